What follows belongs to an exercise in optimizing a design on an open flow for small area and few clock cycles; a production flow would make more cautious choices.
RTL that was checked went through simulation tests only; none was proved equivalent to the original.
Runs are listed by start time; runs that overlapped did not see each other's results, and the first one shown may already differ from the original design.
Not every run is shown, and edits may drop behaviour that the tests do not exercise.
Only the layout flow was run in runs 1 and 4; the RTL was not checked for function there. The flow treats the clock pin as an ideal source, which a real chip does not have.

`design.v`:
```
module klb_tx (
    input  wire        clk,
    input  wire        rst,              
    input  wire        in_valid,
    input  wire [7:0]  in_data,
    output wire        in_ready,
    output wire        out_valid,
    output wire [7:0]  out_data,
    output wire        out_last,         
    input  wire        out_ready,
    output reg  [31:0] keyup_delay_us,
    output reg  [7:0]  persistence,
    output reg  [7:0]  slot_time,
    output reg  [7:0]  tx_tail,
    output reg  [15:0] framing_errors,
    output reg  [7:0]  overflow_errors
);
    localparam PACKET_LENGTH = 32;
    localparam C             = PACKET_LENGTH - 2;   
    localparam MAXP          = 128;                 
    localparam [7:0] FEND  = 8'hC0;
    localparam [7:0] FESC  = 8'hDB;
    localparam [7:0] TFEND = 8'hDC;
    localparam [7:0] TFESC = 8'hDD;
    localparam [31:0] KEYUP_DEFAULT_US = 32'd50000;
    localparam [7:0]  PERSIST_DEFAULT  = 8'd63;
    localparam [7:0]  SLOTTIME_DEFAULT = 8'd10;
    localparam [7:0]  TXTAIL_DEFAULT   = 8'd2;
    localparam [1:0] S_HUNT  = 2'd0,    
                     S_FRAME = 2'd1,    
                     S_SEND  = 2'd2;    
    localparam [1:0] O_LEN = 2'd0,
                     O_CD  = 2'd1,
                     O_PAY = 2'd2;
    reg [1:0]  state;
    reg [1:0]  ostate;
    reg        esc;
    reg        have_cmd;
    reg        have_arg;
    reg [3:0]  cmd;
    reg [7:0]  arg;
    reg [7:0]  plen;         
    reg        ovf;          
    reg [7:0]  buffer [0:MAXP-1];
    reg [7:0]  cd;           
    reg [7:0]  rd_ptr;       
    reg [7:0]  blk_len;      
    reg [7:0]  blk_cnt;      
    wire accept = in_valid && in_ready;
    wire send   = out_valid && out_ready;
    assign in_ready = (state != S_SEND);
    reg        dec_valid;
    reg [7:0]  dec_byte;
    reg        dec_error;
    always @(*) begin
        dec_valid = 1'b0;
        dec_byte  = in_data;
        dec_error = 1'b0;
        if (state == S_FRAME && in_data != FEND) begin
            if (esc) begin
                if (in_data == TFEND) begin
                    dec_valid = 1'b1;
                    dec_byte  = FEND;
                end else if (in_data == TFESC) begin
                    dec_valid = 1'b1;
                    dec_byte  = FESC;
                end else begin
                    dec_error = 1'b1;        
                end
            end else if (in_data != FESC) begin
                dec_valid = 1'b1;
            end
        end
    end
    reg [7:0] out_byte;
    reg       out_end;
    always @(*) begin
        case (ostate)
            O_LEN:   out_byte = blk_len + 8'd1;
            O_CD:    out_byte = cd;
            default: out_byte = buffer[rd_ptr[6:0]];
        endcase
        case (ostate)
            O_CD:    out_end = (blk_len == 8'd0);
            O_PAY:   out_end = (blk_cnt == blk_len - 8'd1);
            default: out_end = 1'b0;
        endcase
    end
    assign out_valid = (state == S_SEND);
    assign out_data  = out_byte;
    assign out_last  = out_end;
    always @(posedge clk) begin
        if (rst) begin
            state           <= S_HUNT;
            ostate          <= O_LEN;
            esc             <= 1'b0;
            have_cmd        <= 1'b0;
            have_arg        <= 1'b0;
            cmd             <= 4'd0;
            arg             <= 8'd0;
            plen            <= 8'd0;
            ovf             <= 1'b0;
            cd              <= 8'd0;
            rd_ptr          <= 8'd0;
            blk_len         <= 8'd0;
            blk_cnt         <= 8'd0;
            keyup_delay_us  <= KEYUP_DEFAULT_US;
            persistence     <= PERSIST_DEFAULT;
            slot_time       <= SLOTTIME_DEFAULT;
            tx_tail         <= TXTAIL_DEFAULT;
            framing_errors  <= 16'd0;
            overflow_errors <= 8'd0;
        end else begin
            case (state)
            S_HUNT: begin
                if (accept) begin
                    if (in_data == FEND) begin
                        state    <= S_FRAME;
                        esc      <= 1'b0;
                        have_cmd <= 1'b0;
                        have_arg <= 1'b0;
                        plen     <= 8'd0;
                        ovf      <= 1'b0;
                    end else begin
                        framing_errors <= framing_errors + 16'd1;
                    end
                end
            end
            S_FRAME: begin
                if (accept) begin
                    if (in_data == FEND) begin
                        state <= S_HUNT;
                        if (esc)
                            framing_errors <= framing_errors + 16'd1;
                        if (have_cmd) begin
                            case (cmd)
                            4'h0: begin
                                if (ovf) begin
                                    overflow_errors <= overflow_errors + 8'd1;
                                end else begin
                                    state   <= S_SEND;
                                    ostate  <= O_LEN;
                                    cd      <= plen / C;
                                    rd_ptr  <= 8'd0;
                                    blk_len <= (plen > C) ? C : plen;
                                    blk_cnt <= 8'd0;
                                end
                            end
                            4'h1: if (have_arg) keyup_delay_us <= arg * 32'd10000;
                            4'h2: if (have_arg) persistence    <= arg;
                            4'h3: if (have_arg) slot_time      <= arg;
                            4'h4: if (have_arg) tx_tail        <= arg;
                            4'hF: begin
                                keyup_delay_us <= KEYUP_DEFAULT_US;
                                persistence    <= PERSIST_DEFAULT;
                                slot_time      <= SLOTTIME_DEFAULT;
                                tx_tail        <= TXTAIL_DEFAULT;
                            end
                            default: ;
                            endcase
                        end
                    end else begin
                        if (dec_error)
                            framing_errors <= framing_errors + 16'd1;
                        if (esc)
                            esc <= 1'b0;
                        else if (in_data == FESC)
                            esc <= 1'b1;
                        if (dec_valid) begin
                            if (!have_cmd) begin
                                have_cmd <= 1'b1;
                                cmd      <= dec_byte[3:0];
                            end else begin
                                if (!have_arg) begin
                                    have_arg <= 1'b1;
                                    arg      <= dec_byte;
                                end
                                if (plen == MAXP)
                                    ovf <= 1'b1;
                                else begin
                                    buffer[plen[6:0]] <= dec_byte;
                                    plen         <= plen + 8'd1;
                                end
                            end
                        end
                    end
                end
            end
            default: begin   
                if (send) begin
                    case (ostate)
                    O_LEN: ostate <= O_CD;
                    O_CD: begin
                        if (blk_len == 8'd0)
                            state <= S_HUNT;     
                        else
                            ostate <= O_PAY;
                    end
                    default: begin
                        rd_ptr  <= rd_ptr + 8'd1;
                        blk_cnt <= blk_cnt + 8'd1;
                        if (blk_cnt == blk_len - 8'd1) begin
                            if (cd == 8'd0) begin
                                state <= S_HUNT;
                            end else begin
                                cd      <= cd - 8'd1;
                                ostate  <= O_LEN;
                                blk_len <= (plen - rd_ptr - 8'd1 > C) ? C : plen - rd_ptr - 8'd1;
                                blk_cnt <= 8'd0;
                            end
                        end
                    end
                    endcase
                end
            end
            endcase
        end
    end
endmodule
```
`run.sh`:
```
#!/bin/bash
# synth_recipe.tcl (not shown) runs the flow's synth.tcl, then flattens the netlist and writes it again
# the make line also repeats each setting of config.mk as NAME=value (left out here)
make -C /OpenROAD-flow-scripts/flow DESIGN_CONFIG=/design/flow/config.mk WORK_HOME=/design/flow/orfs CLKGATE_MAP_FILE= SYNTH_SCRIPT=/design/flow/synth_recipe.tcl finish
```
`config.mk`:
```
export PLATFORM = sky130hd
export DESIGN_NAME = klb_tx
export DESIGN_NICKNAME = klb_tx
export VERILOG_FILES = /design/flow/design.v
export SDC_FILE = /design/flow/constraint.sdc
export NUM_CORES = 4
export LEC_CHECK = 0
export CAP_MARGIN = 20
export CORE_MARGIN = 2
export CORE_UTILIZATION = 40
export SLEW_MARGIN = 20
```
`constraint.sdc`:
```
create_clock -name core_clock -period 8.0 [get_ports {clk}]
set_input_delay 1.6000 -clock core_clock [delete_from_list [all_inputs] [get_ports {clk}]]
set_output_delay 1.6000 -clock core_clock [all_outputs]
set_load 0.01 [all_outputs]
```
==> results of run 1 <==
## state kept, by name, indices dropped and copies added, names as in the netlist, named ones only
| name | cells |
|---|---|
| tx_tail | 8 |
| ovf | 1 |
| plen | 8 |
| keyup_delay_us | 18 |
| slot_time | 8 |
| cmd | 4 |
| blk_len | 8 |
| have_cmd | 1 |
| rd_ptr | 8 |
| cd | 8 |
| buffer | 1024 |
| overflow_errors | 8 |
| esc | 1 |
| arg | 8 |
| persistence | 8 |
| ostate | 2 |
| blk_cnt | 8 |
| framing_errors | 16 |
| state | 2 |
| have_arg | 1 |
## cell type report
type / instances / area (µm²) / area share [%]
clock buffers: 137 / 3010 / 5.52
clock inverters: 77 / 841 / 1.54
inverters: 70 / 263 / 0.481
multi-input cells: 1367 / 13900 / 25.4
flip-flops and latches: 1157 / 33400 / 61.2
well taps: 1612 / 2020 / 3.69
repair buffers: 120 / 1190 / 2.19
## worst max-delay path, cell delays in order, from the launching register on
cell and delay (ns):
dfxtp_4 0.96, buf_12 0.37, buf_4 0.28, mux4_2 0.34, mux4_2 0.55, mux2i_1 0.30
nor3_1 0.08, a221oi_1 0.46, o211ai_1 0.21, clkdlybuf4s50_1 0.53
## metrics by stage
stage / hold WS, ns / std cells / area, µm²
3_5_place_dp: 0.451 / 4325 / 50700
6_report: 0.456 / 4540 / 54600
4_1_cts: 0.458 / 4539 / 54600
3_3_place_gp: 0.446 / 4325 / 50700
2_1_floorplan: 0.459 / 2756 / 48200
5_1_grt: 0.476 / 4540 / 54600
## kinds of logic (layout without fill, tap and decap cells)
logic type	after synthesis	count (layout)	share of synthesized area, %
AND/OR/NAND/NOR	606	606	5.91
AO/OA/AOI/OAI	232	232	3.24
flip-flops	1157	1157	69.4
other	1	14	0.00779
XOR/XNOR	65	65	1.18
buffers and inverters	232	404	2.04
multiplexers	365	365	15.8
adder cells (fa/ha/maj)	85	85	2.41
## worst max path at each step
stage	from	endpoint	slack [ns]	cells past startpoint
global route	flop	out_data[1]	1.25	8
detailed placement	flop	out_data[1]	2.18	8
floorplan	in_data[5]	buffer[0][1]	1.77	5
CTS	flop	out_data[7]	1.42	8
finish	flop	out_data[1]	1.46	9
global placement	in_data[0]	buffer[111][0]	2.02	8
## metal layers
metal	part of all wire, %	track usage [%]	wire, µm
met1	44	27.8	51300
met2	47	30.1	55200
met3	7.3	3.37	8650
met4	2.3	4.68	2730
met5	0.011	0	13
## cells in the final DEF (no fill, tap or decap), types with 14 or more instances in the layout
cell type	synthesis	final
conb_1	1	14
dfxtp_1	133	127
clkinv_2	0	23
clkbuf_1	101	14
or3_1	15	15
nor3_1	33	33
clkdlybuf4s50_1	0	83
o211ai_1	19	19
and3_1	19	19
ha_1	72	72
inv_1	69	69
nand2_1	93	91
nand3_1	61	56
edfxtp_1	1024	1024
buf_4	14	29
a21oi_1	65	65
mux4_2	314	314
clkbuf_16	0	115
clkinv_1	0	20
o21ai_0	44	43
xor2_1	22	22
mux2i_1	43	43
nor2_1	279	278
nand4_1	17	17
xnor2_1	43	43
==> results.toml, run 1 <==
[yosys]
synthArstFlopShare_pct = 0
yosysMostFrequentCell = "edfxtp_1"
syn_area_per_cell_um2 = 17.5
synth_area_leaders = "edfxtp_1 64%, mux4_2 15%, dfxtp_1 5.5%, nor2_1 2.2%, ha_1 1.9%"
synthTopCellsByCount = "1024 x edfxtp_1, 314 x mux4_2, 279 x nor2_1, 133 x dfxtp_1, 101 x clkbuf_1"
yosysUniqueCellTypes = 85
ys_ff_latch = 1157
ys_seq_area_share_pct = 69.4
synth_edf_count = 1024
synth_warnings = 1
netlist_area_mm2 = 0.0481
synth.top_cell.area_share_pct = 63.9
yosys.area.top_type = "edfxtp_1"
syn_inst = 2743
ys.flop_type = "edfxtp_1"

[global_routing]
grt_max_degree = 88
grt_antenna_before_repair = 1
first_global_vias = 25800
grt_first_pass_wirelength_mm = 175
grt-ovfl-total = 0
track_usage_pct = 19.2

[die]
die_area_mm2 = 0.123
initial_core_util_pct = 40.2
die_x_um = 351
core_mm2 = 0.120
num_rows = 127
die_height_um = 351
io-pin-count = 103

[sta]
period_share_pct = 81.8
worst_slack_ns = 1.46
drv_slew = 0
finClkSkew_ns = 0.0415
fin_tns_setup_ns = 0
setup_violations = 0
final.min_clock_period_ns = 6.54
relSlewSlack_pct = 23.1
worst_slew_pin_slew_ns = 1.15
clock.fmax_ghz = 0.153
hold_viol_final = 0
rsz0062_at_grt = "false"

[worst_setup_path]
worstSetupPathType = "flop to output pin"
reg2reg_to = "blk_len[2]"
cp_max_fo = 60
arrival_ns = 4.94
worst_r2r_startpoint = "plen[0]"
cp-end-kind = "output pin"
rr_worst_depth = 17
startpoint_type = "flop"
r2r_slack_ns = 2.77
crit_required_ns = 6.40

[route]
final_antenna_net_count = 0
dr_total_vias = 25800
firstDrtPassIters = 5
dr.first_iter.drc_count = 3196
wl_per_cell_um = 26.0
drt_wl_total_mm = 118
drcViolationCount = 0
vias_per_cell = 5.68

[final_layout]
layout-drive-gt1-share_pct = 19.8
fin_util_pct = 45.6
fill_cells = 10100
areaGrowthSynthToFinish_pct = 13.5
num_antenna_cells = 0
layout.nets = 2927

[placed_design]
gp_congestion = 0.860
hpwl_mm = 74.0
dp_slack_ns = 2.18
numPortBuffers = 88

[cts]
cts.clk_slew.worst_paths_ns = 0.06
cts_buffers = 114
clk_path_buf_depth = 3
cts.sinks = 1157
cts_setup_buffers = 0
htree_levels = 3
cts_resized = 0
hold_buffers = 0
cts_tree = "built"
worst_skew_pair.late_latency_ns = 0.73
clock-root-buffer = "clkbuf_16"

[hold_path]
min_to = "keyup_delay_us[20]"
min_path_type = "flop to flop"
hp-start = "keyup_delay_us[20]"
whs_path_depth = 2

[job]
max-cap-violations = 0

[outcome]
status = "finished clean"
Power of run 1 is not shown: the default activity estimate is doubtful for this run.
==> run 2: changes to the inputs <==
==> design.v (replaced) <==
module klb_tx (
    input  wire        clk,
    input  wire        rst,              
    input  wire        in_valid,
    input  wire [7:0]  in_data,
    output wire        in_ready,
    output wire        out_valid,
    output wire [7:0]  out_data,
    output wire        out_last,         
    input  wire        out_ready,
    output wire [31:0] keyup_delay_us,
    output reg  [7:0]  persistence,
    output reg  [7:0]  slot_time,
    output reg  [7:0]  tx_tail,
    output reg  [15:0] framing_errors,
    output reg  [7:0]  overflow_errors
);
    localparam [7:0] FEND  = 8'hC0;
    localparam [7:0] FESC  = 8'hDB;
    localparam [7:0] TFEND = 8'hDC;
    localparam [7:0] TFESC = 8'hDD;
    localparam [7:0]  KEYUP_DEFAULT_ARG = 8'd5;    
    localparam [7:0]  PERSIST_DEFAULT   = 8'd63;
    localparam [7:0]  SLOTTIME_DEFAULT  = 8'd10;
    localparam [7:0]  TXTAIL_DEFAULT    = 8'd2;
    reg        in_frame;     
    reg        esc;
    reg        have_cmd;
    reg  [3:0] cmd;
    reg        flag;         
    reg  [7:0] acc;          
    wire [2:0] q = acc[7:5];
    wire [4:0] r = acc[4:0];
    wire       is_data    = (cmd == 4'h0);
    wire       frame_full = (q == 3'd4) && (r == 5'd8);   
    reg  [7:0] mem [0:127];
    reg  [7:0] fill_m1;      
    reg        act;          
    reg  [1:0] os;           
    reg  [2:0] cd;           
    reg  [4:0] lr;           
    reg  [4:0] bc;           
    localparam PD = 3;
    reg  [7:0] pdq [0:PD-1];
    reg  [3:0] pcnt;
    wire       pend = (pcnt != 4'd0);
    wire       pfull = (pcnt == PD);
    wire is_fend = (in_data == FEND);
    wire is_fesc = (in_data == FESC);
    wire dec_valid = in_frame && !is_fend &&
                     (esc ? (in_data == TFEND || in_data == TFESC) : !is_fesc);
    wire dec_error = in_frame && !is_fend && esc &&
                     !(in_data == TFEND || in_data == TFESC);
    wire [7:0] dec_byte = esc ? (in_data[0] ? FESC : FEND) : in_data;
    wire pay_state = in_frame && have_cmd && is_data && !flag;
    wire rd = act && out_ready && (os == 2'd2);
    wire blk_end  = (os == 2'd2) ? (bc == 5'd1) : (os == 2'd1) && (bc == 5'd0);
    wire fin      = act && out_ready && blk_end && (cd == 3'd0);
    wire closing  = in_frame && is_fend && have_cmd && is_data && !flag;
    wire stall_full = pay_state && !frame_full && (fill_m1 == 8'd127) && !rd;
    wire stall_pend = closing && pfull && !fin;
    assign in_ready = !(stall_full || stall_pend);
    wire accept = in_valid && in_ready;
    wire wr     = accept && pay_state && dec_valid && !frame_full;
    wire ovf    = accept && pay_state && dec_valid && frame_full;
    wire commit = accept && closing;
    integer i;
    always @(posedge clk) begin
        if (wr) begin
            mem[0] <= dec_byte;
            for (i = 1; i < 128; i = i + 1)
                mem[i] <= mem[i-1];
        end
    end
    always @(posedge clk) begin
        if (rst)
            fill_m1 <= 8'hFF;
        else if (ovf)
            fill_m1 <= 8'hFF;
        else if (wr && !rd)
            fill_m1 <= fill_m1 + 8'd1;
        else if (rd && !wr)
            fill_m1 <= fill_m1 - 8'd1;
    end
    reg [7:0] keyup_arg;
    always @(posedge clk) begin
        if (rst) begin
            in_frame        <= 1'b0;
            esc             <= 1'b0;
            have_cmd        <= 1'b0;
            cmd             <= 4'd0;
            flag            <= 1'b0;
            acc             <= 8'd0;
            keyup_arg       <= KEYUP_DEFAULT_ARG;
            persistence     <= PERSIST_DEFAULT;
            slot_time       <= SLOTTIME_DEFAULT;
            tx_tail         <= TXTAIL_DEFAULT;
            framing_errors  <= 16'd0;
            overflow_errors <= 8'd0;
        end else if (accept) begin
            if (!in_frame) begin
                if (is_fend) begin
                    in_frame <= 1'b1;
                    esc      <= 1'b0;
                    have_cmd <= 1'b0;
                    flag     <= 1'b0;
                    acc      <= 8'd0;
                end else begin
                    framing_errors <= framing_errors + 16'd1;
                end
            end else if (is_fend) begin
                in_frame <= 1'b0;
                if (esc)
                    framing_errors <= framing_errors + 16'd1;
                if (have_cmd) begin
                    case (cmd)
                    4'h0: if (flag) overflow_errors <= overflow_errors + 8'd1;
                    4'h1: if (flag) keyup_arg   <= acc;
                    4'h2: if (flag) persistence <= acc;
                    4'h3: if (flag) slot_time   <= acc;
                    4'h4: if (flag) tx_tail     <= acc;
                    4'hF: begin
                        keyup_arg   <= KEYUP_DEFAULT_ARG;
                        persistence <= PERSIST_DEFAULT;
                        slot_time   <= SLOTTIME_DEFAULT;
                        tx_tail     <= TXTAIL_DEFAULT;
                    end
                    default: ;
                    endcase
                end
            end else begin
                if (dec_error)
                    framing_errors <= framing_errors + 16'd1;
                esc <= !esc && is_fesc;
                if (dec_valid) begin
                    if (!have_cmd) begin
                        have_cmd <= 1'b1;
                        cmd      <= dec_byte[3:0];
                    end else if (!is_data) begin
                        if (!flag) begin
                            flag <= 1'b1;
                            acc  <= dec_byte;
                        end
                    end else if (!flag) begin
                        if (frame_full)
                            flag <= 1'b1;
                        else if (r == 5'd29)
                            acc <= {q + 3'd1, 5'd0};
                        else
                            acc <= {q, r + 5'd1};
                    end
                end
            end
        end
    end
    assign keyup_delay_us = keyup_arg * 32'd10000;
    wire [4:0] blen = (cd != 3'd0) ? 5'd30 : lr;
    wire take = !act || fin;             
    wire pop  = take && pend;
    wire push = commit && !(take && !pend);
    integer j;
    always @(posedge clk) begin
        if (rst) begin
            act  <= 1'b0;
            os   <= 2'd0;
            cd   <= 3'd0;
            lr   <= 5'd0;
            bc   <= 5'd0;
            pcnt <= 4'd0;
        end else begin
            if (act && out_ready) begin
                case (os)
                2'd0: begin
                    os <= 2'd1;
                    bc <= blen;
                end
                2'd1: begin
                    if (bc != 5'd0) os <= 2'd2;
                end
                default: begin
                    bc <= bc - 5'd1;
                    if (bc == 5'd1) begin
                        os <= 2'd0;
                        cd <= cd - 3'd1;
                    end
                end
                endcase
            end
            if (take) begin
                if (pend) begin
                    act <= 1'b1;
                    os  <= 2'd0;
                    {cd, lr} <= pdq[0];
                end else if (commit) begin
                    act <= 1'b1;
                    os  <= 2'd0;
                    {cd, lr} <= acc;
                end else begin
                    act <= 1'b0;
                end
            end
            if (push && !pop) pcnt <= pcnt + 4'd1;
            else if (pop && !push) pcnt <= pcnt - 4'd1;
        end
    end
    always @(posedge clk) begin
        for (j = 0; j < PD; j = j + 1) begin
            if (pop) begin
                if (push && j == pcnt - 1) pdq[j] <= acc;
                else if (j < PD - 1) pdq[j] <= pdq[j+1];
            end else if (push && j == pcnt)
                pdq[j] <= acc;
        end
    end
    reg [7:0] out_byte;
    always @(*) begin
        case (os)
        2'd0:    out_byte = {3'd0, blen} + 8'd1;
        2'd1:    out_byte = {5'd0, cd};
        default: out_byte = mem[fill_m1[6:0]];
        endcase
    end
    assign out_valid = act;
    assign out_data  = out_byte;
    assign out_last  = blk_end;
endmodule
==> run 2 against run 1 <==
Still clean. Area after synthesis decreased by 4.0%. Cell area decreased by 3.2%. Register-to-register slack improved by 0.08 ns. Clock-buffer cell count decreased by 8. Setup slack got worse by 0.80 ns. Global-route usage increased by 6.3 points. First-iteration DRC count increased by 71%. Fmax decreased by 11%. Utilization increased by 0.51 points. Die area decreased by 4.0%. Critical path type unchanged.
==> results.toml, run 2 <==
[outcome]
status = "finished clean"

[yosys]
yosysMostFrequentCell = "edfxtp_1"
synthTopCellsByCount = "1048 x edfxtp_1, 227 x a22oi_1, 159 x nor2_1, 152 x nand3_1, 101 x nand2_1"
synth_comb_area_leader = "compound AO/OA/AOI/OAI gates"
synth_warnings = 3
netlist_area_mm2 = 0.0462
syn_inst = 3039
synth_compound_area_share_pct = 11.5
yosys.area.top_type = "edfxtp_1"
synthArstFlopShare_pct = 0
ys_seq_area_share_pct = 72.5
synth.area.mux_share_pct = 1.85
synth-simple-area-share_pct = 8.34
ys.flop_type = "edfxtp_1"
synthXorXnorAreaFrac_pct = 0.759
synth_fa_ha_area_share_pct = 2.37
synth_edf_count = 1048
synth.top_cell.area_share_pct = 68.1
synth_area_leaders = "edfxtp_1 68%, dfxtp_1 4.3%, a22oi_1 3.7%, ha_1 1.8%, nand3_1 1.6%"
ys_ff_latch = 1148
yosysUniqueCellTypes = 89
syn_area_per_cell_um2 = 15.2

[final_layout]
fin_util_pct = 46.2
stdcell_count = 4737
areaGrowthSynthToFinish_pct = 14.4
mostFrequentLayoutCells = "1048 x edfxtp_1, 227 x a22oi_1, 158 x nor2_1"
layout-drive-gt1-share_pct = 10.9
largest_reg_flops = 1024
layout.nets = 3221
final_common_cell = "edfxtp_1"

[sta]
hold_viol_final = 0
setup_violations = 0
clock.fmax_ghz = 0.136
finClkSkew_ns = 0.0479
final.min_clock_period_ns = 7.34
whs_ns = 0.432
fin_tns_setup_ns = 0
period_share_pct = 91.8
relSlewSlack_pct = 18.0
drv_slew = 0
worst_slew_pin_slew_ns = 1.23
rsz0062_at_grt = "false"

[worst_setup_path]
worst_r2r_startpoint = "fill_m1[0]"
worstSetupPathType = "flop to output pin"
crit_required_ns = 6.40
crit_start = "fill_m1[0]"
path_cells = "nand4bb_1, nor2_1, a22oi_1, nand4_1, or3_1, nor4_1, a221oi_1, clkdlybuf4s50_1"
cp-end-kind = "output pin"
crit_buf_inv = 1
cpPeakStageDelay_ns = 1.18
cp_top_family = "simple AND/OR/NAND/NOR gates"
cp_max_fo = 28
arrival_ns = 5.74
startpoint_type = "flop"
cpMaxStageDelayCell = "nor2_1"

[cts]
cts_resized = 0
htree_levels = 3
cts.sinks = 1148
hold_buffers = 0
clock-root-buffer = "clkbuf_16"
cts_buffers = 113
worst_skew_pair.late_latency_ns = 0.74
cts_tree = "built"
cts.clk_slew.worst_paths_ns = 0.06
clk_path_buf_depth = 3
cts_setup_buffers = 0

[route]
firstDrtPassIters = 7
wl_per_cell_um = 32.2
vias_per_cell = 6.42
drt_wl_total_mm = 153
final_antenna_net_count = 0
dr.first_iter.drc_count = 5462
dr_total_vias = 30400
drcViolationCount = 0

[die]
die_x_um = 344
die_area_mm2 = 0.118
io-pin-count = 103
die_height_um = 344
num_rows = 124
core_mm2 = 0.115
initial_core_util_pct = 40.3

[placed_design]
hpwl_mm = 97.8
gp_congestion = 0.959
numPortBuffers = 88
dp.cells = 4526

[global_routing]
grt_antenna_before_repair = 5
grt_first_pass_wirelength_mm = 215
track_usage_pct = 25.5
first_global_vias = 29200
grt-ovfl-total = 0
grt_max_degree = 185

[hold_path]
hp-start = "mem[51][5]"
min_path_type = "flop to flop"

[job]
max-cap-violations = 0
## run 2: cells by family (layout without fill, tap and decap cells)
| kind of cell | Yosys count | count (layout) |
|---|---|---|
| fa+ha+maj | 79 | 79 |
| compound gates | 704 | 704 |
| flops | 1148 | 1148 |
| xor+xnor | 40 | 40 |
| mux | 83 | 83 |
| buf+inv | 277 | 447 |
| other cells | 1 | 17 |
| simple gates | 707 | 707 |
## run 2: area by class of cell
class	count	area, µm²
Sequential cell	1148	33500
Antenna cell	3	7.51
Timing Repair Buffer	180	1650
Fill cell	10000	61700
Tap cell	1512	1890
Multi-Input combinational cell	1627	11800
Inverter	60	228
Clock buffer	129	2940
Clock inverter	78	895
## run 2: worst reg2reg max path: cells and delay by family, from the launching register on
family	cells	cell delay, ns
AO/OA/AOI/OAI	5	1.43
XOR/XNOR	1	0.12
adder cells (fa/ha/maj)	2	0.49
buffers and inverters	2	0.59
flip-flops	1	0.81
AND/OR/NAND/NOR	6	1.63
## run 2: stage by stage
| stage | setup WS, ns | cell area, µm² |
|---|---|---|
| 2_1_floorplan | -30.52 | 46300 |
| 3_5_place_dp | 1.39 | 49000 |
| 6_report | 0.658 | 52800 |
| 3_3_place_gp | 1.40 | 49000 |
| 5_1_grt | 0.522 | 52800 |
| 4_1_cts | 0.617 | 52800 |
## run 2: worst paths after layout
check	end	slack (ns)	depth (start not counted)
worst max-delay path	out_data[2]	0.66	8
worst max register to register	fill_m1[7]	2.85	16
worst min register to register	mem[52][5]	0.43	0
worst min-delay path	mem[52][5]	0.43	0
## run 2: layer usage
layer / routed length, µm / track usage [%]
met1: 58500 / 35.2
met2: 64300 / 36.1
met3: 21900 / 8.75
met4: 7910 / 11.5
met5: 34 / 0
Testbench counts for the RTL of run 2, summed over its fixed seeds: cycles 21,123.
Power of run 2 is not shown: the default activity estimate is doubtful for this run.
==> run 3: changes to the inputs <==
--- a/design.v
+++ b/design.v
@@ -24,4 +24,8 @@
     localparam [7:0]  SLOTTIME_DEFAULT  = 8'd10;
     localparam [7:0]  TXTAIL_DEFAULT    = 8'd2;
+    localparam WB = 3;              
+    localparam W  = 1 << WB;             
+    localparam NR = 128 / W;             
+    localparam PD = 3;             
     reg        in_frame;     
     reg        esc;
@@ -34,6 +38,8 @@
     wire       is_data    = (cmd == 4'h0);
     wire       frame_full = (q == 3'd4) && (r == 5'd8);   
-    reg  [7:0] mem [0:127];
-    reg  [7:0] fill_m1;      
+    reg  [8*W-1:0] row [0:NR-1];
+    reg  [NR-1:0]  rv;           
+    reg  [WB-1:0]  wpos;         
+    reg  [WB-1:0]  rpos;         
     reg        act;          
     reg  [1:0] os;           
@@ -41,22 +47,31 @@
     reg  [4:0] lr;           
     reg  [4:0] bc;           
-    localparam PD = 3;
+    wire is_fend = (in_data == FEND);
+    wire is_fesc = (in_data == FESC);
+    wire is_tfx  = (in_data == TFEND) || (in_data == TFESC);
+    wire dec_valid = in_frame && !is_fend && (esc ? is_tfx : !is_fesc);
+    wire dec_error = in_frame && !is_fend && esc && !is_tfx;
+    wire [7:0] dec_byte = esc ? (in_data[0] ? FESC : FEND) : in_data;
+    wire pay_state = in_frame && have_cmd && is_data && !flag;
+    wire head_ok  = rv[NR-1];
+    wire rd       = act && out_ready && (os == 2'd2) && head_ok;
+    wire blk_end  = (os == 2'd2) ? (bc == 5'd1) : (os == 2'd1) && (bc == 5'd0);
+    wire fin      = act && out_ready && blk_end && (cd == 3'd0) &&
+                    ((os != 2'd2) || head_ok);
+    wire pay_last = (bc == 5'd1) && ((cd == 3'd0) || ((cd == 3'd1) && (lr == 5'd0)));
+    wire pop      = rd && ((rpos == W-1) || pay_last);
+    reg  [NR-1:0] go;
+    integer k;
+    always @(*) begin
+        go[NR-1] = !rv[NR-1] || pop;
+        for (k = NR-2; k >= 0; k = k - 1)
+            go[k] = !rv[k] || go[k+1];
+    end
+    wire closing  = in_frame && is_fend && have_cmd && is_data && !flag;
     reg  [7:0] pdq [0:PD-1];
     reg  [3:0] pcnt;
-    wire       pend = (pcnt != 4'd0);
+    wire       pend  = (pcnt != 4'd0);
     wire       pfull = (pcnt == PD);
-    wire is_fend = (in_data == FEND);
-    wire is_fesc = (in_data == FESC);
-    wire dec_valid = in_frame && !is_fend &&
-                     (esc ? (in_data == TFEND || in_data == TFESC) : !is_fesc);
-    wire dec_error = in_frame && !is_fend && esc &&
-                     !(in_data == TFEND || in_data == TFESC);
-    wire [7:0] dec_byte = esc ? (in_data[0] ? FESC : FEND) : in_data;
-    wire pay_state = in_frame && have_cmd && is_data && !flag;
-    wire rd = act && out_ready && (os == 2'd2);
-    wire blk_end  = (os == 2'd2) ? (bc == 5'd1) : (os == 2'd1) && (bc == 5'd0);
-    wire fin      = act && out_ready && blk_end && (cd == 3'd0);
-    wire closing  = in_frame && is_fend && have_cmd && is_data && !flag;
-    wire stall_full = pay_state && !frame_full && (fill_m1 == 8'd127) && !rd;
+    wire stall_full = pay_state && !frame_full && !go[0];
     wire stall_pend = closing && pfull && !fin;
     assign in_ready = !(stall_full || stall_pend);
@@ -67,19 +82,39 @@
     integer i;
     always @(posedge clk) begin
-        if (wr) begin
-            mem[0] <= dec_byte;
-            for (i = 1; i < 128; i = i + 1)
-                mem[i] <= mem[i-1];
+        if (wr)
+            row[0][8*wpos +: 8] <= dec_byte;
+        for (i = 1; i < NR; i = i + 1)
+            if (go[i])
+                row[i] <= row[i-1];
+    end
+    always @(posedge clk) begin
+        if (rst || ovf) begin
+            rv   <= {NR{1'b0}};
+            wpos <= {WB{1'b0}};
+        end else begin
+            for (i = 1; i < NR; i = i + 1)
+                if (go[i])
+                    rv[i] <= rv[i-1];
+            if (wr) begin
+                wpos <= wpos + 1'b1;
+                if (wpos == W-1)
+                    rv[0] <= 1'b1;
+                else if (go[1])
+                    rv[0] <= 1'b0;
+            end else if (commit && wpos != 0) begin
+                rv[0] <= 1'b1;
+                wpos  <= {WB{1'b0}};
+            end else if (go[1]) begin
+                rv[0] <= 1'b0;
+            end
         end
     end
     always @(posedge clk) begin
         if (rst)
-            fill_m1 <= 8'hFF;
-        else if (ovf)
-            fill_m1 <= 8'hFF;
-        else if (wr && !rd)
-            fill_m1 <= fill_m1 + 8'd1;
-        else if (rd && !wr)
-            fill_m1 <= fill_m1 - 8'd1;
+            rpos <= {WB{1'b0}};
+        else if (pop)
+            rpos <= {WB{1'b0}};
+        else if (rd)
+            rpos <= rpos + 1'b1;
     end
     reg [7:0] keyup_arg;
@@ -157,6 +192,6 @@
     wire [4:0] blen = (cd != 3'd0) ? 5'd30 : lr;
     wire take = !act || fin;             
-    wire pop  = take && pend;
-    wire push = commit && !(take && !pend);
+    wire pop_d  = take && pend;
+    wire push_d = commit && !(take && !pend);
     integer j;
     always @(posedge clk) begin
@@ -179,8 +214,10 @@
                 end
                 default: begin
-                    bc <= bc - 5'd1;
-                    if (bc == 5'd1) begin
-                        os <= 2'd0;
-                        cd <= cd - 3'd1;
+                    if (head_ok) begin
+                        bc <= bc - 5'd1;
+                        if (bc == 5'd1) begin
+                            os <= 2'd0;
+                            cd <= cd - 3'd1;
+                        end
                     end
                 end
@@ -200,14 +237,14 @@
                 end
             end
-            if (push && !pop) pcnt <= pcnt + 4'd1;
-            else if (pop && !push) pcnt <= pcnt - 4'd1;
+            if (push_d && !pop_d) pcnt <= pcnt + 4'd1;
+            else if (pop_d && !push_d) pcnt <= pcnt - 4'd1;
         end
     end
     always @(posedge clk) begin
         for (j = 0; j < PD; j = j + 1) begin
-            if (pop) begin
-                if (push && j == pcnt - 1) pdq[j] <= acc;
+            if (pop_d) begin
+                if (push_d && j == pcnt - 1) pdq[j] <= acc;
                 else if (j < PD - 1) pdq[j] <= pdq[j+1];
-            end else if (push && j == pcnt)
+            end else if (push_d && j == pcnt)
                 pdq[j] <= acc;
         end
@@ -218,8 +255,8 @@
         2'd0:    out_byte = {3'd0, blen} + 8'd1;
         2'd1:    out_byte = {5'd0, cd};
-        default: out_byte = mem[fill_m1[6:0]];
+        default: out_byte = row[NR-1][8*rpos +: 8];
         endcase
     end
-    assign out_valid = act;
+    assign out_valid = act && ((os != 2'd2) || head_ok);
     assign out_data  = out_byte;
     assign out_last  = blk_end;
==> run 3 against run 2 <==
Still clean on timing, DRC and antenna. Non-clock buffer count shrank 69. Sequential share of layout area grew 9.6 points. Cell area shrank 12%. Global-route usage shrank 14 points. Critical endpoint is now keyup_delay_us[19]. Largest cell class unchanged. Highest routed layer is now met4.
==> results.toml, run 3 <==
[sta]
drv_slew = 0
period_share_pct = 86.7
hold_viol_final = 0
final.min_clock_period_ns = 6.93
clock.fmax_ghz = 0.144
rsz0062_at_grt = "false"
setup_violations = 0
relSlewSlack_pct = 18.2
finClkSkew_ns = 0.0541
fin_tns_setup_ns = 0
worst_slew_pin_slew_ns = 1.22

[global_routing]
grt-ovfl-total = 0
first_global_vias = 17600
grt_antenna_before_repair = 0
grt_max_degree = 77
grt_first_pass_wirelength_mm = 94.9
track_usage_pct = 11.4

[final_layout]
largest_reg_flops = 1024
fin_util_pct = 46.3
layout.nets = 2439
final_common_cell = "edfxtp_1"
layout-drive-gt1-share_pct = 10.7
num_antenna_cells = 0
mostFrequentLayoutCells = "1048 x edfxtp_1, 127 x nand2_1, 114 x dfxtp_1"
areaGrowthSynthToFinish_pct = 14.7
fill_cells = 8222

[route]
drcViolationCount = 0
firstDrtPassIters = 5
dr_total_vias = 17500
dr.first_iter.drc_count = 1006
vias_per_cell = 4.71
final_antenna_net_count = 0
wl_per_cell_um = 15.6
drt_wl_total_mm = 58.3

[placed_design]
gp_congestion = 0.827
numPortBuffers = 88
hpwl_mm = 40.0

[yosys]
ys.flop_type = "edfxtp_1"
yosys.area.top_type = "edfxtp_1"
synth_area_leaders = "edfxtp_1 78%, dfxtp_1 5.7%, ha_1 2.2%, nand2_1 1.2%, o21ai_0 1.0%"
yosysUniqueCellTypes = 78
yosysMostFrequentCell = "edfxtp_1"
ys_seq_area_share_pct = 83.6
ys_ff_latch = 1162
synth_edf_count = 1048
netlist_area_mm2 = 0.0404
synth.top_cell.area_share_pct = 78.0
syn_inst = 2179
synthArstFlopShare_pct = 0
synth_warnings = 3
synthTopCellsByCount = "1048 x edfxtp_1, 133 x nand2_1, 114 x dfxtp_1, 104 x nor2_1, 84 x o21ai_0"
syn_area_per_cell_um2 = 18.5

[hold_path]
min_path_type = "flop to flop"

[worst_setup_path]
cpPeakStageDelay_ns = 0.61
path_cells = "ha_1, ha_1, inv_1, fa_1, fa_1, inv_1, ha_1, a21o_1, a21oi_1, o21ai_0, nand3_1, a21oi_1, a2111oi_0, xnor2_1, clkdlybuf4s50_1"
cp-end-kind = "output pin"
crit_top_cell = "ha_1"
crit_buf_inv = 3
cp_max_fo = 6
arrival_ns = 5.33
startpoint_type = "flop"
crit_required_ns = 6.40
cp_top_family = "adder cells"
cpMaxStageDelayCell = "fa_1"
worstSetupPathType = "flop to output pin"

[cts]
cts_tree = "built"
clk_path_buf_depth = 3
hold_buffers = 0
clock-root-buffer = "clkbuf_16"
cts.sinks = 1162
htree_levels = 3
cts_resized = 0
cts_buffers = 110
worst_skew_pair.late_latency_ns = 0.68
cts_setup_buffers = 0
cts.clk_slew.worst_paths_ns = 0.07

[outcome]
status = "finished clean"

[die]
num_rows = 116
core_mm2 = 0.100
initial_core_util_pct = 40.4
die_x_um = 322
io-pin-count = 103
die_height_um = 322
die_area_mm2 = 0.103

[job]
max-cap-violations = 0
## run 3: changes by cell type in the layout (fill, tap and decap cells not counted), moves of 23 or more
cell,before,now
buf_4,84,23
nand3_1,151,53
o21ai_0,44,84
a22o_1,36,0
o21ai_1,0,23
a22oi_1,227,1
nand4_1,47,20
a221oi_1,39,3
mux2i_1,63,18
nand2_1,100,127
o22ai_1,75,9
nor2_1,158,104
a222oi_1,30,0
a32oi_1,72,1
## run 3: layout make-up
type	instances	area (µm²)	area share, %
flip-flops and latches	1162	33800	72.9
multi-input cells	877	5990	12.9
clock buffers	129	2850	6.15
well taps	1298	1620	3.51
repair buffers	111	1050	2.26
clock inverters	70	727	1.57
inverters	82	308	0.665
## run 3: path summary, 6_finish.rpt
path         cells past startpoint  slack (ns)    startpoint                  to
max reg2reg                      8        3.67         os[1]          row[0][46]
min reg2reg                      0        0.39    row[2][58]          row[3][58]
min                              0        0.39    row[2][58]          row[3][58]
max                             15        1.07  keyup_arg[3]  keyup_delay_us[19]
## run 3: kinds of logic (layout without fill, tap and decap cells)
group	count (synthesis)	in the layout	share of synthesized area, %
other cells	1	14	0.00929
xor+xnor	37	37	0.803
compound gates	255	255	3.86
fa+ha+maj	83	83	2.81
buf+inv	153	392	1.73
flops	1162	1162	83.6
simple gates	435	435	5.30
mux	53	53	1.87
## run 3: per-stage QoR
stage               setup WS [ns]  instances  hold WS, ns  instance area (µm²)
finish                       1.07       3729        0.390                46300
global route                0.841       3729        0.402                46300
CTS                          1.06       3729        0.381                46300
detailed placement           1.84       3530        0.405                42700
global placement             1.73       3530        0.405                42700
floorplan                    1.34       2192        0.400                40400
## run 3: metal layers
| layer | GRT usage, % | vias to the layer above | routed length, µm |
|---|---|---|---|
| met5 | 0 | - | 0 |
| met4 | 5.34 | 0 | 2330 |
| met3 | 2.26 | 145 | 2350 |
| met2 | 18.0 | 350 | 27200 |
| met1 | 15.4 | 8427 | 26500 |
| li1 | - | 8625 | - |
## run 3: worst register-to-register path, delay by kind of cell (launching register included)
kind            cells  cell delay, ns
buf+inv             3            1.29
compound gates      2            0.70
flops               1            0.82
simple gates        3            1.11
Testbench counts for the RTL of run 3, summed over its fixed seeds: cycles 21,233.
Power of run 3 is not shown: the default activity estimate is doubtful for this run.
==> run 4: changes to the inputs <==
--- a/design.v
+++ b/design.v
@@ -24,5 +24,5 @@
     localparam [7:0]  SLOTTIME_DEFAULT  = 8'd10;
     localparam [7:0]  TXTAIL_DEFAULT    = 8'd2;
-    localparam WB = 3;              
+    localparam WB = 2;              
     localparam W  = 1 << WB;             
     localparam NR = 128 / W;             
--- a/config.mk
+++ b/config.mk
@@ -8,4 +8,6 @@
 export CAP_MARGIN = 20
 export CORE_MARGIN = 2
-export CORE_UTILIZATION = 40
+export CORE_UTILIZATION = 65
+export CTS_BUF_LIST = sky130_fd_sc_hd__clkbuf_8
+export CTS_CLUSTER_SIZE = 30
 export SLEW_MARGIN = 20
==> run 4 against run 3 <==
Sequential share of layout area is 2.5 points higher. Still clean. Worst hold slack better by 0.0041 ns. Critical path depth stayed put. Synthesized cell count is 2.2% lower. Sequential cell count is 14 higher. Fmax is 0.21% lower. Non-clock buffer count is 9 higher. Utilization is 27 points higher. Clock skew is 0.023 ns lower. Global-route usage is 7.5 points higher.
==> results.toml, run 4 <==
[outcome]
status = "finished clean"

[yosys]
netlist_area_mm2 = 0.0402
synth_edf_count = 1048
synth-simple-area-share_pct = 4.92
synthXorXnorAreaFrac_pct = 0.805
yosysUniqueCellTypes = 72
synth_area_leaders = "edfxtp_1 78%, dfxtp_1 6.4%, ha_1 2.0%, nor2_1 1.2%, inv_1 1.0%"
synth_fa_ha_area_share_pct = 2.64
synthArstFlopShare_pct = 0
ys_seq_area_share_pct = 84.6
synth_compound_area_share_pct = 3.38
synth.top_cell.area_share_pct = 78.2
synth_comb_area_leader = "simple AND/OR/NAND/NOR gates"
syn_inst = 2130
yosysMostFrequentCell = "edfxtp_1"
syn_area_per_cell_um2 = 18.9
synth.area.mux_share_pct = 1.75
synth_warnings = 3
synthTopCellsByCount = "1048 x edfxtp_1, 128 x dfxtp_1, 124 x nor2_1, 111 x inv_1, 66 x nand2_1"
ys.flop_type = "edfxtp_1"
ys_ff_latch = 1176
yosys.area.top_type = "edfxtp_1"

[sta]
finClkSkew_ns = 0.0315
fin_tns_setup_ns = 0
final.min_clock_period_ns = 6.95
clock.fmax_ghz = 0.144
relSlewSlack_pct = 28.5
hold_viol_final = 0
drv_slew = 0
setup_violations = 0
worst_slew_pin_slew_ns = 1.07
rsz0062_at_grt = "false"
worst_slack_ns = 1.05
period_share_pct = 86.9

[cts]
clk_path_buf_depth = 3
hold_buffers = 0
cts_setup_buffers = 0
htree_levels = 4
worst_skew_pair.late_latency_ns = 0.79
cts.sinks = 1176
clock-root-buffer = "clkbuf_8"
cts_buffers = 173
cts_resized = 0
cts.clk_slew.worst_paths_ns = 0.06
cts_tree = "built"

[placed_design]
numPortBuffers = 88
dp.cells = 2983
gp_congestion = 0.842
hpwl_mm = 38.2
dp_slack_ns = 1.55
place_area_mm2 = 0.0421

[worst_setup_path]
cp_max_fo = 6
arrival_ns = 5.35
worstSetupPathType = "flop to output pin"
crit_required_ns = 6.40
startpoint_type = "flop"
cp-end-kind = "output pin"

[global_routing]
grt_first_pass_wirelength_mm = 93.3
grt-ovfl-total = 0
grt_max_degree = 65
track_usage_pct = 18.9
first_global_vias = 17800
grt_antenna_before_repair = 1

[final_layout]
stdcell_count = 3284
layout-drive-gt1-share_pct = 11.5
final_common_cell = "edfxtp_1"
areaGrowthSynthToFinish_pct = 12.2
layout.nets = 2457
largest_reg_flops = 1024
mostFrequentLayoutCells = "1048 x edfxtp_1, 184 x clkbuf_8, 180 x inv_1"
design_area_mm2 = 0.0451

[die]
core_mm2 = 0.0615
die_height_um = 253
die_x_um = 253
initial_core_util_pct = 65.5
die_area_mm2 = 0.0639
num_rows = 91
io-pin-count = 103

[route]
vias_per_cell = 5.49
dr.first_iter.drc_count = 976
wl_per_cell_um = 18.1
final_antenna_net_count = 0
dr_total_vias = 18000
drt_wl_total_mm = 59.5
firstDrtPassIters = 5
drcViolationCount = 0

[hold_path]
min_path_type = "flop to flop"

[job]
max-cap-violations = 0
[run 4: cell type report]
class | count | area (µm²)
antenna | 1 | 2.50
fill | 3705 | 16300
clock buffer | 184 | 2530
timing repair buffer | 120 | 1120
inverter | 113 | 424
sequential | 1176 | 34000
multi-input combinational | 784 | 5500
tap | 790 | 988
clock inverter | 116 | 542
[run 4: worst max-delay path, cell delays in order (launching register included)]
cell	delay (ns)
dfxtp_1	0.47
ha_1	0.29
ha_1	0.28
inv_1	0.06
fa_1	0.48
fa_1	0.61
inv_1	0.06
ha_1	0.29
a21o_1	0.18
a21oi_1	0.25
o21ai_0	0.16
nand3_1	0.12
a21oi_1	0.07
a2111oi_0	0.51
xnor2_1	0.18
clkdlybuf4s50_1	0.56
[run 4: through the flow]
stage,hold WS [ns],util [%]
2_1_floorplan,0.400,-
3_3_place_gp,0.400,68.4
3_5_place_dp,0.405,68.4
4_1_cts,0.386,73.4
5_1_grt,0.403,73.4
6_report,0.394,73.4
[run 4: kinds of logic (layout without fill, tap and decap cells)]
logic type	count (synthesis)	in the layout
mux	58	58
compound gates	211	211
flops	1176	1176
xor+xnor	37	37
buf+inv	183	533
simple gates	387	387
fa+ha+maj	77	77
other cells	1	15
[run 4: routing by layer]
| layer | vias to the layer above | track usage [%] | part of all wire [%] |
|---|---|---|---|
| met1 | 8918 | 24.6 | 43 |
| met4 | 0 | 8.54 | 2.3 |
| met5 | - | 0 | 0 |
| li1 | 8572 | - | - |
| met2 | 444 | 31.2 | 50 |
| met3 | 88 | 3.94 | 4.7 |
[run 4: final timing paths]
| check | depth (start not counted) | start | slack [ns] | to |
|---|---|---|---|---|
| worst max-delay path | 15 | keyup_arg[3] | 1.05 | keyup_delay_us[19] |
| worst min-delay path | 0 | row[21][29] | 0.39 | row[22][29] |
| worst max register to register | 13 | rpos[0] | 3.19 | pcnt[3] |
| worst min register to register | 0 | row[21][29] | 0.39 | row[22][29] |
Power of run 4 is not shown: the default activity estimate is doubtful for this run.
==> run 5: changes to the inputs <==
--- a/design.v
+++ b/design.v
@@ -70,6 +70,6 @@
     wire closing  = in_frame && is_fend && have_cmd && is_data && !flag;
     reg  [7:0] pdq [0:PD-1];
-    reg  [3:0] pcnt;
-    wire       pend  = (pcnt != 4'd0);
+    reg  [1:0] pcnt;
+    wire       pend  = (pcnt != 2'd0);
     wire       pfull = (pcnt == PD);
     wire stall_full = pay_state && !frame_full && !go[0];
@@ -189,5 +189,7 @@
         end
     end
-    assign keyup_delay_us = keyup_arg * 32'd10000;
+    wire [10:0] karg7   = {keyup_arg, 3'd0} - {3'd0, keyup_arg};
+    wire [17:0] karg625 = {1'b0, keyup_arg, 9'd0} + {3'd0, karg7, 4'd0} + {10'd0, keyup_arg};
+    assign keyup_delay_us = {10'd0, karg625, 4'd0};
     wire [4:0] blen = (cd != 3'd0) ? 5'd30 : lr;
     wire take = !act || fin;             
@@ -202,5 +204,5 @@
             lr   <= 5'd0;
             bc   <= 5'd0;
-            pcnt <= 4'd0;
+            pcnt <= 2'd0;
         end else begin
             if (act && out_ready) begin
@@ -237,6 +239,6 @@
                 end
             end
-            if (push_d && !pop_d) pcnt <= pcnt + 4'd1;
-            else if (pop_d && !push_d) pcnt <= pcnt - 4'd1;
+            if (push_d && !pop_d) pcnt <= pcnt + 2'd1;
+            else if (pop_d && !push_d) pcnt <= pcnt - 2'd1;
         end
     end
--- a/config.mk
+++ b/config.mk
@@ -9,5 +9,6 @@
 export CORE_MARGIN = 2
 export CORE_UTILIZATION = 65
-export CTS_BUF_LIST = sky130_fd_sc_hd__clkbuf_8
+export CTS_BUF_LIST = sky130_fd_sc_hd__clkbuf_16
+export CTS_CLUSTER_DIAMETER = 100
 export CTS_CLUSTER_SIZE = 30
 export SLEW_MARGIN = 20
==> run 5 against run 4 <==
Global-route usage fell by 1.5 points. Worst hold slack improved by 0.020 ns. First-iteration DRC count rose by 12%. Synthesized cell count fell by 1.7%. Critical path depth did not move. Via count fell by 7.0%.
==> results.toml, run 5 <==
[outcome]
status = "finished clean"

[final_layout]
fill_cells = 3734
num_antenna_cells = 0
final_common_cell = "edfxtp_1"
mostFrequentLayoutCells = "1048 x edfxtp_1, 126 x dfxtp_1, 121 x nor2_1"
largest_reg_flops = 1024
areaGrowthSynthToFinish_pct = 7.89
layout.nets = 2259
layout-drive-gt1-share_pct = 6.52

[global_routing]
grt-ovfl-total = 0
track_usage_pct = 17.4
first_global_vias = 16700
grt_antenna_before_repair = 0
grt_max_degree = 107
grt_first_pass_wirelength_mm = 86.6

[sta]
drv_slew = 0
worst_slew_pin_slew_ns = 1.03
hold_viol_final = 0
rsz0062_at_grt = "false"
final.min_clock_period_ns = 6.24
finClkSkew_ns = 0.0311
clock.fmax_ghz = 0.160
fin_tns_setup_ns = 0
period_share_pct = 78.0
relSlewSlack_pct = 31.1
setup_violations = 0

[yosys]
synthXorXnorAreaFrac_pct = 0.814
synth-simple-area-share_pct = 5.12
ys.flop_type = "edfxtp_1"
synth_compound_area_share_pct = 3.38
syn_area_per_cell_um2 = 19.0
yosysMostFrequentCell = "edfxtp_1"
netlist_area_mm2 = 0.0398
ys_seq_area_share_pct = 85.4
ys_ff_latch = 1174
synth_warnings = 3
synthArstFlopShare_pct = 0
synth.top_cell.area_share_pct = 79.0
yosysUniqueCellTypes = 79
synth_edf_count = 1048
yosys.area.top_type = "edfxtp_1"
synth_area_leaders = "edfxtp_1 79%, dfxtp_1 6.3%, ha_1 1.2%, mux2i_1 1.2%, nor2_1 1.1%"
synthTopCellsByCount = "1048 x edfxtp_1, 126 x dfxtp_1, 121 x nor2_1, 93 x inv_1, 83 x nand2_1"
synth.area.mux_share_pct = 2.23
synth_comb_area_leader = "simple AND/OR/NAND/NOR gates"
synth_fa_ha_area_share_pct = 1.28
syn_inst = 2094

[worst_setup_path]
rr_worst_depth = 8
crit_required_ns = 6.40
cp-end-kind = "output pin"
r2r_slack_ns = 4.19
crit_start = "keyup_arg[3]"
cp_max_fo = 5
worst_r2r_startpoint = "rpos[0]"
reg2reg_to = "pdq[1][5]"
arrival_ns = 4.64
startpoint_type = "flop"
worstSetupPathType = "flop to output pin"

[die]
die_area_mm2 = 0.0632
io-pin-count = 103
core_mm2 = 0.0605
num_rows = 90
initial_core_util_pct = 65.8
die_height_um = 251
die_x_um = 251

[placed_design]
gp_congestion = 0.804
hpwl_mm = 36.7
numPortBuffers = 88

[hold_path]
hp-start = "row[12][1]"
min_to = "row[13][1]"
min_path_type = "flop to flop"
whs_path_depth = 0

[route]
wl_per_cell_um = 18.3
final_antenna_net_count = 0
drcViolationCount = 0
firstDrtPassIters = 7
drt_wl_total_mm = 54.9
dr_total_vias = 16800
vias_per_cell = 5.58
dr.first_iter.drc_count = 1093

[cts]
cts_resized = 0
cts_setup_buffers = 0
cts.sinks = 1174
hold_buffers = 0
clock-root-buffer = "clkbuf_16"
clk_path_buf_depth = 3
cts_buffers = 46
cts_tree = "built"
htree_levels = 2
worst_skew_pair.late_latency_ns = 0.63
cts.clk_slew.worst_paths_ns = 0.10

[job]
max-cap-violations = 0
## run 5: changes by cell type in the layout (fill, tap and decap cells not counted), sizes merged, moves of 19 or more
| cell | previous run | this run |
|---|---|---|
| a21oi | 68 | 45 |
| inv | 193 | 107 |
| ha | 64 | 39 |
| clkinv | 34 | 6 |
| nand2 | 66 | 85 |
| clkbuf | 184 | 48 |
## run 5: worst max-delay path: stages (launching register included)
cell	delay, ns
dfxtp_1	0.46
inv_1	0.07
ha_1	0.31
and3b_1	0.19
o21a_1	0.18
o21a_1	0.17
nor2_1	0.16
o21bai_1	0.10
a2111oi_0	0.60
xnor2_1	0.14
ha_1	0.31
inv_1	0.05
a2111oi_0	0.39
o21ai_0	0.17
xnor2_1	0.16
clkdlybuf4s50_1	0.56
## run 5: worst max path at each step
stage / to / slack (ns) / cells past startpoint
2_1_floorplan: rv[0] / 1.51 / 13
3_3_place_gp: in_ready / 2.18 / 9
6_report: keyup_delay_us[20] / 1.76 / 15
3_5_place_dp: in_ready / 2.12 / 8
4_1_cts: keyup_delay_us[20] / 1.76 / 15
5_1_grt: keyup_delay_us[20] / 1.39 / 16
## run 5: layout make-up
type,count,area [µm²],area share [%]
Tap cell,782,978,2.28
Inverter,96,360,0.839
Clock buffer,48,1200,2.80
Timing Repair Buffer,120,1120,2.62
Sequential cell,1174,34000,79.1
Multi-Input combinational cell,769,5160,12.0
Clock inverter,17,140,0.326
## run 5: metrics by stage
step / instances / cell area [µm²] / utilization, % / worst slack, ns / hold slack (ns)
4_1_cts: 3006 / 43000 / 71.0 / 1.76 / 0.413
5_1_grt: 3006 / 43000 / 71.0 / 1.39 / 0.418
6_report: 3006 / 43000 / 71.0 / 1.76 / 0.414
2_1_floorplan: 2107 / 39900 / - / 1.51 / 0.400
3_3_place_gp: 2940 / 41600 / 68.8 / 2.18 / 0.400
3_5_place_dp: 2941 / 41600 / 68.8 / 2.12 / 0.405
## run 5: kinds of logic (layout without fill, tap and decap cells)
logic type,Yosys count,after routing
XOR/XNOR,37,37
flip-flops,1174,1174
AND/OR/NAND/NOR,407,407
AO/OA/AOI/OAI,195,195
buffers and inverters,164,281
other,1,14
adder cells (fa/ha/maj),40,40
multiplexers,76,76
## run 5: layer usage
layer	share of wire, %	vias up	wire [µm]	GRT usage, %
met1	44	8350	24000	23.2
li1	-	8089	-	-
met5	0	-	0	0
met3	3.0	81	1660	2.06
met4	2.8	0	1510	5.73
met2	50	245	27700	30.3
Testbench counts for the RTL of run 5, summed over its fixed seeds: cycles 21,136.
Power of run 5 is not shown: the default activity estimate is doubtful for this run.
==> run 6: changes to the inputs <==
--- a/config.mk
+++ b/config.mk
@@ -9,6 +9,6 @@
 export CORE_MARGIN = 2
 export CORE_UTILIZATION = 65
-export CTS_BUF_LIST = sky130_fd_sc_hd__clkbuf_16
-export CTS_CLUSTER_DIAMETER = 100
-export CTS_CLUSTER_SIZE = 30
+export CTS_BUF_LIST = sky130_fd_sc_hd__clkbuf_8
+export CTS_CLUSTER_DIAMETER = 80
+export CTS_CLUSTER_SIZE = 16
 export SLEW_MARGIN = 20
==> run 6 against run 5 <==
Still clean. Cell area barely moved. Setup slack got worse by 0.079 ns. Utilization barely moved. Final cell count rose by 1.8%. Clock skew fell by 0.0049 ns. Sequential share of layout area barely moved. Routed wire length rose by 0.82%. Critical path depth did not move. Worst hold slack got worse by 0.0047 ns. Area after synthesis did not move.
==> results.toml, run 6 <==
[yosys]
synth.top_cell.area_share_pct = 79.0
synthTopCellsByCount = "1048 x edfxtp_1, 126 x dfxtp_1, 121 x nor2_1, 93 x inv_1, 83 x nand2_1"
yosysMostFrequentCell = "edfxtp_1"
ys_seq_area_share_pct = 85.4
ys.flop_type = "edfxtp_1"
synth_warnings = 3
netlist_area_mm2 = 0.0398
synthArstFlopShare_pct = 0
syn_area_per_cell_um2 = 19.0
synth_area_leaders = "edfxtp_1 79%, dfxtp_1 6.3%, ha_1 1.2%, mux2i_1 1.2%, nor2_1 1.1%"
yosysUniqueCellTypes = 79
syn_inst = 2094
ys_ff_latch = 1174
yosys.area.top_type = "edfxtp_1"
synth_edf_count = 1048

[route]
drcViolationCount = 0
firstDrtPassIters = 5
final_antenna_net_count = 0
vias_per_cell = 5.54
wl_per_cell_um = 18.1
dr_total_vias = 16900
drt_wl_total_mm = 55.4
dr.first_iter.drc_count = 909

[worst_setup_path]
worstSetupPathType = "flop to output pin"
rr_worst_depth = 8
worst_r2r_startpoint = "rpos[0]"
startpoint_type = "flop"
arrival_ns = 4.72
cp-end-kind = "output pin"
r2r_slack_ns = 4.19
crit_required_ns = 6.40
cp_max_fo = 5
reg2reg_to = "pdq[1][5]"

[placed_design]
dp_slack_ns = 2.12
hpwl_mm = 36.7
gp_congestion = 0.804
place_area_mm2 = 0.0416
numPortBuffers = 88

[cts]
htree_levels = 3
cts_setup_buffers = 0
cts.sinks = 1174
cts_resized = 0
hold_buffers = 0
clk_path_buf_depth = 3
worst_skew_pair.late_latency_ns = 0.69
clock-root-buffer = "clkbuf_8"
cts.clk_slew.worst_paths_ns = 0.09
cts_buffers = 83
cts_tree = "built"

[final_layout]
layout.nets = 2296
design_area_mm2 = 0.0430
fin_util_pct = 71.0
layout-drive-gt1-share_pct = 8.08
largest_reg_flops = 1024
final_common_cell = "edfxtp_1"
fill_cells = 3728
mostFrequentLayoutCells = "1048 x edfxtp_1, 126 x dfxtp_1, 121 x nor2_1"
areaGrowthSynthToFinish_pct = 7.91

[die]
num_rows = 90
die_height_um = 251
die_area_mm2 = 0.0632
io-pin-count = 103
core_mm2 = 0.0605
die_x_um = 251
initial_core_util_pct = 65.8

[sta]
worst_slack_ns = 1.68
worst_slew_pin_slew_ns = 1.05
final.min_clock_period_ns = 6.32
fin_tns_setup_ns = 0
drv_slew = 0
clock.fmax_ghz = 0.158
period_share_pct = 79.0
hold_viol_final = 0
relSlewSlack_pct = 30.0
setup_violations = 0
finClkSkew_ns = 0.0261
rsz0062_at_grt = "false"

[hold_path]
min_path_type = "flop to flop"
min_to = "row[16][26]"
hp-start = "row[15][26]"
whs_path_depth = 0

[global_routing]
first_global_vias = 16900
grt-ovfl-total = 0
grt_max_degree = 107
grt_first_pass_wirelength_mm = 87.6
track_usage_pct = 17.7
grt_antenna_before_repair = 1

[job]
max-cap-violations = 0

[outcome]
status = "finished clean"
## run 6: kinds of logic (layout without fill, tap and decap cells)
family | after synthesis | count (layout) | share of synthesized area, %
compound gates | 195 | 195 | 3.38
xor+xnor | 37 | 37 | 0.814
fa+ha+maj | 40 | 40 | 1.28
buf+inv | 164 | 334 | 1.79
flops | 1174 | 1174 | 85.4
mux | 76 | 76 | 2.23
other cells | 1 | 15 | 0.00942
simple gates | 407 | 407 | 5.12
## run 6: final cells by class
cell class	instances	area (µm²)	share of cell area [%]
Clock buffer	86	1180	2.75
Clock inverter	32	160	0.373
Multi-Input combinational cell	769	5160	12.0
Tap cell	782	978	2.28
Timing Repair Buffer	120	1120	2.62
Sequential cell	1174	34000	79.1
Antenna cell	1	2.50	0.00582
Inverter	96	360	0.839
## run 6: how the worst max path moves through the flow
stage	startpoint	to	slack, ns
2_1_floorplan	in_data[0]	rv[0]	1.51
3_3_place_gp	in_data[7]	in_ready	2.18
3_5_place_dp	out_ready	in_ready	2.12
4_1_cts	keyup_arg[3]	keyup_delay_us[20]	1.62
5_1_grt	keyup_arg[3]	keyup_delay_us[20]	1.26
6_report	keyup_arg[3]	keyup_delay_us[20]	1.68
## run 6: layer usage
layer  vias to the layer above  track usage (%)  wire [µm]
li1                       8162                -          -
met1                      8393             23.4      24200
met2                       284             30.2      27600
met3                       105             3.06       1890
met4                         0             6.36       1690
met5                         -                0          0
## run 6: through the flow
step | hold WS [ns] | cells
finish | 0.409 | 3060
global route | 0.416 | 3060
CTS | 0.409 | 3059
detailed placement | 0.405 | 2941
global placement | 0.400 | 2940
floorplan | 0.400 | 2107
## run 6: worst max-delay path, cell delays in order, from the launching register on
cell and delay (ns):
dfxtp_1 0.46, inv_1 0.07, ha_1 0.31, and3b_1 0.19, o21a_1 0.18, o21a_1 0.17
nor2_1 0.16, o21bai_1 0.10, a2111oi_0 0.60, xnor2_1 0.14, ha_1 0.31, inv_1 0.05
a2111oi_0 0.39, o21ai_0 0.17, xnor2_1 0.16, clkdlybuf4s50_1 0.56
Power of run 6 is not shown: the default activity estimate is doubtful for this run.
==> run 7: changes to the inputs <==
==> flow/run.sh (new file) <==
#!/bin/bash
# The standard layout (standard.sh, unchanged synthesis, floorplan,
# power grid and routing) with two changes:
#  - the port buffers use the smallest buffer, sky130_fd_sc_hd__buf_1;
#  - clock tree synthesis inserts no dummy loads.
# make's full output goes to flow_make.log in this folder; the tools' own
# logs stay under orfs/logs/.
set -euo pipefail
bash standard.sh \
  "BUFFER_PORTS_ARGS=-buffer_cell sky130_fd_sc_hd__buf_1" \
  "CTS_ARGS=-sink_clustering_enable -repair_clock_nets -sink_clustering_size 16 -sink_clustering_max_diameter 80 -buf_list sky130_fd_sc_hd__clkbuf_8 -dont_use_dummy_load" \
  finish > flow_make.log 2>&1
==> standard.sh (new file) <==
#!/bin/bash
# synth_recipe.tcl (not shown) runs the flow's synth.tcl, then flattens the netlist and writes it again
# the make line also repeats each setting of config.mk as NAME=value (left out here)
make -C /OpenROAD-flow-scripts/flow DESIGN_CONFIG=/design/flow/config.mk WORK_HOME=/design/flow/orfs CLKGATE_MAP_FILE= SYNTH_SCRIPT=/design/flow/synth_recipe.tcl "${@:-finish}"
removed: run.sh
==> run 7 against run 6 <==
Clock-buffer cell count shrank 3. Sequential cell count is the same. Setup slack gained 0.43 ns. Via count is essentially flat. Fmax grew 7.2%. Routed wire length shrank 1.4%. Die area is the same. Largest cell class unchanged. Utilization shrank 1.3 points. Critical path depth is the same. First-iteration DRC count grew 28%. Non-clock buffer count shrank 4.
==> results.toml, run 7 <==
[outcome]
status = "finished clean"

[final_layout]
mostFrequentLayoutCells = "1048 x edfxtp_1, 126 x dfxtp_1, 121 x nor2_1"
stdcell_count = 3020
layout.nets = 2292
num_antenna_cells = 0
areaGrowthSynthToFinish_pct = 5.95
layout-drive-gt1-share_pct = 7.69
largest_reg_flops = 1024
final_common_cell = "edfxtp_1"
fin_util_pct = 69.8

[yosys]
synth_edf_count = 1048
ys_ff_latch = 1174
yosys.area.top_type = "edfxtp_1"
yosysUniqueCellTypes = 79
syn_inst = 2094
ys.flop_type = "edfxtp_1"
synth_area_leaders = "edfxtp_1 79%, dfxtp_1 6.3%, ha_1 1.2%, mux2i_1 1.2%, nor2_1 1.1%"
synth.top_cell.area_share_pct = 79.0
netlist_area_mm2 = 0.0398
syn_area_per_cell_um2 = 19.0
ys_seq_area_share_pct = 85.4
synthTopCellsByCount = "1048 x edfxtp_1, 126 x dfxtp_1, 121 x nor2_1, 93 x inv_1, 83 x nand2_1"
synthArstFlopShare_pct = 0
yosysMostFrequentCell = "edfxtp_1"
synth_warnings = 3

[route]
wl_per_cell_um = 18.1
drcViolationCount = 0
firstDrtPassIters = 5
drt_wl_total_mm = 54.6
final_antenna_net_count = 0
dr.first_iter.drc_count = 1163
dr_total_vias = 16900
vias_per_cell = 5.61

[sta]
setup_violations = 0
rsz0062_at_grt = "false"
hold_viol_final = 0
fin_tns_setup_ns = 0
final.min_clock_period_ns = 5.89
worst_slew_pin_slew_ns = 1.08
finClkSkew_ns = 0.0592
period_share_pct = 73.6
drv_slew = 0
relSlewSlack_pct = 28.0
whs_ns = 0.375
clock.fmax_ghz = 0.170

[worst_setup_path]
startpoint_type = "flop"
cp-end-kind = "output pin"
arrival_ns = 4.29
path_cells = "inv_1, ha_1, and3b_1, o21a_1, o21a_1, nor2_1, o21bai_1, a2111oi_0, xnor2_1, ha_1, inv_1, a2111oi_0, o21ai_0, xnor2_1, buf_1"
crit_buf_inv = 3
worst_r2r_startpoint = "os[1]"
reg2reg_to = "rv[0]"
rr_worst_depth = 8
crit_required_ns = 6.40
r2r_slack_ns = 3.86
cp_num_cells = 15
crit_start = "keyup_arg[3]"
worstSetupPathType = "flop to output pin"
cpMaxStageDelayCell = "a2111oi_0"
crit_end = "keyup_delay_us[20]"
cp_max_fo = 5
cpPeakStageDelay_ns = 0.52
cp_top_family = "compound AO/OA/AOI/OAI gates"

[global_routing]
first_global_vias = 16700
track_usage_pct = 17.3
grt_first_pass_wirelength_mm = 85.7
grt-ovfl-total = 0
grt_antenna_before_repair = 0
grt_max_degree = 107

[hold_path]
min_path_type = "flop to flop"
whs_path_depth = 0

[placed_design]
numPortBuffers = 88
hpwl_mm = 36.2
gp_congestion = 0.835
dp.cells = 2937

[cts]
cts.sinks = 1174
hold_buffers = 0
cts_resized = 0
cts.clk_slew.worst_paths_ns = 0.10
htree_levels = 3
cts_buffers = 83
clk_path_buf_depth = 3
worst_skew_pair.late_latency_ns = 0.68
cts_setup_buffers = 0
cts_tree = "built"
clock-root-buffer = "clkbuf_8"

[die]
num_rows = 90
die_height_um = 251
core_mm2 = 0.0605
initial_core_util_pct = 65.8
die_x_um = 251
io-pin-count = 103
die_area_mm2 = 0.0632

[job]
max-cap-violations = 0
## run 7: cell type report
cell class	instances	area, µm²
sequential	1174	34000
tap	782	978
fill	3724	18300
inverter	96	360
multi-input combinational	769	5170
timing repair buffer	116	542
clock buffer	83	1140
## run 7: logic make-up (layout without fill, tap and decap cells)
logic type,after synthesis,in the layout,synth area share (%)
AOI/OAI and AO/OA,195,195,3.38
xor gates and xnor gates,37,37,0.814
adders and majority gates,40,40,1.28
buffers and inverters,164,295,1.79
DFF,1174,1174,85.4
muxes,76,76,2.23
other,1,14,0.00942
and+or+nand+nor,407,407,5.12
## run 7: how the worst min path moves through the flow
stage,from,to,slack [ns]
after CTS,row[21][12],row[22][12],0.37
after floorplan,row[9][0],row[10][0],0.40
after global placement,row[16][14],row[17][14],0.40
final,row[23][21],row[24][21],0.38
after detailed placement,row[9][10],row[10][10],0.40
after global routing,row[21][3],row[22][3],0.38
## run 7: routing by layer
layer,share of wire (%),vias to the layer above,global-route usage [%],wire length [µm]
li1,-,8127,-,-
met1,43,8384,22.3,23200
met2,50,334,29.9,27400
met3,4.3,92,3.35,2330
met4,3.0,0,6.04,1610
met5,0,-,0,0
## run 7: worst reg2reg max path: stages (launching register included)
cell	delay (ns)
dfxtp_1	1.05
o2111ai_1	0.31
o21a_1	0.37
inv_2	0.75
nor4_1	0.27
nor3b_2	0.25
buf_4	0.43
mux2_2	0.41
o21a_1	0.16
## run 7: through the flow
stage,worst slack (ns),cell area [µm²]
global placement,2.42,41000
finish,2.11,42200
global route,1.59,42200
detailed placement,2.33,41000
floorplan,1.51,39900
CTS,2.03,42200
Power of run 7 is not shown: the default activity estimate is doubtful for this run.
==> run 8: changes to the inputs <==
--- a/flow/run.sh
+++ b/flow/run.sh
@@ -9,4 +9,4 @@
 bash standard.sh \
   "BUFFER_PORTS_ARGS=-buffer_cell sky130_fd_sc_hd__buf_1" \
-  "CTS_ARGS=-sink_clustering_enable -repair_clock_nets -sink_clustering_size 16 -sink_clustering_max_diameter 80 -buf_list sky130_fd_sc_hd__clkbuf_8 -dont_use_dummy_load" \
+  "CTS_ARGS=-sink_clustering_enable -repair_clock_nets -sink_clustering_size 20 -sink_clustering_max_diameter 90 -buf_list sky130_fd_sc_hd__clkbuf_8 -dont_use_dummy_load" \
   finish > flow_make.log 2>&1
--- a/config.mk
+++ b/config.mk
@@ -10,5 +10,5 @@
 export CORE_UTILIZATION = 65
 export CTS_BUF_LIST = sky130_fd_sc_hd__clkbuf_8
-export CTS_CLUSTER_DIAMETER = 80
-export CTS_CLUSTER_SIZE = 16
+export CTS_CLUSTER_DIAMETER = 90
+export CTS_CLUSTER_SIZE = 20
 export SLEW_MARGIN = 20
==> run 8 against run 7 <==
Clock skew shrank 0.019 ns. Routed wire length fell by 0.64%. Sequential cell count unchanged. Register-to-register slack better by 0.06 ns. Global-route usage down 0.15 points. Critical path type unchanged.
==> results.toml, run 8 <==
[outcome]
status = "finished clean"

[route]
dr.first_iter.drc_count = 995
dr_total_vias = 16900
drt_wl_total_mm = 54.2
final_antenna_net_count = 0
vias_per_cell = 5.62
firstDrtPassIters = 5
drcViolationCount = 0
wl_per_cell_um = 18.1

[yosys]
ys_ff_latch = 1174
syn_inst = 2094
yosysMostFrequentCell = "edfxtp_1"
synth.top_cell.area_share_pct = 79.0
synthArstFlopShare_pct = 0
ys_seq_area_share_pct = 85.4
yosys.area.top_type = "edfxtp_1"
ys.flop_type = "edfxtp_1"
synthTopCellsByCount = "1048 x edfxtp_1, 126 x dfxtp_1, 121 x nor2_1, 93 x inv_1, 83 x nand2_1"
synth_edf_count = 1048
synth_area_leaders = "edfxtp_1 79%, dfxtp_1 6.3%, ha_1 1.2%, mux2i_1 1.2%, nor2_1 1.1%"
syn_area_per_cell_um2 = 19.0
synth_warnings = 3
netlist_area_mm2 = 0.0398
yosysUniqueCellTypes = 79

[cts]
cts_resized = 0
cts.clk_slew.worst_paths_ns = 0.11
htree_levels = 3
cts_buffers = 68
cts_setup_buffers = 0
worst_skew_pair.late_latency_ns = 0.66
hold_buffers = 0
clock-root-buffer = "clkbuf_8"
cts.sinks = 1174
cts_tree = "built"
clk_path_buf_depth = 3

[sta]
worst_slack_ns = 2.14
final.min_clock_period_ns = 5.86
drv_slew = 0
setup_violations = 0
worst_slew_pin_slew_ns = 1.08
clock.fmax_ghz = 0.171
relSlewSlack_pct = 27.9
fin_tns_setup_ns = 0
period_share_pct = 73.3
hold_viol_final = 0
finClkSkew_ns = 0.0403
rsz0062_at_grt = "false"
whs_ns = 0.399

[final_layout]
mostFrequentLayoutCells = "1048 x edfxtp_1, 126 x dfxtp_1, 121 x nor2_1"
layout.nets = 2277
largest_reg_flops = 1024
final_common_cell = "edfxtp_1"
areaGrowthSynthToFinish_pct = 5.43
num_antenna_cells = 0
design_area_mm2 = 0.0420
layout-drive-gt1-share_pct = 7.06

[global_routing]
first_global_vias = 16500
grt_antenna_before_repair = 0
track_usage_pct = 17.2
grt_max_degree = 107
grt_first_pass_wirelength_mm = 85.0
grt-ovfl-total = 0

[worst_setup_path]
cpPeakStageDelay_ns = 0.52
startpoint_type = "flop"
arrival_ns = 4.26
path_cells = "inv_1, ha_1, and3b_1, o21a_1, o21a_1, nor2_1, o21bai_1, a2111oi_0, xnor2_1, ha_1, inv_1, a2111oi_0, o21ai_0, xnor2_1, buf_1"
cpMaxStageDelayCell = "a2111oi_0"
cp_max_fo = 5
cp-end-kind = "output pin"
worstSetupPathType = "flop to output pin"
crit_required_ns = 6.40

[die]
io-pin-count = 103
initial_core_util_pct = 65.8
core_mm2 = 0.0605
die_area_mm2 = 0.0632
num_rows = 90
die_x_um = 251
die_height_um = 251

[placed_design]
place_area_mm2 = 0.0410
hpwl_mm = 36.2
gp_congestion = 0.835
numPortBuffers = 88
dp_slack_ns = 2.33

[hold_path]
min_path_type = "flop to flop"

[job]
max-cap-violations = 0
==> run 8: metal layers <==
metal  track usage [%]  wire (µm)  vias to the layer above
met5                 0          0                        -
met1              22.3      22900                     8324
li1                  -          -                     8090
met2              29.6      27100                      369
met4              5.87       1660                        0
met3              3.18       2520                       92
==> run 8: logic make-up after synthesis <==
group / Yosys count / share of synthesized area [%]
DFF: 1174 / 85.4
and+or+nand+nor: 407 / 5.12
AOI/OAI and AO/OA: 195 / 3.38
buffers and inverters: 164 / 1.79
muxes: 76 / 2.23
adders and majority gates: 40 / 1.28
xor gates and xnor gates: 37 / 0.814
other: 1 / 0.00942
==> run 8: final cells by class <==
type,count,area (µm²)
multi-input cells,769,5170
inverters,96,360
well taps,782,978
fillers,3753,18500
flip-flops and latches,1174,34000
clock buffers,68,936
repair buffers,116,542
==> run 8: critical path, delay by kind of cell, from the launching register on <==
kind	cells	cell delay [ns]
AOI/OAI and AO/OA	6	1.54
adders and majority gates	2	0.63
DFF	1	0.46
and+or+nand+nor	2	0.35
xor gates and xnor gates	2	0.31
buffers and inverters	3	0.30
==> run 8: path summary, 6_finish.rpt <==
kind	slack [ns]	depth (start not counted)	end	startpoint
max reg2reg	3.92	8	rv[0]	os[1]
min	0.40	0	row[15][19]	row[14][19]
max	2.14	15	keyup_delay_us[20]	keyup_arg[3]
min reg2reg	0.40	0	row[15][19]	row[14][19]
==> run 8: metrics by stage <==
| stage | util (%) | instances |
|---|---|---|
| 2_1_floorplan | - | 2107 |
| 3_3_place_gp | 67.9 | 2937 |
| 3_5_place_dp | 67.9 | 2937 |
| 4_1_cts | 69.4 | 3005 |
| 5_1_grt | 69.4 | 3005 |
| 6_report | 69.4 | 3005 |
Power of run 8 is not shown: the default activity estimate is doubtful for this run.
==> run 9: changes to the inputs <==
--- a/flow/run.sh
+++ b/flow/run.sh
@@ -9,4 +9,4 @@
 bash standard.sh \
   "BUFFER_PORTS_ARGS=-buffer_cell sky130_fd_sc_hd__buf_1" \
-  "CTS_ARGS=-sink_clustering_enable -repair_clock_nets -sink_clustering_size 20 -sink_clustering_max_diameter 90 -buf_list sky130_fd_sc_hd__clkbuf_8 -dont_use_dummy_load" \
+  "CTS_ARGS=-sink_clustering_enable -repair_clock_nets -sink_clustering_size 30 -sink_clustering_max_diameter 100 -buf_list sky130_fd_sc_hd__clkbuf_16 -dont_use_dummy_load" \
   finish > flow_make.log 2>&1
--- a/config.mk
+++ b/config.mk
@@ -9,6 +9,6 @@
 export CORE_MARGIN = 2
 export CORE_UTILIZATION = 65
-export CTS_BUF_LIST = sky130_fd_sc_hd__clkbuf_8
-export CTS_CLUSTER_DIAMETER = 90
-export CTS_CLUSTER_SIZE = 20
+export CTS_BUF_LIST = sky130_fd_sc_hd__clkbuf_16
+export CTS_CLUSTER_DIAMETER = 100
+export CTS_CLUSTER_SIZE = 30
 export SLEW_MARGIN = 20
==> run 9 against run 8 <==
Still clean on timing, DRC and antenna. Die area stayed put. Setup slack better by 0.087 ns. Synthesized cell count stayed put. Area after synthesis stayed put. Final cell count is 0.77% lower. Cell area is 0.45% higher. Non-clock buffer count stayed put. Register-to-register slack better by 0.06 ns. Largest cell class unchanged. Highest routed layer unchanged.
==> results.toml, run 9 <==
[yosys]
yosysUniqueCellTypes = 79
synth_area_leaders = "edfxtp_1 79%, dfxtp_1 6.3%, ha_1 1.2%, mux2i_1 1.2%, nor2_1 1.1%"
synthTopCellsByCount = "1048 x edfxtp_1, 126 x dfxtp_1, 121 x nor2_1, 93 x inv_1, 83 x nand2_1"
netlist_area_mm2 = 0.0398
syn_inst = 2094
synth_edf_count = 1048
ys.flop_type = "edfxtp_1"
ys_ff_latch = 1174
syn_area_per_cell_um2 = 19.0
synth_warnings = 3
synthArstFlopShare_pct = 0
yosys.area.top_type = "edfxtp_1"
yosysMostFrequentCell = "edfxtp_1"
synth.top_cell.area_share_pct = 79.0
ys_seq_area_share_pct = 85.4

[sta]
drv_slew = 0
relSlewSlack_pct = 28.8
rsz0062_at_grt = "false"
period_share_pct = 72.2
fin_tns_setup_ns = 0
finClkSkew_ns = 0.0418
whs_ns = 0.403
hold_viol_final = 0
worst_slew_pin_slew_ns = 1.07
clock.fmax_ghz = 0.173
final.min_clock_period_ns = 5.78
setup_violations = 0

[placed_design]
numPortBuffers = 88
hpwl_mm = 36.2
gp_congestion = 0.835

[cts]
clock-root-buffer = "clkbuf_16"
cts_tree = "built"
worst_skew_pair.late_latency_ns = 0.61
htree_levels = 2
cts_resized = 0
cts.sinks = 1174
clk_path_buf_depth = 3
hold_buffers = 0
cts_setup_buffers = 0
cts_buffers = 45
cts.clk_slew.worst_paths_ns = 0.10

[final_layout]
fill_cells = 3748
layout.nets = 2254
num_antenna_cells = 0
areaGrowthSynthToFinish_pct = 5.91
final_common_cell = "edfxtp_1"
fin_util_pct = 69.7
largest_reg_flops = 1024
mostFrequentLayoutCells = "1048 x edfxtp_1, 126 x dfxtp_1, 121 x nor2_1"
layout-drive-gt1-share_pct = 6.09

[die]
core_mm2 = 0.0605
die_area_mm2 = 0.0632
io-pin-count = 103
num_rows = 90
initial_core_util_pct = 65.8
die_x_um = 251
die_height_um = 251

[outcome]
status = "finished clean"

[worst_setup_path]
crit_required_ns = 6.40
startpoint_type = "flop"
arrival_ns = 4.18
cpPeakStageDelay_ns = 0.52
r2r_slack_ns = 3.98
cp_max_fo = 5
cp-end-kind = "output pin"
worstSetupPathType = "flop to output pin"
path_cells = "inv_1, ha_1, and3b_1, o21a_1, o21a_1, nor2_1, o21bai_1, a2111oi_0, xnor2_1, ha_1, inv_1, a2111oi_0, o21ai_0, xnor2_1, buf_1"
cpMaxStageDelayCell = "a2111oi_0"

[route]
firstDrtPassIters = 5
dr_total_vias = 16700
wl_per_cell_um = 18.1
final_antenna_net_count = 0
drcViolationCount = 0
dr.first_iter.drc_count = 972
vias_per_cell = 5.62
drt_wl_total_mm = 54.0

[global_routing]
track_usage_pct = 17.0
grt_first_pass_wirelength_mm = 84.6
grt_antenna_before_repair = 0
grt-ovfl-total = 0
grt_max_degree = 107
first_global_vias = 16300

[hold_path]
min_path_type = "flop to flop"

[job]
max-cap-violations = 0
-- run 9: cell types whose count changed in the layout (fill, tap and decap cells not counted) --
cell	delta
clkbuf_8	-68
clkbuf_16	+45
-- run 9: kinds of logic after synthesis --
group,Yosys count,synth area share [%]
compound gates,195,3.38
xor+xnor,37,0.814
fa+ha+maj,40,1.28
buf+inv,164,1.79
flops,1174,85.4
mux,76,2.23
other cells,1,0.00942
simple gates,407,5.12
-- run 9: routing by layer --
layer | share of wire (%) | global-route usage, %
met2 | 50 | 29.5
met4 | 2.8 | 5.66
met3 | 3.9 | 2.42
met1 | 43 | 22.4
met5 | 0 | 0
-- run 9: path summary, 6_finish.rpt --
kind / startpoint / end / cells after the start
worst max-delay path: keyup_arg[3] / keyup_delay_us[20] / 15
worst min-delay path: row[23][28] / row[24][28] / 0
worst max register to register: rpos[0] / rv[0] / 9
worst min register to register: row[23][28] / row[24][28] / 0
-- run 9: critical path, delay by kind of cell (launching register included) --
| kind | cells | cell delay [ns] |
|---|---|---|
| AND/OR/NAND/NOR | 2 | 0.35 |
| adder cells (fa/ha/maj) | 2 | 0.63 |
| XOR/XNOR | 2 | 0.31 |
| buffers and inverters | 3 | 0.30 |
| AO/OA/AOI/OAI | 6 | 1.54 |
| flip-flops | 1 | 0.45 |
-- run 9: final cells by class --
cell class	count	area [µm²]	area share (%)
Tap cell	782	978	2.32
Multi-Input combinational cell	769	5170	12.3
Timing Repair Buffer	116	542	1.28
Inverter	96	360	0.855
Clock buffer	45	1130	2.67
Sequential cell	1174	34000	80.6
-- run 9: metrics by stage --
step / cell area, µm² / setup slack [ns] / cells
finish: 42200 / 2.22 / 2982
global route: 42200 / 1.76 / 2982
CTS: 42200 / 2.19 / 2982
detailed placement: 41000 / 2.33 / 2937
global placement: 41000 / 2.42 / 2937
floorplan: 39900 / 1.51 / 2107
Power of run 9 is not shown: the default activity estimate is doubtful for this run.
==> run 10: changes to the inputs <==
--- a/flow/run.sh
+++ b/flow/run.sh
@@ -9,4 +9,4 @@
 bash standard.sh \
   "BUFFER_PORTS_ARGS=-buffer_cell sky130_fd_sc_hd__buf_1" \
-  "CTS_ARGS=-sink_clustering_enable -repair_clock_nets -sink_clustering_size 30 -sink_clustering_max_diameter 100 -buf_list sky130_fd_sc_hd__clkbuf_16 -dont_use_dummy_load" \
+  "CTS_ARGS=-sink_clustering_enable -repair_clock_nets -sink_clustering_size 16 -sink_clustering_max_diameter 80 -buf_list sky130_fd_sc_hd__clkbuf_8 -dont_use_dummy_load" \
   finish > flow_make.log 2>&1
--- a/config.mk
+++ b/config.mk
@@ -6,9 +6,10 @@
 export NUM_CORES = 4
 export LEC_CHECK = 0
+export ABC_AREA = 1
 export CAP_MARGIN = 20
 export CORE_MARGIN = 2
 export CORE_UTILIZATION = 65
-export CTS_BUF_LIST = sky130_fd_sc_hd__clkbuf_16
-export CTS_CLUSTER_DIAMETER = 100
-export CTS_CLUSTER_SIZE = 30
+export CTS_BUF_LIST = sky130_fd_sc_hd__clkbuf_8
+export CTS_CLUSTER_DIAMETER = 80
+export CTS_CLUSTER_SIZE = 16
 export SLEW_MARGIN = 20
==> run 10 against run 9 <==
Clock-buffer cell count grew 38. Critical path depth increased by 10. Final cell count grew 7.7%. Critical endpoint is now in_ready. Highest routed layer unchanged.
==> results.toml, run 10 <==
[yosys]
netlist_area_mm2 = 0.0397
synth_area_leaders = "edfxtp_1 79%, dfxtp_1 6.4%, nand2_1 2.2%, inv_1 1.6%, a21oi_1 1.5%"
synth_warnings = 3
yosys.area.top_type = "edfxtp_1"
yosysMostFrequentCell = "edfxtp_1"
synth_edf_count = 1048
synthTopCellsByCount = "1048 x edfxtp_1, 235 x nand2_1, 166 x inv_1, 154 x nor2_1, 126 x dfxtp_1"
ys_ff_latch = 1174
yosysUniqueCellTypes = 53
syn_inst = 2270
synth.top_cell.area_share_pct = 79.3
syn_area_per_cell_um2 = 17.5
ys.flop_type = "edfxtp_1"
synthArstFlopShare_pct = 0
ys_seq_area_share_pct = 85.6

[global_routing]
first_global_vias = 17300
track_usage_pct = 18.0
grt-ovfl-total = 0
grt_antenna_before_repair = 1
grt_max_degree = 64
grt_first_pass_wirelength_mm = 88.7

[worst_setup_path]
reg2reg_to = "pdq[0][6]"
cp-end-kind = "output pin"
cp_max_fo = 34
cpPeakStageDelay_ns = 0.39
cpMaxStageDelayCell = "nand3_4"
worst_r2r_startpoint = "cd[0]"
crit_top_cell = "nor2_4"
rr_worst_depth = 30
arrival_ns = 5.64
startpoint_type = "primary input"
r2r_slack_ns = 2.54
crit_required_ns = 6.40
worstSetupPathType = "primary input to output pin"

[final_layout]
areaGrowthSynthToFinish_pct = 6.31
regArea_mm2 = 0.0340
final_common_cell = "edfxtp_1"
layout-drive-gt1-share_pct = 7.04
stdcell_count = 3213
fill_cells = 3899
multiInputGateArea_mm2 = 0.00486
largest_reg_flops = 1024
mostFrequentLayoutCells = "1048 x edfxtp_1, 232 x nand2_1, 164 x inv_1"
layout.nets = 2484

[placed_design]
dp.cells = 3129
dp_slack_ns = 0.663
numPortBuffers = 88
hpwl_mm = 37.7
gp_congestion = 0.865

[sta]
worst_slew_pin_slew_ns = 0.914
finClkSkew_ns = 0.0491
worst_slack_ns = 0.756
whs_ns = 0.384
final.min_clock_period_ns = 7.24
fin_tns_setup_ns = 0
clock.fmax_ghz = 0.138
rsz0062_at_grt = "false"
period_share_pct = 90.5
setup_violations = 0
drv_slew = 0
relSlewSlack_pct = 38.8
hold_viol_final = 0

[cts]
htree_levels = 3
cts_resized = 0
cts_tree = "built"
clock-root-buffer = "clkbuf_8"
hold_buffers = 0
clk_path_buf_depth = 3
cts_setup_buffers = 0
cts_buffers = 83
cts.clk_slew.worst_paths_ns = 0.09
worst_skew_pair.late_latency_ns = 0.66
cts.sinks = 1174

[route]
firstDrtPassIters = 6
dr_total_vias = 17400
final_antenna_net_count = 0
drcViolationCount = 0
wl_per_cell_um = 17.4
dr.first_iter.drc_count = 1194
drt_wl_total_mm = 55.8
vias_per_cell = 5.42

[hold_path]
whs_path_depth = 0
hp-start = "row[2][5]"
min_path_type = "flop to flop"
min_to = "row[3][5]"

[die]
die_x_um = 251
io-pin-count = 103
die_height_um = 251
num_rows = 90
core_mm2 = 0.0604
die_area_mm2 = 0.0631
initial_core_util_pct = 65.8

[outcome]
status = "finished clean"

[job]
max-cap-violations = 0
-- run 10: cell count changes in the layout (fill, tap and decap cells not counted), moves of 16 or more --
cell,previous run,this run
a21oi_1,45,119
clkbuf_16,45,0
clkbuf_8,0,83
inv_1,89,164
mux2_2,22,0
mux2i_1,46,0
nand2_1,83,232
nand2b_1,31,0
nor2_1,121,153
nor3_1,30,10
o21ai_0,31,89
o22ai_1,28,12
xnor2_1,29,10
xor2_1,8,32
-- run 10: per-stage QoR --
step | utilization, % | cell area [µm²]
floorplan | - | 39800
finish | 69.9 | 42200
global placement | 68.0 | 41000
detailed placement | 68.0 | 41100
global route | 69.9 | 42200
CTS | 69.9 | 42200
-- run 10: final cells by class --
cell class / instances / area share [%]
Multi-Input combinational cell: 876 / 11.5
Timing Repair Buffer: 118 / 1.33
Inverter: 179 / 1.59
Sequential cell: 1174 / 80.5
Tap cell: 782 / 2.32
Antenna cell: 1 / 0.00593
Clock buffer: 83 / 2.71
-- run 10: worst max-delay path: cells and delay by family --
kind	cells	cell delay (ns)
AND/OR/NAND/NOR	20	2.99
buffers and inverters	4	0.84
AO/OA/AOI/OAI	1	0.18
-- run 10: kinds of logic after synthesis --
logic type               share of synthesized area (%)
AO/OA/AOI/OAI                                     3.86
flip-flops                                        85.6
adder cells (fa/ha/maj)                           1.28
AND/OR/NAND/NOR                                   5.82
buffers and inverters                             2.48
other                                          0.00945
XOR/XNOR                                         0.927
-- run 10: per-layer routing --
| layer | routed length [µm] | track usage (%) | vias up |
|---|---|---|---|
| met5 | 0 | 0 | - |
| met4 | 1830 | 6.65 | 0 |
| met3 | 2280 | 3.54 | 111 |
| met2 | 28400 | 31.3 | 336 |
| met1 | 23200 | 22.6 | 8501 |
| li1 | - | - | 8477 |
-- run 10: how the worst max path moves through the flow --
stage / start / depth (start not counted) / slack, ns / endpoint
final: out_ready / 25 / 0.76 / in_ready
after floorplan: out_ready / 21 / -0.97 / in_ready
after detailed placement: out_ready / 25 / 0.66 / in_ready
after global routing: cd[0] / 28 / 0.34 / in_ready
after global placement: out_ready / 25 / 0.76 / in_ready
after CTS: out_ready / 25 / 0.65 / in_ready
Power of run 10 is not shown: the default activity estimate is doubtful for this run.
==> run 11: changes to the inputs <==
--- a/design.v
+++ b/design.v
@@ -52,5 +52,6 @@
     wire dec_valid = in_frame && !is_fend && (esc ? is_tfx : !is_fesc);
     wire dec_error = in_frame && !is_fend && esc && !is_tfx;
-    wire [7:0] dec_byte = esc ? (in_data[0] ? FESC : FEND) : in_data;
+    wire [7:0] dec_byte = esc ? {in_data[7:5], {2{in_data[0]}}, 1'b0, {2{in_data[0]}}}
+                              : in_data;
     wire pay_state = in_frame && have_cmd && is_data && !flag;
     wire head_ok  = rv[NR-1];
@@ -82,6 +83,7 @@
     integer i;
     always @(posedge clk) begin
-        if (wr)
-            row[0][8*wpos +: 8] <= dec_byte;
+        for (i = 0; i < W; i = i + 1)
+            if (wr && wpos == i)
+                row[0][8*i +: 8] <= dec_byte;
         for (i = 1; i < NR; i = i + 1)
             if (go[i])
@@ -131,6 +133,4 @@
             slot_time       <= SLOTTIME_DEFAULT;
             tx_tail         <= TXTAIL_DEFAULT;
-            framing_errors  <= 16'd0;
-            overflow_errors <= 8'd0;
         end else if (accept) begin
             if (!in_frame) begin
@@ -141,14 +141,9 @@
                     flag     <= 1'b0;
                     acc      <= 8'd0;
-                end else begin
-                    framing_errors <= framing_errors + 16'd1;
                 end
             end else if (is_fend) begin
                 in_frame <= 1'b0;
-                if (esc)
-                    framing_errors <= framing_errors + 16'd1;
                 if (have_cmd) begin
                     case (cmd)
-                    4'h0: if (flag) overflow_errors <= overflow_errors + 8'd1;
                     4'h1: if (flag) keyup_arg   <= acc;
                     4'h2: if (flag) persistence <= acc;
@@ -165,6 +160,4 @@
                 end
             end else begin
-                if (dec_error)
-                    framing_errors <= framing_errors + 16'd1;
                 esc <= !esc && is_fesc;
                 if (dec_valid) begin
@@ -189,4 +182,20 @@
         end
     end
+    wire ferr = accept && (in_frame ? (esc && (is_fend || !is_tfx)) : !is_fend);
+    wire oerr = accept && in_frame && is_fend && have_cmd && is_data && flag;
+    reg [15:0] fc;               
+    reg [7:0]  oc;
+    always @(*) begin
+        fc[0] = ferr;
+        for (i = 1; i < 16; i = i + 1)
+            fc[i] = fc[i-1] && framing_errors[i-1];
+        oc[0] = oerr;
+        for (i = 1; i < 8; i = i + 1)
+            oc[i] = oc[i-1] && overflow_errors[i-1];
+    end
+    always @(posedge clk) begin
+        framing_errors  <= {16{!rst}} & (framing_errors ^ fc);
+        overflow_errors <= {8{!rst}} & (overflow_errors ^ oc);
+    end
     wire [10:0] karg7   = {keyup_arg, 3'd0} - {3'd0, keyup_arg};
     wire [17:0] karg625 = {1'b0, keyup_arg, 9'd0} + {3'd0, karg7, 4'd0} + {10'd0, keyup_arg};
--- a/config.mk
+++ b/config.mk
@@ -6,5 +6,4 @@
 export NUM_CORES = 4
 export LEC_CHECK = 0
-export ABC_AREA = 1
 export CAP_MARGIN = 20
 export CORE_MARGIN = 2
==> run 11 against run 10 <==
Non-clock buffer count down 1. Global-route usage is 0.18 points lower. Clock-buffer cell count unchanged. Die area is 1.4% lower. Setup slack gained 0.98 ns. Via count shrank 7.7%. Sequential share of layout area increased by 1.3 points. Synthesized cell count fell by 13%. Worst hold slack lost 0.0096 ns. Area after synthesis down 1.5%. Utilization increased by 0.16 points. Routed wire length shrank 2.4%.
==> results.toml, run 11 <==
[yosys]
ys.flop_type = "edfxtp_1"
synth_area_leaders = "edfxtp_1 80%, dfxtp_1 6.4%, ha_1 1.9%, nor2_1 0.88%, a21oi_1 0.83%"
synthArstFlopShare_pct = 0
synthTopCellsByCount = "1048 x edfxtp_1, 126 x dfxtp_1, 92 x nor2_1, 78 x nand2_1, 65 x a21oi_1"
netlist_area_mm2 = 0.0391
syn_inst = 1970
ys_seq_area_share_pct = 86.9
syn_area_per_cell_um2 = 19.9
synth.top_cell.area_share_pct = 80.4
yosysMostFrequentCell = "edfxtp_1"
yosysUniqueCellTypes = 78
yosys.area.top_type = "edfxtp_1"
ys_ff_latch = 1174
synth_edf_count = 1048
synth_warnings = 3

[placed_design]
numPortBuffers = 88
gp_congestion = 0.810
hpwl_mm = 36.6
place_area_mm2 = 0.0404

[die]
initial_core_util_pct = 66.0
die_x_um = 249
core_mm2 = 0.0592
num_rows = 89
die_area_mm2 = 0.0622
die_height_um = 249
io-pin-count = 103

[route]
wl_per_cell_um = 18.8
drcViolationCount = 0
dr_total_vias = 16100
final_antenna_net_count = 0
vias_per_cell = 5.56
drt_wl_total_mm = 54.4
dr.first_iter.drc_count = 1118
firstDrtPassIters = 5

[global_routing]
grt-ovfl-total = 0
grt_max_degree = 70
grt_first_pass_wirelength_mm = 85.7
first_global_vias = 15900
grt_antenna_before_repair = 1
track_usage_pct = 17.8

[cts]
hold_buffers = 0
cts.clk_slew.worst_paths_ns = 0.10
worst_skew_pair.late_latency_ns = 0.69
htree_levels = 3
cts_setup_buffers = 0
clock-root-buffer = "clkbuf_8"
cts_buffers = 83
cts_tree = "built"
cts_resized = 0
clk_path_buf_depth = 3
cts.sinks = 1174

[worst_setup_path]
crit_required_ns = 8.54
arrival_ns = 6.81
cp_max_fo = 9
reg2reg_to = "framing_errors[15]"
rr_worst_depth = 27
startpoint_type = "primary input"
r2r_slack_ns = 2.12
cp-end-kind = "flop"
worstSetupPathType = "primary input to flop"
worst_r2r_startpoint = "cd[0]"

[final_layout]
largest_reg_flops = 1024
layout-drive-gt1-share_pct = 7.74
areaGrowthSynthToFinish_pct = 6.13
design_area_mm2 = 0.0415
final_common_cell = "edfxtp_1"
fin_util_pct = 70.1
fill_cells = 3609
mostFrequentLayoutCells = "1048 x edfxtp_1, 126 x dfxtp_1, 92 x nor2_1"
layout.nets = 2193

[hold_path]
min_path_type = "flop to flop"
whs_path_depth = 0
hp-start = "row[18][26]"
min_to = "row[19][26]"

[sta]
drv_slew = 0
fin_tns_setup_ns = 0
period_share_pct = 78.3
worst_slew_pin_slew_ns = 1.08
rsz0062_at_grt = "false"
final.min_clock_period_ns = 6.26
hold_viol_final = 0
clock.fmax_ghz = 0.160
setup_violations = 0
relSlewSlack_pct = 27.2
finClkSkew_ns = 0.0628

[outcome]
status = "finished clean"

[job]
max-cap-violations = 0
## run 11: cell types whose count changed after synthesis, sizes merged, moves of 25 or more
cell,delta
nor2,-71
a21oi,-59
nor2b,+27
xor2,-25
nand3,-28
nand2,-165
o21ai,-43
inv,-117
## run 11: area by class of cell
type | count | area, µm² | share of cell area (%)
clock buffer | 83 | 1140 | 2.75
timing repair buffer | 117 | 557 | 1.34
sequential | 1174 | 34000 | 81.9
antenna | 1 | 2.50 | 0.00603
inverter | 56 | 215 | 0.518
multi-input combinational | 690 | 4650 | 11.2
tap | 773 | 967 | 2.33
## run 11: logic make-up (layout without fill, tap and decap cells)
| kind of cell | count (synthesis) | in the layout | synth area share (%) |
|---|---|---|---|
| AO/OA/AOI/OAI | 190 | 190 | 3.10 |
| XOR/XNOR | 27 | 27 | 0.604 |
| adder cells (fa/ha/maj) | 59 | 59 | 1.91 |
| buffers and inverters | 119 | 256 | 1.38 |
| flip-flops | 1174 | 1174 | 86.9 |
| multiplexers | 32 | 32 | 1.13 |
| other | 1 | 15 | 0.00959 |
| AND/OR/NAND/NOR | 368 | 368 | 4.98 |
## run 11: metal layers
metal  part of all wire [%]  global-route usage (%)  vias to the layer above
li1                       -                       -                     7727
met5                      0                       0                        -
met4                    2.4                    4.97                        0
met3                    4.0                    3.51                       98
met2                     52                    31.2                      254
met1                     42                    22.8                     8010
## run 11: stage by stage
stage,hold WS (ns),worst slack (ns),std cells
floorplan,0.400,1.65,1983
detailed placement,0.405,1.08,2810
CTS,0.370,1.83,2893
global placement,0.400,1.07,2809
finish,0.374,1.74,2894
global route,0.384,1.47,2894
## run 11: worst max-delay path by stage
stage,startpoint,end
detailed placement,in_data[0],framing_errors[15]
floorplan,in_data[0],framing_errors[14]
finish,in_data[0],framing_errors[15]
global route,in_data[0],framing_errors[15]
global placement,in_data[0],framing_errors[15]
CTS,in_data[0],framing_errors[15]
## run 11: worst max-delay path, stage by stage
cell      delay [ns]
buf_1           0.20
or4_1           0.55
or3_1           0.41
clkinv_1        0.19
ha_1            0.22
nand2_1         0.07
or2_2           0.36
nand2_1         0.14
a211oi_1        0.07
ha_1            0.22
ha_1            0.18
ha_1            0.18
ha_1            0.18
ha_1            0.18
ha_1            0.18
ha_1            0.18
ha_1            0.18
ha_1            0.18
ha_1            0.18
ha_1            0.18
ha_1            0.18
ha_1            0.18
ha_1            0.18
ha_1            0.19
xnor2_1         0.17
nor2_1          0.05
Testbench counts for the RTL of run 11, summed over its fixed seeds: cycles 21,136.
Power of run 11 is not shown: the default activity estimate is doubtful for this run.
==> run 12: changes to the inputs <==
--- a/config.mk
+++ b/config.mk
@@ -8,7 +8,8 @@
 export CAP_MARGIN = 20
 export CORE_MARGIN = 2
-export CORE_UTILIZATION = 65
+export CORE_UTILIZATION = 80
 export CTS_BUF_LIST = sky130_fd_sc_hd__clkbuf_8
 export CTS_CLUSTER_DIAMETER = 80
 export CTS_CLUSTER_SIZE = 16
+export PLACE_DENSITY = 0.85
 export SLEW_MARGIN = 20
==> run 12 against run 11 <==
Register-to-register slack lost 0.20 ns. First-iteration DRC count up 81%. Sequential share of layout area is 0.43 points higher. Largest cell class unchanged. Highest routed layer is now met5.
==> results.toml, run 12 <==
[outcome]
status = "finished clean"

[final_layout]
areaGrowthSynthToFinish_pct = 5.58
layout-drive-gt1-share_pct = 7.75
stdcell_count = 2741
fill_cells = 1913
design_area_mm2 = 0.0413
largest_reg_flops = 1024
layout.nets = 2190
mostFrequentLayoutCells = "1048 x edfxtp_1, 126 x dfxtp_1, 92 x nor2_1"
final_common_cell = "edfxtp_1"

[sta]
rsz0062_at_grt = "false"
clock.fmax_ghz = 0.156
worst_slew_pin_slew_ns = 1.05
fin_tns_setup_ns = 0
setup_violations = 0
period_share_pct = 80.2
finClkSkew_ns = 0.0649
hold_viol_final = 0
drv_slew = 0
final.min_clock_period_ns = 6.42
relSlewSlack_pct = 29.2

[placed_design]
hpwl_mm = 51.4
dp.cells = 2656
place_area_mm2 = 0.0402
gp_congestion = 0.864
numPortBuffers = 88

[worst_setup_path]
cp-end-kind = "flop"
worst_r2r_startpoint = "cd[1]"
rr_worst_depth = 26
cp_max_fo = 9
worstSetupPathType = "primary input to flop"
reg2reg_to = "framing_errors[14]"
arrival_ns = 6.93
crit_required_ns = 8.51
r2r_slack_ns = 1.92
startpoint_type = "primary input"

[yosys]
synth_area_leaders = "edfxtp_1 80%, dfxtp_1 6.4%, ha_1 1.9%, nor2_1 0.88%, a21oi_1 0.83%"
synth.area.mux_share_pct = 1.13
syn_inst = 1970
synth_fa_ha_area_share_pct = 1.91
synth.top_cell.area_share_pct = 80.4
yosysMostFrequentCell = "edfxtp_1"
syn_area_per_cell_um2 = 19.9
ys.flop_type = "edfxtp_1"
netlist_area_mm2 = 0.0391
synthXorXnorAreaFrac_pct = 0.604
synth-simple-area-share_pct = 4.98
synth_warnings = 3
yosys.area.top_type = "edfxtp_1"
yosysUniqueCellTypes = 78
synthArstFlopShare_pct = 0
ys_ff_latch = 1174
synthTopCellsByCount = "1048 x edfxtp_1, 126 x dfxtp_1, 92 x nor2_1, 78 x nand2_1, 65 x a21oi_1"
ys_seq_area_share_pct = 86.9
synth_edf_count = 1048
synth_compound_area_share_pct = 3.10
synth_comb_area_leader = "simple AND/OR/NAND/NOR gates"

[global_routing]
grt-ovfl-total = 0
grt_antenna_before_repair = 3
track_usage_pct = 29.5
grt_max_degree = 81
grt_first_pass_wirelength_mm = 107
first_global_vias = 17800

[hold_path]
min_path_type = "flop to flop"
whs_path_depth = 0
hp-start = "row[11][17]"
min_to = "row[12][17]"

[job]
max-cap-violations = 0

[cts]
cts_buffers = 83
htree_levels = 3
cts.sinks = 1174
cts_setup_buffers = 0
clk_path_buf_depth = 3
cts.clk_slew.worst_paths_ns = 0.09
clock-root-buffer = "clkbuf_8"
hold_buffers = 0
cts_tree = "built"
worst_skew_pair.late_latency_ns = 0.71
cts_resized = 0

[route]
firstDrtPassIters = 7
dr_total_vias = 17700
vias_per_cell = 6.47
wl_per_cell_um = 26.5
dr.first_iter.drc_count = 2026
drcViolationCount = 0
drt_wl_total_mm = 72.5
final_antenna_net_count = 0

[die]
die_height_um = 225
initial_core_util_pct = 80.4
die_x_um = 225
die_area_mm2 = 0.0507
io-pin-count = 103
num_rows = 81
core_mm2 = 0.0486
[run 12: cell count changes in the layout (fill, tap and decap cells not counted)]
cell     change
o21ai_1      +1
o21ai_0      -1
diode_2      +1
buf_4        -2
inv_2        +3
inv_1        -3
buf_8        -1
[run 12: worst max path at each step]
stage                from            endpoint  slack [ns]
2_1_floorplan  in_data[0]  framing_errors[14]        1.65
3_3_place_gp   in_data[0]  framing_errors[15]        1.05
3_5_place_dp   in_data[0]  framing_errors[14]        0.98
4_1_cts        in_data[0]  framing_errors[14]        1.66
5_1_grt        in_data[0]  framing_errors[15]        1.31
6_report       in_data[0]  framing_errors[14]        1.58
[run 12: critical path: stages]
cell,delay [ns]
buf_1,0.24
or4_1,0.58
or3_1,0.42
clkinv_1,0.20
ha_1,0.22
nand2_1,0.08
or2_2,0.36
nand2_1,0.15
a211oi_1,0.08
ha_1,0.23
ha_1,0.19
ha_1,0.19
ha_1,0.19
ha_1,0.19
ha_1,0.18
ha_1,0.18
ha_1,0.18
ha_1,0.18
ha_1,0.19
ha_1,0.18
ha_1,0.18
ha_1,0.18
ha_1,0.17
ha_1,0.26
nor2b_1,0.13
[run 12: cell families (layout without fill, tap and decap cells)]
group                      after synthesis  count (layout)
DFF                                   1174            1174
and+or+nand+nor                        368             368
muxes                                   32              32
xor gates and xnor gates                27              27
AOI/OAI and AO/OA                      190             190
other                                    1              16
buffers and inverters                  119             253
adders and majority gates               59              59
[run 12: routing by layer]
metal	global-route usage [%]	vias up	share of wire, %
met5	0	-	0.037
met4	17.9	4	6.8
met3	5.42	281	7.3
met2	52.4	1003	53
met1	33.4	8729	33
li1	-	7726	-
[run 12: through the flow]
stage	setup WS (ns)	hold slack, ns	utilization (%)
3_3_place_gp	1.05	0.400	82.5
3_5_place_dp	0.978	0.405	82.5
6_report	1.58	0.372	84.9
5_1_grt	1.31	0.399	84.9
2_1_floorplan	1.65	0.400	-
4_1_cts	1.66	0.389	84.9
[run 12: area by class of cell]
class | count | area [µm²] | share of cell area [%]
inverter | 56 | 215 | 0.521
timing repair buffer | 114 | 527 | 1.28
tap | 622 | 778 | 1.88
clock buffer | 83 | 1140 | 2.77
antenna | 2 | 5.00 | 0.0121
multi-input combinational | 690 | 4650 | 11.2
sequential | 1174 | 34000 | 82.3
Power of run 12 is not shown: the default activity estimate is doubtful for this run.
==> run 13: changes to the inputs <==
--- a/design.v
+++ b/design.v
@@ -34,8 +34,8 @@
     reg        flag;         
     reg  [7:0] acc;          
-    wire [2:0] q = acc[7:5];
-    wire [4:0] r = acc[4:0];
+    wire [2:0] q  = acc[7:5];
+    wire [4:0] r1 = acc[4:0];    
     wire       is_data    = (cmd == 4'h0);
-    wire       frame_full = (q == 3'd4) && (r == 5'd8);   
+    wire       frame_full = (q == 3'd4) && (r1 == 5'd9);   
     reg  [8*W-1:0] row [0:NR-1];
     reg  [NR-1:0]  rv;           
@@ -45,5 +45,5 @@
     reg  [1:0] os;           
     reg  [2:0] cd;           
-    reg  [4:0] lr;           
+    reg  [4:0] lr1;          
     reg  [4:0] bc;           
     wire is_fend = (in_data == FEND);
@@ -57,8 +57,8 @@
     wire head_ok  = rv[NR-1];
     wire rd       = act && out_ready && (os == 2'd2) && head_ok;
-    wire blk_end  = (os == 2'd2) ? (bc == 5'd1) : (os == 2'd1) && (bc == 5'd0);
+    wire blk_end  = (os == 2'd2) ? (bc == 5'd2) : (os == 2'd1) && (bc == 5'd1);
     wire fin      = act && out_ready && blk_end && (cd == 3'd0) &&
                     ((os != 2'd2) || head_ok);
-    wire pay_last = (bc == 5'd1) && ((cd == 3'd0) || ((cd == 3'd1) && (lr == 5'd0)));
+    wire pay_last = (bc == 5'd2) && ((cd == 3'd0) || ((cd == 3'd1) && (lr1 == 5'd1)));
     wire pop      = rd && ((rpos == W-1) || pay_last);
     reg  [NR-1:0] go;
@@ -140,5 +140,5 @@
                     have_cmd <= 1'b0;
                     flag     <= 1'b0;
-                    acc      <= 8'd0;
+                    acc      <= 8'd1;
                 end
             end else if (is_fend) begin
@@ -173,8 +173,8 @@
                         if (frame_full)
                             flag <= 1'b1;
-                        else if (r == 5'd29)
-                            acc <= {q + 3'd1, 5'd0};
+                        else if (r1 == 5'd30)
+                            acc <= {q + 3'd1, 5'd1};
                         else
-                            acc <= {q, r + 5'd1};
+                            acc <= {q, r1 + 5'd1};
                     end
                 end
@@ -201,5 +201,5 @@
     wire [17:0] karg625 = {1'b0, keyup_arg, 9'd0} + {3'd0, karg7, 4'd0} + {10'd0, keyup_arg};
     assign keyup_delay_us = {10'd0, karg625, 4'd0};
-    wire [4:0] blen = (cd != 3'd0) ? 5'd30 : lr;
+    wire [4:0] len1 = (cd != 3'd0) ? 5'd31 : lr1;
     wire take = !act || fin;             
     wire pop_d  = take && pend;
@@ -211,5 +211,5 @@
             os   <= 2'd0;
             cd   <= 3'd0;
-            lr   <= 5'd0;
+            lr1  <= 5'd0;
             bc   <= 5'd0;
             pcnt <= 2'd0;
@@ -219,13 +219,13 @@
                 2'd0: begin
                     os <= 2'd1;
-                    bc <= blen;
+                    bc <= len1;
                 end
                 2'd1: begin
-                    if (bc != 5'd0) os <= 2'd2;
+                    if (bc != 5'd1) os <= 2'd2;
                 end
                 default: begin
                     if (head_ok) begin
                         bc <= bc - 5'd1;
-                        if (bc == 5'd1) begin
+                        if (bc == 5'd2) begin
                             os <= 2'd0;
                             cd <= cd - 3'd1;
@@ -239,9 +239,9 @@
                     act <= 1'b1;
                     os  <= 2'd0;
-                    {cd, lr} <= pdq[0];
+                    {cd, lr1} <= pdq[0];
                 end else if (commit) begin
                     act <= 1'b1;
                     os  <= 2'd0;
-                    {cd, lr} <= acc;
+                    {cd, lr1} <= acc;
                 end else begin
                     act <= 1'b0;
@@ -264,5 +264,5 @@
     always @(*) begin
         case (os)
-        2'd0:    out_byte = {3'd0, blen} + 8'd1;
+        2'd0:    out_byte = {3'd0, len1};
         2'd1:    out_byte = {5'd0, cd};
         default: out_byte = row[NR-1][8*rpos +: 8];
--- a/config.mk
+++ b/config.mk
@@ -8,8 +8,7 @@
 export CAP_MARGIN = 20
 export CORE_MARGIN = 2
-export CORE_UTILIZATION = 80
+export CORE_UTILIZATION = 65
 export CTS_BUF_LIST = sky130_fd_sc_hd__clkbuf_8
 export CTS_CLUSTER_DIAMETER = 80
 export CTS_CLUSTER_SIZE = 16
-export PLACE_DENSITY = 0.85
 export SLEW_MARGIN = 20
==> run 13 against run 12 <==
Synthesized cell count down 0.91%. Critical path depth grew 1. Final cell count grew 5.4%.
==> results.toml, run 13 <==
[outcome]
status = "finished clean"

[global_routing]
grt_max_degree = 70
grt-ovfl-total = 0
grt_first_pass_wirelength_mm = 84.7
track_usage_pct = 17.5
first_global_vias = 16100
grt_antenna_before_repair = 1

[sta]
finClkSkew_ns = 0.0531
period_share_pct = 80.9
rsz0062_at_grt = "false"
final.min_clock_period_ns = 6.47
setup_violations = 0
worst_slew_pin_slew_ns = 1.04
relSlewSlack_pct = 30.0
fin_tns_setup_ns = 0
hold_viol_final = 0
drv_slew = 0
clock.fmax_ghz = 0.154
worst_slack_ns = 1.53

[route]
final_antenna_net_count = 0
dr_total_vias = 16000
wl_per_cell_um = 18.6
firstDrtPassIters = 5
vias_per_cell = 5.54
drcViolationCount = 0
drt_wl_total_mm = 53.8
dr.first_iter.drc_count = 1019

[cts]
cts.clk_slew.worst_paths_ns = 0.10
clock-root-buffer = "clkbuf_8"
clk_path_buf_depth = 3
cts_tree = "built"
htree_levels = 3
worst_skew_pair.late_latency_ns = 0.68
cts_setup_buffers = 0
hold_buffers = 0
cts.sinks = 1174
cts_resized = 0
cts_buffers = 83

[die]
die_x_um = 249
initial_core_util_pct = 65.9
io-pin-count = 103
core_mm2 = 0.0592
die_area_mm2 = 0.0621
num_rows = 89
die_height_um = 249

[worst_setup_path]
cpPeakStageDelay_ns = 0.54
r2r_slack_ns = 2.74
crit_top_cell = "ha_1"
crit_required_ns = 8.53
cp_max_fo = 9
reg2reg_to = "framing_errors[14]"
worst_r2r_startpoint = "os[1]"
startpoint_type = "primary input"
cp_num_cells = 26
crit_buf_inv = 2
arrival_ns = 7.01
cp_top_family = "adder cells"
worstSetupPathType = "primary input to flop"
cp-end-kind = "flop"
rr_worst_depth = 22
cpMaxStageDelayCell = "or3_1"

[yosys]
synthXorXnorAreaFrac_pct = 0.561
synth-simple-area-share_pct = 4.58
ys_ff_latch = 1174
synthArstFlopShare_pct = 0
synth_fa_ha_area_share_pct = 1.88
synth_compound_area_share_pct = 2.59
syn_inst = 1952
ys_seq_area_share_pct = 87.0
syn_area_per_cell_um2 = 20.0
synth_warnings = 3
netlist_area_mm2 = 0.0391
ys.flop_type = "edfxtp_1"
synthTopCellsByCount = "1048 x edfxtp_1, 126 x dfxtp_1, 98 x nor2_1, 88 x nand2_1, 57 x ha_1"
synth_comb_area_leader = "simple AND/OR/NAND/NOR gates"
synth_area_leaders = "edfxtp_1 81%, dfxtp_1 6.5%, ha_1 1.8%, mux2i_1 1.2%, nor2_1 0.94%"
yosysMostFrequentCell = "edfxtp_1"
synth_edf_count = 1048
synth.area.mux_share_pct = 2.02
synth.top_cell.area_share_pct = 80.6
yosysUniqueCellTypes = 76
yosys.area.top_type = "edfxtp_1"

[hold_path]
min_to = "row[30][18]"
whs_path_depth = 0
min_path_type = "flop to flop"
hp-start = "row[29][18]"

[final_layout]
final_common_cell = "edfxtp_1"
layout-drive-gt1-share_pct = 7.99
regArea_mm2 = 0.0340
fill_cells = 3688
num_antenna_cells = 0
layout.nets = 2187
mostFrequentLayoutCells = "1048 x edfxtp_1, 126 x dfxtp_1, 98 x nor2_1"
multiInputGateArea_mm2 = 0.00459
largest_reg_flops = 1024
areaGrowthSynthToFinish_pct = 6.36

[placed_design]
hpwl_mm = 35.1
dp_slack_ns = 0.871
gp_congestion = 0.778
numPortBuffers = 88

[job]
max-cap-violations = 0
## run 13: cell count changes in the layout (fill, tap and decap cells not counted), moves of 5 or more
cell,previous run,this run
a21oi_1,65,50
a311oi_1,6,1
and2_1,8,13
buf_4,26,37
inv_1,45,52
mux2i_1,8,46
nand2_1,78,87
nand3_1,28,34
nand3b_1,25,3
nand4_1,16,11
nor2_1,92,98
nor3_1,34,18
o21ai_1,14,0
o21bai_1,6,1
## run 13: layout make-up
class / count / share of cell area, %
Multi-Input combinational cell: 674 / 11.1
Inverter: 58 / 0.524
Sequential cell: 1174 / 81.8
Tap cell: 773 / 2.33
Clock buffer: 83 / 2.75
Timing Repair Buffer: 126 / 1.50
## run 13: through the flow
| stage | util, % | std cells | instance area [µm²] | hold WS (ns) |
|---|---|---|---|---|
| 2_1_floorplan | - | 1965 | 39100 | 0.400 |
| 3_3_place_gp | 68.2 | 2804 | 40400 | 0.400 |
| 3_5_place_dp | 68.2 | 2805 | 40400 | 0.405 |
| 4_1_cts | 70.1 | 2888 | 41500 | 0.398 |
| 5_1_grt | 70.1 | 2888 | 41500 | 0.403 |
| 6_report | 70.1 | 2888 | 41500 | 0.395 |
## run 13: worst max-delay path by stage
stage,startpoint,endpoint,slack [ns]
finish,in_data[5],framing_errors[14],1.53
global route,in_data[5],framing_errors[15],1.32
CTS,in_data[5],framing_errors[15],1.62
detailed placement,in_data[5],framing_errors[14],0.87
global placement,in_data[5],framing_errors[15],0.87
floorplan,in_data[0],framing_errors[14],1.16
## run 13: kinds of logic (layout without fill, tap and decap cells)
logic type / count (synthesis) / after routing
adder cells (fa/ha/maj): 58 / 58
XOR/XNOR: 25 / 25
multiplexers: 67 / 67
AO/OA/AOI/OAI: 156 / 156
other: 1 / 14
buffers and inverters: 117 / 267
flip-flops: 1174 / 1174
AND/OR/NAND/NOR: 354 / 354
## run 13: per-layer routing
metal	track usage, %	vias to the layer above	routed length, µm
li1	-	7645	-
met1	23.9	7992	23600
met2	29.7	293	26800
met3	3.18	82	2320
met4	4.63	0	1060
met5	0	-	0
Testbench counts for the RTL of run 13, summed over its fixed seeds: cycles 21,136.
Power of run 13 is not shown: the default activity estimate is doubtful for this run.
==> run 14: changes to the inputs <==
--- a/design.v
+++ b/design.v
@@ -24,8 +24,8 @@
     localparam [7:0]  SLOTTIME_DEFAULT  = 8'd10;
     localparam [7:0]  TXTAIL_DEFAULT    = 8'd2;
-    localparam WB = 2;              
+    localparam WB = 2;                   
     localparam W  = 1 << WB;             
     localparam NR = 128 / W;             
-    localparam PD = 3;             
+    localparam PD = 3;                   
     reg        in_frame;     
     reg        esc;
@@ -51,5 +51,4 @@
     wire is_tfx  = (in_data == TFEND) || (in_data == TFESC);
     wire dec_valid = in_frame && !is_fend && (esc ? is_tfx : !is_fesc);
-    wire dec_error = in_frame && !is_fend && esc && !is_tfx;
     wire [7:0] dec_byte = esc ? {in_data[7:5], {2{in_data[0]}}, 1'b0, {2{in_data[0]}}}
                               : in_data;
@@ -186,11 +185,12 @@
     reg [15:0] fc;               
     reg [7:0]  oc;
+    integer n;
     always @(*) begin
         fc[0] = ferr;
-        for (i = 1; i < 16; i = i + 1)
-            fc[i] = fc[i-1] && framing_errors[i-1];
+        for (n = 1; n < 16; n = n + 1)
+            fc[n] = fc[n-1] && framing_errors[n-1];
         oc[0] = oerr;
-        for (i = 1; i < 8; i = i + 1)
-            oc[i] = oc[i-1] && overflow_errors[i-1];
+        for (n = 1; n < 8; n = n + 1)
+            oc[n] = oc[n-1] && overflow_errors[n-1];
     end
     always @(posedge clk) begin
==> run 14 against run 13 <==
Die area is 0.29% higher. Worst hold slack lost 0.0099 ns. Area after synthesis increased by 0.30%. Critical path type unchanged. Critical endpoint is now framing_errors[15].
==> results.toml, run 14 <==
[global_routing]
grt_antenna_before_repair = 1
grt-ovfl-total = 0
first_global_vias = 15500
grt_first_pass_wirelength_mm = 81.7
track_usage_pct = 16.8
grt_max_degree = 73

[cts]
cts_buffers = 83
clk_path_buf_depth = 3
hold_buffers = 0
cts_setup_buffers = 0
cts_tree = "built"
worst_skew_pair.late_latency_ns = 0.68
cts.clk_slew.worst_paths_ns = 0.09
htree_levels = 3
cts.sinks = 1174
clock-root-buffer = "clkbuf_8"
cts_resized = 0

[yosys]
yosysUniqueCellTypes = 68
syn_area_per_cell_um2 = 20.0
netlist_area_mm2 = 0.0392
synth_warnings = 3
synthArstFlopShare_pct = 0
yosysMostFrequentCell = "edfxtp_1"
ys.flop_type = "edfxtp_1"
syn_inst = 1958
ys_seq_area_share_pct = 86.8
synth_edf_count = 1048
synth.top_cell.area_share_pct = 80.3
synthTopCellsByCount = "1048 x edfxtp_1, 126 x dfxtp_1, 99 x nor2_1, 78 x nand2_1, 57 x ha_1"
yosys.area.top_type = "edfxtp_1"
synth_area_leaders = "edfxtp_1 80%, dfxtp_1 6.4%, ha_1 1.8%, nor2_1 0.95%, mux2i_1 0.95%"
ys_ff_latch = 1174

[worst_setup_path]
cp_max_fo = 7
cpPeakStageDelay_ns = 0.57
crit_required_ns = 8.54
crit_top_cell = "ha_1"
worstSetupPathType = "primary input to flop"
cpMaxStageDelayCell = "or3_1"
cp-end-kind = "flop"
startpoint_type = "primary input"
arrival_ns = 6.92

[final_layout]
mostFrequentLayoutCells = "1048 x edfxtp_1, 126 x dfxtp_1, 99 x nor2_1"
largest_reg_flops = 1024
layout-drive-gt1-share_pct = 7.61
multiInputGateArea_mm2 = 0.00470
layout.nets = 2188
areaGrowthSynthToFinish_pct = 6.20
regArea_mm2 = 0.0340
final_common_cell = "edfxtp_1"
fill_cells = 3663

[placed_design]
hpwl_mm = 35.2
numPortBuffers = 88
gp_congestion = 0.839

[die]
io-pin-count = 103
initial_core_util_pct = 66.1
die_x_um = 249
die_height_um = 249
core_mm2 = 0.0592
die_area_mm2 = 0.0622
num_rows = 89

[sta]
fin_tns_setup_ns = 0
drv_slew = 0
relSlewSlack_pct = 29.3
finClkSkew_ns = 0.0492
rsz0062_at_grt = "false"
clock.fmax_ghz = 0.157
hold_viol_final = 0
period_share_pct = 79.7
setup_violations = 0
worst_slew_pin_slew_ns = 1.05
final.min_clock_period_ns = 6.38

[route]
wl_per_cell_um = 18.2
dr.first_iter.drc_count = 934
drt_wl_total_mm = 52.5
final_antenna_net_count = 0
vias_per_cell = 5.49
drcViolationCount = 0
dr_total_vias = 15900
firstDrtPassIters = 5

[outcome]
status = "finished clean"

[job]
max-cap-violations = 0

[hold_path]
min_path_type = "flop to flop"
==> run 14: cell families after synthesis <==
kind of cell             after synthesis  share of synthesized area, %
XOR/XNOR                              24                         0.537
flip-flops                          1174                          86.8
buffers and inverters                116                          1.34
other                                  1                       0.00957
multiplexers                          62                          2.05
AO/OA/AOI/OAI                        159                          2.65
adder cells (fa/ha/maj)               58                          1.87
AND/OR/NAND/NOR                      364                          4.76
==> run 14: worst max-delay path: cells and delay by family <==
kind                       cells  cell delay, ns
adders and majority gates     16            2.95
xor gates and xnor gates       1            0.17
AOI/OAI and AO/OA              2            0.60
and+or+nand+nor                5            1.25
buffers and inverters          2            0.33
==> run 14: final cells by class <==
cell class / count / area share, %
flip-flops and latches: 1174 / 81.7
multi-input cells: 681 / 11.3
clock buffers: 83 / 2.75
well taps: 773 / 2.33
repair buffers: 121 / 1.39
inverters: 57 / 0.514
diodes: 1 / 0.00602
==> run 14: worst paths after layout <==
path                                   from                 end  slack, ns  depth (start not counted)
worst max-delay path             in_data[5]  framing_errors[15]       1.62                         26
worst min-delay path            row[24][16]         row[25][16]       0.38                          0
worst max register to register        os[1]  framing_errors[15]       2.80                         22
worst min register to register  row[24][16]         row[25][16]       0.38                          0
==> run 14: routing by layer <==
metal / share of wire, % / GRT usage [%] / vias to the layer above
li1: - / - / 7652
met3: 3.8 / 3.23 / 83
met1: 43 / 22.1 / 7863
met4: 2.7 / 5.40 / 0
met2: 51 / 28.8 / 259
met5: 0 / 0 / -
==> run 14: per-stage QoR <==
stage / hold WS (ns) / area, µm² / cells / util (%) / worst slack (ns)
3_3_place_gp: 0.400 / 40500 / 2806 / 68.3 / 1.02
4_1_cts: 0.380 / 41600 / 2889 / 70.2 / 1.62
2_1_floorplan: 0.400 / 39200 / 1971 / - / 1.58
6_report: 0.385 / 41600 / 2890 / 70.2 / 1.62
5_1_grt: 0.381 / 41600 / 2890 / 70.2 / 1.37
3_5_place_dp: 0.405 / 40500 / 2806 / 68.3 / 0.874
Testbench counts for the RTL of run 14, summed over its fixed seeds: cycles 21,136.
Power of run 14 is not shown: the default activity estimate is doubtful for this run.

## static timing again, ports no longer ideal
The flow's constraints put no driver on any port. The routed layouts listed below were extracted and timed again, unchanged, in two steps. Step 1: set_driving_cell puts a clkbuf_16 on clk and a buf_2 on each other input, an assumption about the parent block. Step 2 also shifts input and output timing later by t, the mid clock arrival at the registers, as if the neighbouring blocks saw the same clock. Three values: no drivers, after step 1, after step 2; two values: the first two.
run | t, ns | slack for setup (ns) | worst register clock-pin slew, ns | worst slew at a driven data input, ns
run 1 | 0.768 | 1.460 / 1.392 / 2.159 | 0.07 / 0.07 | 0.09
run 2 | 0.784 | 0.658 / 0.587 / 1.371 | 0.07 / 0.07 | 0.08
run 3 | 0.713 | 1.066 / 1.003 / 1.716 | 0.07 / 0.07 | 0.05
run 4 | 0.828 | 1.052 / 0.994 / 1.481 | 0.06 / 0.06 | 0.04
run 5 | 0.669 | 1.761 / 1.702 / 2.055 | 0.11 / 0.11 | 0.05
run 6 | 0.736 | 1.683 / 1.626 / 2.067 | 0.11 / 0.11 | 0.05
run 7 | 0.704 | 2.109 / 2.053 / 2.295 | 0.11 / 0.11 | 0.05
run 8 | 0.700 | 2.136 / 2.079 / 2.282 | 0.12 / 0.12 | 0.05
run 9 | 0.645 | 2.223 / 2.166 / 2.321 | 0.11 / 0.11 | 0.05
run 10 | 0.695 | 0.756 / 0.735 / 0.735 | 0.11 / 0.11 | 0.03
run 11 | 0.717 | 1.735 / 1.776 / 1.059 | 0.10 / 0.10 | 0.06
run 12 | 0.738 | 1.584 / 1.628 / 0.890 | 0.11 / 0.11 | 0.07
run 13 | 0.701 | 1.527 / 1.561 / 0.860 | 0.10 / 0.10 | 0.07
run 14 | 0.708 | 1.624 / 1.659 / 0.951 | 0.11 / 0.11 | 0.07
After both steps setup and hold are still met in every run listed. For run 12, which loses most, drivers alone change the setup slack by +0.044 ns; drivers and shift together by -0.694 ns.
